This design comes from an exercise in tuning for small area, a short achievable clock period and few clock cycles per item on the open sky130 flow, not from production work. Function was checked by simulation only, so behaviour that the tests miss may differ from the original. The runs stand in the order in which they began. Some may have run side by side, so a run need not build on the results above it, and the first need not be the original design. The series may have gaps, and a smaller design here may also do less where the tests do not look.

==> run.sh <==
#!/bin/bash
# synth_recipe.tcl (not shown) runs the flow's synth.tcl, then flattens the netlist and writes it again
# the make line also repeats each setting of config.mk as NAME=value (left out here)
make -C /OpenROAD-flow-scripts/flow DESIGN_CONFIG=/design/flow/config.mk WORK_HOME=/design/flow/orfs CLKGATE_MAP_FILE= SYNTH_SCRIPT=/design/flow/synth_recipe.tcl finish
==> design.v <==
module strumok_core (
    input  wire        clk,
    input  wire        rst,
    input  wire        in_valid,
    output wire        in_ready,
    input  wire [63:0] in_data,
    output reg         out_valid,
    input  wire        out_ready,
    output reg  [63:0] out_data
);
    localparam [63:0] C_AM  = 64'h9E3779B97F4A7C15;
    localparam [63:0] C_AMI = 64'hC2B2AE3D27D4EB4F;
    localparam [63:0] C_DIF = 64'h165667B19E3779F9;
    function [63:0] mul_alpha(input [63:0] w);
        mul_alpha = {w[55:0], 8'h00} ^ ({56'd0, w[63:56]} * C_AM);
    endfunction
    function [63:0] mul_alpha_inv(input [63:0] w);
        mul_alpha_inv = {8'h00, w[63:8]} ^ ({56'd0, w[7:0]} * C_AMI);
    endfunction
    function [63:0] diffuse(input [63:0] w);
        integer i;
        reg [63:0] acc;
        begin
            acc = 64'd0;
            for (i = 0; i < 8; i = i + 1)
                acc = acc ^ (({53'd0, i[2:0], w[8*i +: 8]} + 64'd1) * C_DIF);
            diffuse = acc;
        end
    endfunction
    localparam [7:0] ST_OK      = 8'h00;
    localparam [7:0] ST_BADKEY  = 8'h01;
    localparam [7:0] ST_BADIV   = 8'h02;
    localparam [7:0] ST_ILLEGAL = 8'h03;
    localparam [7:0] ST_NOINST  = 8'h04;
    localparam [7:0] ST_BADBLK  = 8'h05;
    localparam [3:0] OP_INIT  = 4'h1;
    localparam [3:0] OP_REKEY = 4'h2;
    localparam [3:0] OP_GEN   = 4'h3;
    localparam [3:0] OP_CRYPT = 4'h4;
    localparam [2:0] S_IDLE    = 3'd0;
    localparam [2:0] S_PAYLOAD = 3'd1;
    localparam [2:0] S_LOAD    = 3'd2;
    localparam [2:0] S_SCHED   = 3'd3;
    localparam [2:0] S_DONE    = 3'd4;
    localparam [2:0] S_RUN     = 3'd5;
    reg  [2:0]  state;
    reg         keyed;        
    reg         k512;         
    reg         is_init;      
    reg         is_crypt;     
    reg  [3:0]  wcnt;         
    reg  [4:0]  scnt;         
    reg  [63:0] keyw [0:7];
    reg  [63:0] ivw  [0:3];
    reg  [63:0] s    [0:15];
    reg  [63:0] r1, r2;
    wire [3:0] op    = in_data[3:0];
    wire [3:0] rsv   = in_data[7:4];
    wire [7:0] klen  = in_data[15:8];
    wire [7:0] ivlen = in_data[23:16];
    wire [7:0] dlen  = in_data[31:24];
    reg  [7:0] dec_status;
    always @(*) begin
        dec_status = ST_OK;
        if (rsv != 4'd0)
            dec_status = ST_ILLEGAL;
        else case (op)
            OP_INIT:
                if (dlen != 8'd0)                         dec_status = ST_ILLEGAL;
                else if (klen != 8'd32 && klen != 8'd64)  dec_status = ST_BADKEY;
                else if (ivlen != 8'd32)                  dec_status = ST_BADIV;
            OP_REKEY:
                if (klen != 8'd0 || dlen != 8'd0)         dec_status = ST_ILLEGAL;
                else if (!keyed)                          dec_status = ST_NOINST;
                else if (ivlen != 8'd32)                  dec_status = ST_BADIV;
            OP_GEN:
                if (klen != 8'd0 || ivlen != 8'd0 || dlen != 8'd0) dec_status = ST_ILLEGAL;
                else if (!keyed)                          dec_status = ST_NOINST;
            OP_CRYPT:
                if (klen != 8'd0 || ivlen != 8'd0)        dec_status = ST_ILLEGAL;
                else if (!keyed)                          dec_status = ST_NOINST;
                else if (dlen != 8'd128)                  dec_status = ST_BADBLK;
            default:
                dec_status = ST_ILLEGAL;
        endcase
    end
    wire        sched   = (state == S_SCHED);
    wire [63:0] fb      = (r1 + s[15]) ^ r2;
    wire [63:0] nv      = mul_alpha(s[0]) ^ s[13] ^ mul_alpha_inv(s[11]) ^ (sched ? fb : 64'd0);
    wire [63:0] r1_next = r2 + s[13];
    wire [63:0] r2_next = diffuse(r1);
    wire [63:0] z       = (r1_next + nv) ^ r2_next ^ s[1];
    wire [63:0] y       = is_crypt ? (z ^ in_data) : z;
    function [63:0] ks_entry(input [63:0] kw, input comp, input [63:0] v);
        ks_entry = (comp ? ~kw : kw) ^ v;
    endfunction
    reg [63:0] ld [0:15];
    always @(*) begin
        if (!k512) begin
            ld[0]  = ks_entry(keyw[3], 1'b0, ivw[0]);
            ld[1]  = ks_entry(keyw[2], 1'b0, 64'd0);
            ld[2]  = ks_entry(keyw[1], 1'b0, ivw[1]);
            ld[3]  = ks_entry(keyw[0], 1'b0, ivw[2]);
            ld[4]  = ks_entry(keyw[3], 1'b0, 64'd0);
            ld[5]  = ks_entry(keyw[2], 1'b0, ivw[3]);
            ld[6]  = ks_entry(keyw[1], 1'b1, 64'd0);
            ld[7]  = ks_entry(keyw[0], 1'b1, 64'd0);
            ld[8]  = ks_entry(keyw[3], 1'b0, 64'd0);
            ld[9]  = ks_entry(keyw[2], 1'b0, 64'd0);
            ld[10] = ks_entry(keyw[1], 1'b1, 64'd0);
            ld[11] = ks_entry(keyw[0], 1'b0, 64'd0);
            ld[12] = ks_entry(keyw[3], 1'b0, 64'd0);
            ld[13] = ks_entry(keyw[2], 1'b1, 64'd0);
            ld[14] = ks_entry(keyw[1], 1'b0, 64'd0);
            ld[15] = ks_entry(keyw[0], 1'b1, 64'd0);
        end else begin
            ld[0]  = ks_entry(keyw[7], 1'b0, ivw[0]);
            ld[1]  = ks_entry(keyw[6], 1'b0, 64'd0);
            ld[2]  = ks_entry(keyw[5], 1'b0, 64'd0);
            ld[3]  = ks_entry(keyw[4], 1'b0, ivw[1]);
            ld[4]  = ks_entry(keyw[3], 1'b0, 64'd0);
            ld[5]  = ks_entry(keyw[2], 1'b0, ivw[2]);
            ld[6]  = ks_entry(keyw[1], 1'b0, 64'd0);
            ld[7]  = ks_entry(keyw[0], 1'b1, 64'd0);
            ld[8]  = ks_entry(keyw[4], 1'b0, ivw[3]);
            ld[9]  = ks_entry(keyw[6], 1'b1, 64'd0);
            ld[10] = ks_entry(keyw[5], 1'b0, 64'd0);
            ld[11] = ks_entry(keyw[7], 1'b1, 64'd0);
            ld[12] = ks_entry(keyw[3], 1'b0, 64'd0);
            ld[13] = ks_entry(keyw[2], 1'b0, 64'd0);
            ld[14] = ks_entry(keyw[1], 1'b1, 64'd0);
            ld[15] = ks_entry(keyw[0], 1'b0, 64'd0);
        end
    end
    wire out_free = !out_valid || out_ready;
    assign in_ready = (state == S_IDLE)    ? out_free :
                      (state == S_PAYLOAD) ? 1'b1 :
                      (state == S_RUN)     ? (is_crypt && out_free) :
                                             1'b0;
    wire cmd_fire  = (state == S_IDLE) && in_valid && out_free;
    wire pay_fire  = (state == S_PAYLOAD) && in_valid;
    wire run_step  = (state == S_RUN) && out_free && (!is_crypt || in_valid);
    wire step_en   = sched || run_step;
    wire [3:0] nkw = k512 ? 4'd8 : 4'd4;
    integer j;
    always @(posedge clk) begin
        if (pay_fire) begin
            if (is_init && wcnt < nkw)
                keyw[wcnt[2:0]] <= in_data;
            else
                ivw[wcnt[1:0]] <= in_data;    
        end
        if (state == S_LOAD) begin
            for (j = 0; j < 16; j = j + 1)
                s[j] <= ld[j];
            r1 <= 64'd0;
            r2 <= 64'd0;
        end else if (step_en) begin
            for (j = 0; j < 15; j = j + 1)
                s[j] <= s[j+1];
            s[15] <= nv;
            r1 <= r1_next;
            r2 <= r2_next;
        end
    end
    always @(posedge clk) begin
        if (rst) begin
            state     <= S_IDLE;
            keyed     <= 1'b0;
            k512      <= 1'b0;
            is_init   <= 1'b0;
            is_crypt  <= 1'b0;
            wcnt      <= 4'd0;
            scnt      <= 5'd0;
            out_valid <= 1'b0;
            out_data  <= 64'd0;
        end else begin
            if (out_valid && out_ready)
                out_valid <= 1'b0;
            case (state)
                S_IDLE: if (cmd_fire) begin
                    wcnt <= 4'd0;
                    scnt <= 5'd0;
                    if (dec_status != ST_OK) begin
                        out_valid <= 1'b1;
                        out_data  <= {56'd0, dec_status};
                    end else if (op == OP_INIT) begin
                        is_init <= 1'b1;
                        k512    <= (klen == 8'd64);
                        state   <= S_PAYLOAD;
                    end else if (op == OP_REKEY) begin
                        is_init <= 1'b0;
                        state   <= S_PAYLOAD;
                    end else begin
                        is_crypt  <= (op == OP_CRYPT);
                        out_valid <= 1'b1;
                        out_data  <= {56'd0, ST_OK};
                        state     <= S_RUN;
                    end
                end
                S_PAYLOAD: if (pay_fire) begin
                    wcnt <= wcnt + 4'd1;
                    if (wcnt == (is_init ? nkw + 4'd3 : 4'd3))
                        state <= S_LOAD;
                end
                S_LOAD:
                    state <= S_SCHED;
                S_SCHED: begin
                    scnt <= scnt + 5'd1;
                    if (scnt == 5'd31)
                        state <= S_DONE;
                end
                S_DONE: if (out_free) begin
                    keyed     <= 1'b1;
                    out_valid <= 1'b1;
                    out_data  <= {56'd0, ST_OK};
                    state     <= S_IDLE;
                end
                S_RUN: if (run_step) begin
                    out_valid <= 1'b1;
                    out_data  <= y;
                    scnt      <= scnt + 5'd1;
                    if (scnt == 5'd15)
                        state <= S_IDLE;
                end
                default:
                    state <= S_IDLE;
            endcase
        end
    end
endmodule
==> config.mk <==
export PLATFORM = sky130hd
export DESIGN_NAME = strumok_core
export DESIGN_NICKNAME = strumok_core
export VERILOG_FILES = /design/flow/design.v
export SDC_FILE = /design/flow/constraint.sdc
export NUM_CORES = 4
export LEC_CHECK = 0
export CAP_MARGIN = 20
export CORE_MARGIN = 2
export CORE_UTILIZATION = 35
export SLEW_MARGIN = 20
==> constraint.sdc <==
create_clock -name core_clock -period 15.0 [get_ports {clk}]
set_input_delay 3.0000 -clock core_clock [delete_from_list [all_inputs] [get_ports {clk}]]
set_output_delay 3.0000 -clock core_clock [all_outputs]
set_load 0.01 [all_outputs]
==> summary.md, run 1 <==
| Metric | Value |
|---|---|
| Critical Path AT | `13830 ps` |
| Area grow syn2layout | `9.39%` |
| Number of max-cap violations | `0` |
| Syn Area/Cell | `9.97 um^2` |
| Register bit total from synthesis | `2001` |
| Outcome | `complete, no violations` |
| Synth Instances | `18716` |
| Clk sinks | `2001` |
| Min Clock Period, post-route | `13000 ps` |
| Yosys Warn Count | `3` |
| # IOs | `134` |
| # rows | `268` |
| CP startpoint | `r1[56]` |
| Largest fanout on the critical path | `11` |
| Initial Util | `0.351` |
| Global-route wire length before repair | `1140000 um` |
| Vias per cell | `5.49` |
| Unrepaired setup endpoints after global routing | `false` |
| CTS max path bufs | `4` |
| Chip Width | `734 um` |
| Max frequency | `77.0 MHz` |
| Final setup viols | `0` |
| Clock-pin slew on the worst setup and hold paths | `70 ps` |
| Root Driver | `clkbuf_16` |
| Final hold vios | `0` |
| 1st-iter DRT viols | `15836` |
| Worst Max-Slew Pin Slew | `1420 ps` |
| Commonest cells after routing, fill and taps aside | `inv_1 (2568), edfxtp_1 (1792), xnor2_1 (1766), fa_1 (1679), nand2_1 (1678)` |
| Slew headroom | `0.0517` |
| Register area share after synthesis | `0.311` |
| Fillers | `53067` |
| Die area | `0.539 mm^2` |
| Crit path max-delay family | `compound AO/OA/AOI/OAI gates` |
| Util after Layout | `0.384` |
| Worst path most repeated cell | `fa_1` |
| Clock skew | `138 ps` |
| Vias in the first global route | `140287` |
| Commonest non-fill, non-tap cell in the layout | `inv_1` |
| Port Buffers | `133` |
| Die Ht | `734 um` |
| Mapped Area | `0.187 mm^2` |
| WS Path Type | `reg2reg` |
| RR Startpoint | `r1[56]` |
| Setup bufs post-CTS | `0` |
| Proportion of layout cells with a drive suffix above 1 | `0.0393` |
| EDFF count, synth | `1792` |
| HP Start | `s[10][17]` |
| CP max stage delay | `1060 ps` |
| Hpwl dp | `694000 um` |
| Max-slew violations | `0` |
| CTS tree | `done` |
| ANT nets after route | `0` |
| Drt total wl | `831000 um` |
| DRC | `0` |
| Yosys cell types | `109` |
| Number of CTS-inserted buffers | `211` |
| WL/cell | `32.0 um` |
| Largest net degree at the start of global routing | `194` |
| GRT overflow | `0` |
| Final GP Congestion | `1.08` |
| Initial antenna violation count | `45` |
| CTS Hold Bufs | `0` |
| Worst Setup Start Kind | `register` |
| Final worst-path cycle share | `0.866` |
| Core ar. | `0.532 mm^2` |
| Syn_nets | `22085` |
| TritonRoute pass-1 iters | `6` |
| Nets | `22120` |
| Main synth FF type | `edfxtp_1` |
| Ys async rst share | `0` |
| HP Class | `reg2reg` |
| CP required | `15830 ps` |
| Htree depth | `4` |
| Gr usage total | `0.302` |
| Vias | `142432` |
| CP Buf/Inv Count | `3` |
| CP endpoint kind | `register` |
| Clock Latency Late Sink | `970 ps` |
| Resized Gates After CTS | `0` |
| Critical path's slowest cell | `dfxtp_1` |
## sequential cells by signal, indices dropped and copies added, names as in the netlist
name,count
is_init,1
s,1024
keyw,512
r2,64
scnt,5
wcnt,4
state,3
keyed,1
r1,64
out_data,64
is_crypt,1
ivw,256
out_valid,1
k512,1
## tightest hold or removal path, cell delays in order (launching register included)
cell      delay, ps
edfxtp_1        320
nand2_1          40
o21ai_0          60
## area by class of cell
cell class                 count  area [um^2]  area share
antenna                       16         40.0    0.000196
clock buffer                 262         5620      0.0275
clock inverter               124         1290     0.00632
inverter                    2572         9670      0.0473
multi-input combinational  13568       117000       0.575
sequential                  2001        58000       0.284
tap                         7020         8780      0.0430
timing repair buffer         397         3470      0.0170
## final timing paths
kind         cells past startpoint  slack (ps)           end
max reg2reg                     29        2000  out_data[37]
min                              2         450      s[9][17]
min reg2reg                      2         450      s[9][17]
max                             29        2000  out_data[37]
## routing by layer
layer / track usage / vias up / wire length (um)
met5: 0 / - / 218
met4: 0.159 / 34 / 54300
met3: 0.0477 / 1277 / 62200
met2: 0.474 / 6108 / 372000
met1: 0.402 / 72307 / 342000
li1: - / 62706 / -
## stage by stage
step                std cells  setup TNS (ps)  hold WS [ps]  instance area (um^2)  setup slack, ps
finish                  25960               0           448                204000             2000
global route            25946               0           460                204000             2200
CTS                     25944               0           431                204000             2590
detailed placement      25558               0           444                197000             2640
global placement        25553               0           435                197000             1860
floorplan               18716        -4550940           449                187000            -4440
## logic make-up after synthesis
logic type,Yosys count,synth area share
compound gates,3914,0.126
simple gates,3756,0.0870
fa+ha+maj,3301,0.289
buf+inv,3147,0.0634
xor+xnor,2515,0.120
flops,2001,0.311
mux,82,0.00446
## synthesized netlist by cell type, drive strengths merged (12+ instances only)
master  number  share of area
nand4      108         0.0036
a31oi      156         0.0055
fa        1679           0.18
o31a        14        0.00066
a21oi     1397          0.038
or2         28        0.00094
a21boi      21        0.00084
nor2b      147         0.0049
o21ai     1090          0.029
o211ai      55         0.0023
clkbuf     519          0.010
buf         56         0.0012
o21bai     120         0.0049
nand2     1680          0.034
and3       101         0.0034
a22oi       27         0.0011
o22ai       12        0.00040
and2        44         0.0015
a221oi      22         0.0011
edfxtp    1792           0.29
nor4        21        0.00074
a221o       17        0.00092
xor2       694          0.033
a211oi      70         0.0029
a21o       605          0.024
a31o        19        0.00089
nand3      243         0.0065
nor3        80         0.0021
a22o        19        0.00089
and4        23         0.0011
a211o       12        0.00056
dfxtp      209          0.022
mux2i       73         0.0039
o31ai       40         0.0016
nor2      1114          0.022
o21a        90         0.0036
xnor3       20         0.0024
a41oi       13        0.00061
inv       2572          0.052
xnor2     1799          0.085
or3         27        0.00090
ha        1622           0.11
nand2b      99         0.0033
Testbench counts, summed over its fixed seeds: cycles 8,080, blocks 392.
Power of run 1 is not shown: default switching activity piles up to over one toggle a cycle in this logic, so the estimate is an artifact.
==> inputs of run 2 (changes only) <==
==> design.v (replaced) <==
module strumok_core (
    input  wire        clk,
    input  wire        rst,
    input  wire        in_valid,
    output wire        in_ready,
    input  wire [63:0] in_data,
    output reg         out_valid,
    input  wire        out_ready,
    output reg  [63:0] out_data
);
    function [63:0] dif_lo0(input [3:0] x);
        dif_lo0 = (x[3] ? (x[2] ? (x[1] ? (x[0] ? 64'h65667b19e3779f90 : 64'h4f10136845402597) : (x[0] ? 64'h38b9abb6a708ab9e : 64'h2263440508d131a5)) : (x[1] ? (x[0] ? 64'h0c0cdc536a99b7ac : 64'hf5b674a1cc623db3) : (x[0] ? 64'hdf600cf02e2ac3ba : 64'hc909a53e8ff349c1))) : (x[2] ? (x[1] ? (x[0] ? 64'hb2b33d8cf1bbcfc8 : 64'h9c5cd5db538455cf) : (x[0] ? 64'h86066e29b54cdbd6 : 64'h6fb00678171561dd)) : (x[1] ? (x[0] ? 64'h59599ec678dde7e4 : 64'h43033714daa66deb) : (x[0] ? 64'h2caccf633c6ef3f2 : 64'h165667b19e3779f9))));
    endfunction
    function [63:0] dif_lo1(input [3:0] x);
        dif_lo1 = (x[3] ? (x[2] ? (x[1] ? (x[0] ? 64'hbbce2cb81af19890 : 64'ha577c5067cba1e97) : (x[0] ? 64'h8f215d54de82a49e : 64'h78caf5a3404b2aa5)) : (x[1] ? (x[0] ? 64'h62748df1a213b0ac : 64'h4c1e264003dc36b3) : (x[0] ? 64'h35c7be8e65a4bcba : 64'h1f7156dcc76d42c1))) : (x[2] ? (x[1] ? (x[0] ? 64'h091aef2b2935c8c8 : 64'hf2c487798afe4ecf) : (x[0] ? 64'hdc6e1fc7ecc6d4d6 : 64'hc617b8164e8f5add)) : (x[1] ? (x[0] ? 64'hafc15064b057e0e4 : 64'h996ae8b3122066eb) : (x[0] ? 64'h8314810173e8ecf2 : 64'h6cbe194fd5b172f9))));
    endfunction
    function [63:0] dif_lo2(input [3:0] x);
        dif_lo2 = (x[3] ? (x[2] ? (x[1] ? (x[0] ? 64'h1235de56526b9190 : 64'hfbdf76a4b4341797) : (x[0] ? 64'he5890ef315fc9d9e : 64'hcf32a74177c523a5)) : (x[1] ? (x[0] ? 64'hb8dc3f8fd98da9ac : 64'ha285d7de3b562fb3) : (x[0] ? 64'h8c2f702c9d1eb5ba : 64'h75d9087afee73bc1))) : (x[2] ? (x[1] ? (x[0] ? 64'h5f82a0c960afc1c8 : 64'h492c3917c27847cf) : (x[0] ? 64'h32d5d1662440cdd6 : 64'h1c7f69b4860953dd)) : (x[1] ? (x[0] ? 64'h06290202e7d1d9e4 : 64'hefd29a51499a5feb) : (x[0] ? 64'hd97c329fab62e5f2 : 64'hc325caee0d2b6bf9))));
    endfunction
    function [63:0] dif_lo3(input [3:0] x);
        dif_lo3 = (x[3] ? (x[2] ? (x[1] ? (x[0] ? 64'h689d8ff489e58a90 : 64'h52472842ebae1097) : (x[0] ? 64'h3bf0c0914d76969e : 64'h259a58dfaf3f1ca5)) : (x[1] ? (x[0] ? 64'h0f43f12e1107a2ac : 64'hf8ed897c72d028b3) : (x[0] ? 64'he29721cad498aeba : 64'hcc40ba19366134c1))) : (x[2] ? (x[1] ? (x[0] ? 64'hb5ea52679829bac8 : 64'h9f93eab5f9f240cf) : (x[0] ? 64'h893d83045bbac6d6 : 64'h72e71b52bd834cdd)) : (x[1] ? (x[0] ? 64'h5c90b3a11f4bd2e4 : 64'h463a4bef811458eb) : (x[0] ? 64'h2fe3e43de2dcdef2 : 64'h198d7c8c44a564f9))));
    endfunction
    function [63:0] dif_lo4(input [3:0] x);
        dif_lo4 = (x[3] ? (x[2] ? (x[1] ? (x[0] ? 64'hbf054192c15f8390 : 64'ha8aed9e123280997) : (x[0] ? 64'h9258722f84f08f9e : 64'h7c020a7de6b915a5)) : (x[1] ? (x[0] ? 64'h65aba2cc48819bac : 64'h4f553b1aaa4a21b3) : (x[0] ? 64'h38fed3690c12a7ba : 64'h22a86bb76ddb2dc1))) : (x[2] ? (x[1] ? (x[0] ? 64'h0c520405cfa3b3c8 : 64'hf5fb9c54316c39cf) : (x[0] ? 64'hdfa534a29334bfd6 : 64'hc94eccf0f4fd45dd)) : (x[1] ? (x[0] ? 64'hb2f8653f56c5cbe4 : 64'h9ca1fd8db88e51eb) : (x[0] ? 64'h864b95dc1a56d7f2 : 64'h6ff52e2a7c1f5df9))));
    endfunction
    function [63:0] dif_lo5(input [3:0] x);
        dif_lo5 = (x[3] ? (x[2] ? (x[1] ? (x[0] ? 64'h156cf330f8d97c90 : 64'hff168b7f5aa20297) : (x[0] ? 64'he8c023cdbc6a889e : 64'hd269bc1c1e330ea5)) : (x[1] ? (x[0] ? 64'hbc13546a7ffb94ac : 64'ha5bcecb8e1c41ab3) : (x[0] ? 64'h8f668507438ca0ba : 64'h79101d55a55526c1))) : (x[2] ? (x[1] ? (x[0] ? 64'h62b9b5a4071dacc8 : 64'h4c634df268e632cf) : (x[0] ? 64'h360ce640caaeb8d6 : 64'h1fb67e8f2c773edd)) : (x[1] ? (x[0] ? 64'h096016dd8e3fc4e4 : 64'hf309af2bf0084aeb) : (x[0] ? 64'hdcb3477a51d0d0f2 : 64'hc65cdfc8b39956f9))));
    endfunction
    function [63:0] dif_lo6(input [3:0] x);
        dif_lo6 = (x[3] ? (x[2] ? (x[1] ? (x[0] ? 64'h6bd4a4cf30537590 : 64'h557e3d1d921bfb97) : (x[0] ? 64'h3f27d56bf3e4819e : 64'h28d16dba55ad07a5)) : (x[1] ? (x[0] ? 64'h127b0608b7758dac : 64'hfc249e57193e13b3) : (x[0] ? 64'he5ce36a57b0699ba : 64'hcf77cef3dccf1fc1))) : (x[2] ? (x[1] ? (x[0] ? 64'hb92167423e97a5c8 : 64'ha2caff90a0602bcf) : (x[0] ? 64'h8c7497df0228b1d6 : 64'h761e302d63f137dd)) : (x[1] ? (x[0] ? 64'h5fc7c87bc5b9bde4 : 64'h497160ca278243eb) : (x[0] ? 64'h331af918894ac9f2 : 64'h1cc49166eb134ff9))));
    endfunction
    function [63:0] dif_lo7(input [3:0] x);
        dif_lo7 = (x[3] ? (x[2] ? (x[1] ? (x[0] ? 64'hc23c566d67cd6e90 : 64'habe5eebbc995f497) : (x[0] ? 64'h958f870a2b5e7a9e : 64'h7f391f588d2700a5)) : (x[1] ? (x[0] ? 64'h68e2b7a6eeef86ac : 64'h528c4ff550b80cb3) : (x[0] ? 64'h3c35e843b28092ba : 64'h25df8092144918c1))) : (x[2] ? (x[1] ? (x[0] ? 64'h0f8918e076119ec8 : 64'hf932b12ed7da24cf) : (x[0] ? 64'he2dc497d39a2aad6 : 64'hcc85e1cb9b6b30dd)) : (x[1] ? (x[0] ? 64'hb62f7a19fd33b6e4 : 64'h9fd912685efc3ceb) : (x[0] ? 64'h8982aab6c0c4c2f2 : 64'h732c4305228d48f9))));
    endfunction
    function [63:0] dif_hi(input [3:0] x);
        dif_hi = (x[3] ? (x[2] ? (x[1] ? (x[0] ? 64'h4f10136845402597 : 64'h38b9abb6a708ab9e) : (x[0] ? 64'h2263440508d131a5 : 64'h0c0cdc536a99b7ac)) : (x[1] ? (x[0] ? 64'hf5b674a1cc623db3 : 64'hdf600cf02e2ac3ba) : (x[0] ? 64'hc909a53e8ff349c1 : 64'hb2b33d8cf1bbcfc8))) : (x[2] ? (x[1] ? (x[0] ? 64'h9c5cd5db538455cf : 64'h86066e29b54cdbd6) : (x[0] ? 64'h6fb00678171561dd : 64'h59599ec678dde7e4)) : (x[1] ? (x[0] ? 64'h43033714daa66deb : 64'h2caccf633c6ef3f2) : (x[0] ? 64'h165667b19e3779f9 : 64'h0000000000000000))));
    endfunction
    function [63:0] am_t(input [3:0] x);
        am_t = (x[3] ? (x[2] ? (x[1] ? (x[0] ? 64'h454021de755d453b : 64'ha708a824f612c926) : (x[0] ? 64'h08d12e6b76c84d11 : 64'h6a99b4b1f77dd0fc)) : (x[1] ? (x[0] ? 64'hcc623af8783354e7 : 64'h2e2ac13ef8e8d8d2) : (x[0] ? 64'h8ff34785799e5cbd : 64'hf1bbcdcbfa53e0a8))) : (x[2] ? (x[1] ? (x[0] ? 64'h538454127b096493 : 64'hb54cda58fbbee87e) : (x[0] ? 64'h1715609f7c746c69 : 64'h78dde6e5fd29f054)) : (x[1] ? (x[0] ? 64'hdaa66d2c7ddf743f : 64'h3c6ef372fe94f82a) : (x[0] ? 64'h9e3779b97f4a7c15 : 64'h0000000000000000))));
    endfunction
    function [63:0] ami_t(input [3:0] x);
        ami_t = (x[3] ? (x[2] ? (x[1] ? (x[0] ? 64'h687835955579c9a1 : 64'ha5c587582da4de52) : (x[0] ? 64'he312d91b05cff303 : 64'h20602addddfb07b4)) : (x[1] ? (x[0] ? 64'h5dad7ca0b6261c65 : 64'h9aface638e513116) : (x[0] ? 64'hd8482026667c45c7 : 64'h159571e93ea75a78))) : (x[2] ? (x[1] ? (x[0] ? 64'h52e2c3ac16d26f29 : 64'h9030156eeefd83da) : (x[0] ? 64'hcd7d6731c728988b : 64'h0acab8f49f53ad3c)) : (x[1] ? (x[0] ? 64'h48180ab7777ec1ed : 64'h85655c7a4fa9d69e) : (x[0] ? 64'hc2b2ae3d27d4eb4f : 64'h0000000000000000))));
    endfunction
    function [63:0] add64(input [63:0] a, input [63:0] b);
        integer k, d;
        reg [63:0] g, p, h;
        begin
            g = a & b;
            p = a ^ b;
            h = p;
            for (d = 1; d < 64; d = d * 2)
                for (k = 0; k < 64; k = k + 1)
                    if ((k / d) % 2 == 1) begin
                        g[k] = g[k] | (p[k] & g[(k / d) * d - 1]);
                        p[k] = p[k] & p[(k / d) * d - 1];
                    end
            add64 = h ^ {g[62:0], 1'b0};
        end
    endfunction
    function [63:0] diffuse(input [63:0] w);
        diffuse = add64(dif_lo0(w[ 3: 0]), {dif_hi(w[ 7: 4]), 4'd0})
                ^ add64(dif_lo1(w[11: 8]), {dif_hi(w[15:12]), 4'd0})
                ^ add64(dif_lo2(w[19:16]), {dif_hi(w[23:20]), 4'd0})
                ^ add64(dif_lo3(w[27:24]), {dif_hi(w[31:28]), 4'd0})
                ^ add64(dif_lo4(w[35:32]), {dif_hi(w[39:36]), 4'd0})
                ^ add64(dif_lo5(w[43:40]), {dif_hi(w[47:44]), 4'd0})
                ^ add64(dif_lo6(w[51:48]), {dif_hi(w[55:52]), 4'd0})
                ^ add64(dif_lo7(w[59:56]), {dif_hi(w[63:60]), 4'd0});
    endfunction
    function [63:0] mul_alpha(input [63:0] w);
        mul_alpha = {w[55:0], 8'h00} ^ add64(am_t(w[59:56]), {am_t(w[63:60]), 4'd0});
    endfunction
    function [63:0] mul_alpha_inv(input [63:0] w);
        mul_alpha_inv = {8'h00, w[63:8]} ^ add64(ami_t(w[3:0]), {ami_t(w[7:4]), 4'd0});
    endfunction
    localparam [7:0] ST_OK      = 8'h00;
    localparam [7:0] ST_BADKEY  = 8'h01;
    localparam [7:0] ST_BADIV   = 8'h02;
    localparam [7:0] ST_ILLEGAL = 8'h03;
    localparam [7:0] ST_NOINST  = 8'h04;
    localparam [7:0] ST_BADBLK  = 8'h05;
    localparam [3:0] OP_INIT  = 4'h1;
    localparam [3:0] OP_REKEY = 4'h2;
    localparam [3:0] OP_GEN   = 4'h3;
    localparam [3:0] OP_CRYPT = 4'h4;
    localparam [2:0] P_IDLE  = 3'd0;
    localparam [2:0] P_KEY   = 3'd1;
    localparam [2:0] P_LOAD  = 3'd2;
    localparam [2:0] P_SCHED = 3'd3;
    localparam [2:0] P_RUN   = 3'd4;
    reg  [2:0]  ph;
    reg         keyed;
    reg         k512;
    reg         crypt;
    reg  [5:0]  cnt;
    reg  [2:0]  kph;          
    reg  [63:0] ring [0:7];
    reg  [63:0] s   [0:15];
    reg  [63:0] r1, r2;
    reg         hold_v;
    reg  [63:0] hold_d;
    wire [63:0] src   = hold_v ? hold_d : in_data;
    wire        src_v = hold_v | in_valid;
    reg         in_rdy;       
    assign in_ready = in_rdy;
    wire [3:0] op    = src[3:0];
    wire [3:0] rsv   = src[7:4];
    wire [7:0] klen  = src[15:8];
    wire [7:0] ivlen = src[23:16];
    wire [7:0] dlen  = src[31:24];
    reg  [7:0] dec_status;
    always @(*) begin
        dec_status = ST_OK;
        if (rsv != 4'd0)
            dec_status = ST_ILLEGAL;
        else case (op)
            OP_INIT:
                if (dlen != 8'd0)                         dec_status = ST_ILLEGAL;
                else if (klen != 8'd32 && klen != 8'd64)  dec_status = ST_BADKEY;
                else if (ivlen != 8'd32)                  dec_status = ST_BADIV;
            OP_REKEY:
                if (klen != 8'd0 || dlen != 8'd0)         dec_status = ST_ILLEGAL;
                else if (!keyed)                          dec_status = ST_NOINST;
                else if (ivlen != 8'd32)                  dec_status = ST_BADIV;
            OP_GEN:
                if (klen != 8'd0 || ivlen != 8'd0 || dlen != 8'd0) dec_status = ST_ILLEGAL;
                else if (!keyed)                          dec_status = ST_NOINST;
            OP_CRYPT:
                if (klen != 8'd0 || ivlen != 8'd0)        dec_status = ST_ILLEGAL;
                else if (!keyed)                          dec_status = ST_NOINST;
                else if (dlen != 8'd128)                  dec_status = ST_BADBLK;
            default:
                dec_status = ST_ILLEGAL;
        endcase
    end
    reg  [2:0] ksel;
    reg        kcomp;
    reg        kiv;
    always @(*) begin
        ksel = 3'd0; kcomp = 1'b0; kiv = 1'b0;
        if (!k512) case (cnt[3:0])
            4'd0:  begin ksel = 3'd3; kiv = 1'b1; end
            4'd1:  begin ksel = 3'd2; end
            4'd2:  begin ksel = 3'd1; kiv = 1'b1; end
            4'd3:  begin ksel = 3'd0; kiv = 1'b1; end
            4'd4:  begin ksel = 3'd3; end
            4'd5:  begin ksel = 3'd2; kiv = 1'b1; end
            4'd6:  begin ksel = 3'd1; kcomp = 1'b1; end
            4'd7:  begin ksel = 3'd0; kcomp = 1'b1; end
            4'd8:  begin ksel = 3'd3; end
            4'd9:  begin ksel = 3'd2; end
            4'd10: begin ksel = 3'd1; kcomp = 1'b1; end
            4'd11: begin ksel = 3'd0; end
            4'd12: begin ksel = 3'd3; end
            4'd13: begin ksel = 3'd2; kcomp = 1'b1; end
            4'd14: begin ksel = 3'd1; end
            default: begin ksel = 3'd0; kcomp = 1'b1; end
        endcase else case (cnt[3:0])
            4'd0:  begin ksel = 3'd7; kiv = 1'b1; end
            4'd1:  begin ksel = 3'd6; end
            4'd2:  begin ksel = 3'd5; end
            4'd3:  begin ksel = 3'd4; kiv = 1'b1; end
            4'd4:  begin ksel = 3'd3; end
            4'd5:  begin ksel = 3'd2; kiv = 1'b1; end
            4'd6:  begin ksel = 3'd1; end
            4'd7:  begin ksel = 3'd0; kcomp = 1'b1; end
            4'd8:  begin ksel = 3'd4; kiv = 1'b1; end
            4'd9:  begin ksel = 3'd6; kcomp = 1'b1; end
            4'd10: begin ksel = 3'd5; end
            4'd11: begin ksel = 3'd7; kcomp = 1'b1; end
            4'd12: begin ksel = 3'd3; end
            4'd13: begin ksel = 3'd2; end
            4'd14: begin ksel = 3'd1; kcomp = 1'b1; end
            default: begin ksel = 3'd0; end
        endcase
    end
    wire [2:0]  kidx = ksel - kph;
    wire [63:0] ldv = ring[kidx] ^ {64{kcomp}} ^ (kiv ? src : 64'd0);
    wire        fb_on = (ph == P_SCHED) && !cnt[5];
    wire [63:0] fb    = add64(r1, s[15]) ^ r2;
    wire [63:0] nv    = mul_alpha(s[0]) ^ s[13] ^ mul_alpha_inv(s[11]) ^ (fb_on ? fb : 64'd0);
    wire [63:0] r1n   = add64(r2, s[13]);
    wire [63:0] r2n   = diffuse(r1);
    wire [63:0] g     = fb ^ s[0];
    wire out_free = !out_valid || out_ready;
    wire [3:0] nkw = k512 ? 4'd7 : 4'd3;
    wire p_idle  = (ph == P_IDLE);
    wire p_key   = (ph == P_KEY);
    wire p_load  = (ph == P_LOAD);
    wire p_sched = (ph == P_SCHED);
    wire p_run   = (ph == P_RUN);
    wire kwr  = p_key && (kph == cnt[2:0]);
    wire take = src_v && ((p_idle && out_free) || kwr || (p_load && kiv) ||
                          (p_run && crypt && out_free));
    wire adv  = (p_load && (!kiv || src_v)) || p_sched ||
                (p_run && out_free && (!crypt || src_v));
    integer j;
    always @(posedge clk) begin
        if (!hold_v)
            hold_d <= in_data;
        for (j = 0; j < 7; j = j + 1)
            ring[j] <= ring[j+1];
        ring[7] <= (kwr && src_v) ? src : ring[0];
        if (adv) begin
            for (j = 0; j < 15; j = j + 1)
                s[j] <= s[j+1];
            s[15] <= p_load ? ldv : nv;
        end
        if (p_load) begin
            r1 <= 64'd0;
            r2 <= 64'd0;
        end else if (adv) begin
            r1 <= r1n;
            r2 <= r2n;
        end
        if (p_idle && take)
            out_data <= {56'd0, dec_status};
        else if (p_run && adv)
            out_data <= g ^ (crypt ? src : 64'd0);
    end
    always @(posedge clk) begin
        if (rst) begin
            ph        <= P_IDLE;
            keyed     <= 1'b0;
            k512      <= 1'b0;
            crypt     <= 1'b0;
            cnt       <= 6'd0;
            hold_v    <= 1'b0;
            in_rdy    <= 1'b1;
            out_valid <= 1'b0;
            kph       <= 3'd0;
        end else begin
            kph <= kph + 3'd1;
            if (hold_v) begin
                if (take) begin
                    hold_v <= 1'b0;
                    in_rdy <= 1'b1;
                end
            end else if (in_valid && !take) begin
                hold_v <= 1'b1;
                in_rdy <= 1'b0;
            end
            if (out_valid && out_ready)
                out_valid <= 1'b0;
            case (ph)
                P_IDLE: if (take) begin
                    out_valid <= 1'b1;
                    cnt       <= 6'd0;
                    if (dec_status == ST_OK) begin
                        if (op == OP_INIT) begin
                            keyed <= 1'b1;
                            k512  <= (klen == 8'd64);
                            kph   <= 3'd0;
                            ph    <= P_KEY;
                        end else if (op == OP_REKEY) begin
                            ph    <= P_LOAD;
                        end else begin
                            crypt <= (op == OP_CRYPT);
                            ph    <= P_RUN;
                        end
                    end
                end
                P_KEY: if (take) begin
                    cnt <= cnt + 6'd1;
                    if (cnt[3:0] == nkw) begin
                        cnt <= 6'd0;
                        ph  <= P_LOAD;
                    end
                end
                P_LOAD: if (adv) begin
                    cnt <= cnt + 6'd1;
                    if (cnt[3:0] == 4'd15) begin
                        cnt <= 6'd0;
                        ph  <= P_SCHED;
                    end
                end
                P_SCHED: begin
                    cnt <= cnt + 6'd1;
                    if (cnt[5])
                        ph <= P_IDLE;
                end
                P_RUN: if (adv) begin
                    out_valid <= 1'b1;
                    cnt       <= cnt + 6'd1;
                    if (cnt[3:0] == 4'd15)
                        ph <= P_IDLE;
                end
                default:
                    ph <= P_IDLE;
            endcase
        end
    end
endmodule
==> flow/run.sh (new file) <==
#!/bin/bash
set -euo pipefail
bash standard.sh SETUP_SLACK_MARGIN=9 finish > standard_flow.log 2>&1
==> standard.sh (new file) <==
#!/bin/bash
# synth_recipe.tcl (not shown) runs the flow's synth.tcl, then flattens the netlist and writes it again
# the make line also repeats each setting of config.mk as NAME=value (left out here)
make -C /OpenROAD-flow-scripts/flow DESIGN_CONFIG=/design/flow/config.mk WORK_HOME=/design/flow/orfs CLKGATE_MAP_FILE= SYNTH_SCRIPT=/design/flow/synth_recipe.tcl "${@:-finish}"
removed: run.sh
==> run 2 against run 1 <==
Compared with the run above: first-iteration DRC count down 12%; critical path type unchanged; register-to-register slack better by 7000 ps; largest cell class unchanged; cell area down 38%; synthesized area down 41%; sequential share of layout area up 8.8 points.
==> summary.md, run 2 <==
| Metric | Value |
|---|---|
| Worst Setup Start Kind | `register` |
| Mapped Area | `0.111 mm^2` |
| Final hold vios | `0` |
| Max-slew violations | `0` |
| Post-synthesis compound-gate area fraction | `0.162` |
| Hpwl dp | `422000 um` |
| RR Startpoint | `r1[56]` |
| Final setup viols | `0` |
| Max frequency | `166 MHz` |
| Commonest cells after routing, fill and taps aside | `xnor2_1 (1359), edfxtp_1 (1032), nand2_1 (932), a21oi_1 (867), ha_1 (857)` |
| Vias | `89109` |
| Core ar. | `0.315 mm^2` |
| CP startpoint | `r1[56]` |
| Htree depth | `4` |
| Yosys cell types | `107` |
| Initial antenna violation count | `41` |
| Min Clock Period, post-route | `6030 ps` |
| Root Driver | `clkbuf_16` |
| 1st-iter DRT viols | `13922` |
| EDFF count, synth | `1032` |
| Multi-input gate area | `0.0629 mm^2` |
| Clk sinks | `1819` |
| Initial Util | `0.352` |
| Proportion of layout cells with a drive suffix above 1 | `0.109` |
| Post-synthesis xor/xnor area fraction | `0.141` |
| Fillers | `30841` |
| Nets | `12012` |
| Chip Width | `566 um` |
| Commonest non-fill, non-tap cell in the layout | `xnor2_1` |
| TritonRoute pass-1 iters | `6` |
| Top-count cell post-synth | `xnor2_1` |
| Syn Area/Cell | `10.1 um^2` |
| ANT nets after route | `0` |
| Drt total wl | `513000 um` |
| Leading area contributor after synthesis | `edfxtp_1` |
| WS Path Type | `reg2reg` |
| Yosys Warn Count | `3` |
| CTS tree | `done` |
| DRC | `0` |
| Mux share of post-synthesis cell area | `0.0404` |
| Port Buffers | `133` |
| Outcome | `complete, no violations` |
| Synth Instances | `10900` |
| CTS max path bufs | `4` |
| Most frequent cells after synthesis | `xnor2_1 (1440), edfxtp_1 (1032), nand2_1 (936), a21oi_1 (913), ha_1 (903)` |
| Syn_nets | `11926` |
| Global-route wire length before repair | `681000 um` |
| WL/cell | `33.6 um` |
| Register area share after synthesis | `0.423` |
| Vias per cell | `5.83` |
| Final worst-path cycle share | `0.402` |
| Clock skew | `106 ps` |
| Number of flip-flops under the largest register name | `1024` |
| HP Class | `reg2reg` |
| Worst Max-Slew Pin Slew | `1330 ps` |
| GRT overflow | `0` |
| Register bit total from synthesis | `1819` |
| Ys async rst share | `0` |
| Unrepaired setup endpoints after global routing | `true` |
| Adder-cell share of the synthesized area | `0.112` |
| Clock Latency Late Sink | `850 ps` |
| Fin Setup TNS | `0 ps` |
| Die area | `0.321 mm^2` |
| CTS Hold Bufs | `0` |
| Main synth FF type | `edfxtp_1` |
| Largest family of logic cells by synthesized area | `compound AO/OA/AOI/OAI gates` |
| Area grow syn2layout | `13.6%` |
| CP endpoint kind | `register` |
| Simple-Gate Fraction of Synth Area | `0.0956` |
| Slew headroom | `0.112` |
| Synth top area share | `0.280` |
| Final GP Congestion | `1.11` |
| # rows | `206` |
| Vias in the first global route | `79297` |
| Die Ht | `566 um` |
| Clock-pin slew on the worst setup and hold paths | `70 ps` |
| CP required | `15670 ps` |
| Storage element area | `0.0468 mm^2` |
| Number of CTS-inserted buffers | `179` |
| # IOs | `134` |
| Util after Layout | `0.399` |
| Critical Path AT | `6700 ps` |
| Largest net degree at the start of global routing | `142` |
| Gr usage total | `0.308` |
| Top cells by area, synth | `edfxtp_1 (28%), dfxtp_1 (14%), xnor2_1 (11%), ha_1 (10%), a21oi_1 (4.1%)` |
| Largest fanout on the critical path | `21` |
| Worst hold slack | `312 ps` |
| Top reg by flops | `s` |
| HP Start | `ring[3][47]` |
| Number of max-cap violations | `0` |
==> run 2: changes by cell type after synthesis, sizes merged, moves of 479 or more <==
| cell | before | now |
|---|---|---|
| a21oi | 1397 | 918 |
| dfxtp | 209 | 787 |
| edfxtp | 1792 | 1032 |
| fa | 1679 | 55 |
| ha | 1622 | 903 |
| inv | 2572 | 262 |
| nand2 | 1680 | 936 |
==> run 2: path summary, 6_finish.rpt <==
check / endpoint / slack (ps) / cells past startpoint
worst min-delay path: ring[2][47] / 310 / 0
worst max register to register: r2[17] / 8970 / 23
worst min register to register: ring[2][47] / 310 / 0
worst max-delay path: r2[17] / 8970 / 23
==> run 2: final cells by class <==
| type | count | share of cell area |
|---|---|---|
| clock inverters | 81 | 0.00694 |
| well taps | 4160 | 0.0414 |
| multi-input cells | 8312 | 0.501 |
| inverters | 275 | 0.00929 |
| repair inverters | 3 | 0.000119 |
| flip-flops and latches | 1819 | 0.372 |
| clock buffers | 232 | 0.0394 |
| repair buffers | 396 | 0.0297 |
| diodes | 12 | 0.000239 |
==> run 2: kinds of logic (layout without fill, tap and decap cells) <==
| logic type | after synthesis | after routing |
|---|---|---|
| DFF | 1819 | 1819 |
| other | 0 | 12 |
| adders and majority gates | 958 | 958 |
| xor gates and xnor gates | 1750 | 1750 |
| muxes | 330 | 330 |
| and+or+nand+nor | 2386 | 2386 |
| AOI/OAI and AO/OA | 2888 | 2888 |
| buffers and inverters | 769 | 987 |
==> run 2: what timing repair did <==
item	CTS	global route
setup endpoints to repair	735	312
setup buffers	34	58
cloned	5	3
pin swaps	22	50
gates resized for setup	243	219
==> run 2: metal layers <==
layer,vias to the layer above,track usage,part of all wire
met5,-,0,0.00024
met4,22,0.118,0.048
met3,783,0.0865,0.12
met2,4959,0.429,0.40
met1,44102,0.445,0.44
li1,39243,-,-
==> run 2: critical path: stages (launching register included) <==
cell        delay, ps
dfxtp_1           340
buf_8             220
clkinvlp_4        200
ha_2              280
nand2_1            80
o21ai_0           150
a21oi_1           270
ha_1              190
inv_1              50
fa_1              380
inv_1             110
a211oi_1          100
o21ai_2           270
buf_4             150
nand2_1            80
o21ai_2           390
a21o_1            300
a21oi_1           130
fa_1              480
xnor2_2           570
xnor2_1           280
xnor2_1           220
xnor2_2           410
a211oi_1          130
==> run 2: through the flow <==
step	area [um^2]	std cells	worst slack (ps)
after global routing	126000	15279	8910
after CTS	124000	15216	8920
after global placement	117000	14864	7610
after floorplan	111000	10900	8350
after detailed placement	117000	14864	7580
final	126000	15290	8970
Testbench counts for the RTL of run 2, summed over its fixed seeds: cycles 8,432, blocks 392.
Power of run 2 is left out for the same reason.
==> inputs of run 3 (changes only) <==
--- a/design.v
+++ b/design.v
@@ -59,8 +59,10 @@
     endfunction
-    function [63:0] diffuse(input [63:0] w);
-        diffuse = add64(dif_lo0(w[ 3: 0]), {dif_hi(w[ 7: 4]), 4'd0})
+    function [63:0] diffuse_a(input [63:0] w);
+        diffuse_a = add64(dif_lo0(w[ 3: 0]), {dif_hi(w[ 7: 4]), 4'd0})
                 ^ add64(dif_lo1(w[11: 8]), {dif_hi(w[15:12]), 4'd0})
                 ^ add64(dif_lo2(w[19:16]), {dif_hi(w[23:20]), 4'd0})
-                ^ add64(dif_lo3(w[27:24]), {dif_hi(w[31:28]), 4'd0})
-                ^ add64(dif_lo4(w[35:32]), {dif_hi(w[39:36]), 4'd0})
+                ^ add64(dif_lo3(w[27:24]), {dif_hi(w[31:28]), 4'd0});
+    endfunction
+    function [63:0] diffuse_b(input [63:0] w);
+        diffuse_b = add64(dif_lo4(w[35:32]), {dif_hi(w[39:36]), 4'd0})
                 ^ add64(dif_lo5(w[43:40]), {dif_hi(w[47:44]), 4'd0})
@@ -98,3 +100,4 @@
     reg  [63:0] s   [0:15];
-    reg  [63:0] r1, r2;
+    reg  [63:0] r1, r2a, r2b;
+    wire [63:0] r2 = r2a ^ r2b;
     reg         hold_v;
@@ -180,5 +183,5 @@
     wire [63:0] fb    = add64(r1, s[15]) ^ r2;
-    wire [63:0] nv    = mul_alpha(s[0]) ^ s[13] ^ mul_alpha_inv(s[11]) ^ (fb_on ? fb : 64'd0);
+    reg  [63:0] lin;
+    wire [63:0] nv    = lin ^ (fb_on ? fb : 64'd0);
     wire [63:0] r1n   = add64(r2, s[13]);
-    wire [63:0] r2n   = diffuse(r1);
     wire [63:0] g     = fb ^ s[0];
@@ -207,2 +210,3 @@
             s[15] <= p_load ? ldv : nv;
+            lin   <= mul_alpha(s[1]) ^ s[14] ^ mul_alpha_inv(s[12]);
         end
@@ -210,6 +214,8 @@
             r1 <= 64'd0;
-            r2 <= 64'd0;
+            r2a <= 64'd0;
+            r2b <= 64'd0;
         end else if (adv) begin
             r1 <= r1n;
-            r2 <= r2n;
+            r2a <= diffuse_a(r1);
+            r2b <= diffuse_b(r1);
         end
==> flow/run.sh (replaced) <==
#!/bin/bash
set -euo pipefail
bash standard.sh SETUP_SLACK_MARGIN=10 finish > standard_flow.log 2>&1
--- a/config.mk
+++ b/config.mk
@@ -7,5 +7,5 @@
 export LEC_CHECK = 0
-export CAP_MARGIN = 20
+export CAP_MARGIN = 40
 export CORE_MARGIN = 2
 export CORE_UTILIZATION = 35
-export SLEW_MARGIN = 20
+export SLEW_MARGIN = 30
==> run 3 against run 2 <==
Compared with the run above: synthesized area increased by 4.2%; clock skew decreased by 22 ps; hold slack improved by 14 ps; global-route usage decreased by 5.6 points; cell count increased by 7.2%; setup slack improved by 1000 ps.
==> summary.md, run 3 <==
| Metric | Value |
|---|---|
| GR Util met3 | `0.0315` |
| Htree depth | `4` |
| CTS tree | `done` |
| CTS max path bufs | `4` |
| Final Worst Setup Slack | `9960 ps` |
| Worst path most repeated cell | `xnor2_1` |
| Number of CTS-inserted buffers | `193` |
| Chip Width | `578 um` |
| Clock Latency Late Sink | `900 ps` |
| HP Class | `reg2reg` |
| Synth Instances | `11523` |
| CP required | `15750 ps` |
| Core ar. | `0.328 mm^2` |
| Leading area contributor after synthesis | `edfxtp_1` |
| WS Path Type | `reg2reg` |
| Root Driver | `clkbuf_16` |
| DRC | `0` |
| Final worst-path cycle share | `0.336` |
| M1 GR Usage | `0.353` |
| Critical Path AT | `5790 ps` |
| Port Buffers | `133` |
| Max frequency | `199 MHz` |
| Syn_nets | `12551` |
| Worst setup path endpoint | `r2a[26]` |
| Vias in the first global route | `82788` |
| Proportion of layout cells with a drive suffix above 1 | `0.155` |
| Busiest grt layer | `met2` |
| ANT nets after route | `0` |
| Initial antenna violation count | `18` |
| Top reg by flops | `s` |
| Largest fanout on the critical path | `10` |
| TritonRoute pass-1 iters | `8` |
| Commonest cells after routing, fill and taps aside | `xnor2_1 (1294), nand2_1 (1182), edfxtp_1 (1096), a21oi_1 (866), dfxtp_1 (817)` |
| Worst Setup Start Kind | `register` |
| Unrepaired setup endpoints after global routing | `true` |
| Register area share after synthesis | `0.433` |
| CP Buf/Inv Count | `2` |
| Top-count cell post-synth | `xnor2_1` |
| CP cell instances | `buf_12, clkinvlp_4, ha_4, o21ai_1, a21o_1, o21ai_0, ha_1, fa_1, a21oi_1, nand4_1, nand3_2, nand3_2, a21o_4, a21o_1, a21o_1, xnor2_1, xnor2_1, xnor2_1, xnor2_1, a211oi_1` |
| HP Start | `ring[7][23]` |
| Synth top area share | `0.285` |
| Fin Setup TNS | `0 ps` |
| Clock skew | `83.7 ps` |
| Syn Area/Cell | `10.0 um^2` |
| WP depth | `20` |
| Clk sinks | `1947` |
| Pre-CTS WS | `7090 ps` |
| EDFF count, synth | `1096` |
| Hpwl dp | `339000 um` |
| FF-to-FF setup slack | `9960 ps` |
| Final setup viols | `0` |
| Vias | `91484` |
| Clock-pin slew on the worst setup and hold paths | `70 ps` |
| Crit path max-delay family | `compound AO/OA/AOI/OAI gates` |
| Commonest non-fill, non-tap cell in the layout | `xnor2_1` |
| Initial Util | `0.352` |
| Cells on worst reg2reg path | `20` |
| # rows | `210` |
| Yosys cell types | `95` |
| Yosys Warn Count | `3` |
| 1st-iter DRT viols | `11557` |
| Vias per cell | `5.58` |
| Slew headroom | `0.350` |
| Ys async rst share | `0` |
| CP startpoint | `r1[0]` |
| Mapped Area | `0.115 mm^2` |
| # IOs | `134` |
| Drt total wl | `440000 um` |
| Most frequent cells after synthesis | `xnor2_1 (1376), nand2_1 (1201), edfxtp_1 (1096), a21oi_1 (959), ha_1 (905)` |
| Largest net degree at the start of global routing | `131` |
| Min Clock Period, post-route | `5040 ps` |
| Worst Max-Slew Pin Slew | `968 ps` |
| Die Ht | `578 um` |
| Global-route wire length before repair | `611000 um` |
| Main synth FF type | `edfxtp_1` |
| GRT overflow | `0` |
| WL/cell | `26.9 um` |
| Number of max-cap violations | `0` |
| Nets | `12924` |
| Die area | `0.334 mm^2` |
| Final hold vios | `0` |
| CP endpoint kind | `register` |
| Fillers | `31619` |
| Number of flip-flops under the largest register name | `1024` |
| Area grow syn2layout | `18.1%` |
| Outcome | `complete, no violations` |
| CP max stage delay | `500 ps` |
| Gr usage total | `0.252` |
| M2 GR Usage | `0.388` |
| Reg2reg end | `r2a[26]` |
| Final GP Congestion | `1.06` |
| Critical path's slowest cell | `xnor2_1` |
| Register bit total from synthesis | `1947` |
| RR Startpoint | `r1[0]` |
| Top cells by area, synth | `edfxtp_1 (29%), dfxtp_1 (15%), xnor2_1 (10%), ha_1 (9.8%), a21oi_1 (4.2%)` |
| Max-slew violations | `0` |
-- run 3: cell count changes after synthesis, sizes merged, moves of 27 or more --
cell,change
dfxtp,+64
edfxtp,+64
nand2,+265
a21o,-63
a21oi,+43
mux4,-30
clkbuf,+39
xor2,+87
o21ai,+74
xnor2,-62
nand3,+27
-- run 3: final cells by class --
class,instances,area [um^2],share of cell area
Antenna cell,5,12.5,0.0000919
Clock buffer,243,5160,0.0379
Clock inverter,103,985,0.00723
Inverter,258,1230,0.00905
Multi-Input combinational cell,8776,66200,0.486
Sequential cell,1947,50000,0.367
Tap cell,4346,5440,0.0399
Timing Repair Buffer,715,7140,0.0524
Timing Repair inverter,5,36.3,0.000266
-- run 3: cell families (layout without fill, tap and decap cells) --
group | count (synthesis) | count (layout) | share of synthesized area
AO/OA/AOI/OAI | 3045 | 3046 | 0.162
XOR/XNOR | 1766 | 1766 | 0.136
adder cells (fa/ha/maj) | 960 | 960 | 0.108
buffers and inverters | 802 | 1324 | 0.0264
flip-flops | 1947 | 1947 | 0.433
multiplexers | 280 | 280 | 0.0312
other | 0 | 5 | 0
AND/OR/NAND/NOR | 2723 | 2724 | 0.104
-- run 3: metrics by stage --
| stage | instance area (um^2) | hold slack [ps] | cells | util |
|---|---|---|---|---|
| global route | 136000 | 337 | 16394 | 0.416 |
| floorplan | 115000 | 323 | 11523 | - |
| global placement | 121000 | 325 | 15594 | 0.370 |
| finish | 136000 | 326 | 16398 | 0.416 |
| CTS | 132000 | 319 | 16191 | 0.404 |
| detailed placement | 122000 | 329 | 15646 | 0.372 |
-- run 3: layer usage --
layer / routed length (um) / vias up
li1: - / 41992
met1: 190000 / 44446
met2: 192000 / 4255
met3: 34600 / 781
met4: 22900 / 10
met5: 81 / -
-- run 3: worst min-delay path by stage --
stage                     slack [ps]           to  cells past startpoint
after detailed placement         330  ring[4][20]                      0
after floorplan                  320  ring[4][17]                      0
final                            330  ring[6][23]                      0
after global routing             340   ring[0][1]                      0
after CTS                        320  ring[6][23]                      0
after global placement           330  ring[4][20]                      0
-- run 3: repair_timing --
item                                    4_1_cts  5_1_grt
resized for setup                           631      515
endpoints found under the setup margin     1181      176
cloned                                       15        5
pin swaps                                   102      182
hold buffers                                  0        0
setup buffers                               184      186
hold endpoints to repair                      0        0
-- run 3: worst reg2reg max path: cells and delay by family, from the launching register on --
kind	cells	cell delay (ps)
XOR/XNOR	4	1110
AO/OA/AOI/OAI	8	1640
adder cells (fa/ha/maj)	3	970
flip-flops	1	390
AND/OR/NAND/NOR	3	510
buffers and inverters	2	280
Testbench counts for the RTL of run 3, summed over its fixed seeds: cycles 8,432, blocks 392.
Power of run 3 is left out for the same reason.
==> inputs of run 4 (changes only) <==
==> flow/run.sh (replaced) <==
#!/bin/bash
set -euo pipefail
bash standard.sh SETUP_SLACK_MARGIN=11 finish > standard_flow.log 2>&1
==> run 4 against run 3 <==
Compared with the run above: highest routed layer unchanged; sequential share of layout area fell by 4.2 points; flip-flop and latch count did not move; clock-buffer cell count did not move; global-route usage rose by 1.7 points; core utilization rose by 5.5 points; clock skew rose by 0.94 ps; synthesized area did not move; register-to-register slack improved by 20 ps; routed wire length rose by 9.1%; die area did not move; non-clock buffer count rose by 715; synthesized cell count did not move; still clean on timing, DRC and antenna.
==> summary.md, run 4 <==
| Metric | Value |
|---|---|
| Outcome | `complete, no violations` |
| Area post-placement | `0.122 mm^2` |
| Clk sinks | `1947` |
| Final hold vios | `0` |
| Root Driver | `clkbuf_16` |
| Htree depth | `4` |
| Area grow syn2layout | `33.8%` |
| WS Path Type | `reg2reg` |
| 1st-iter DRT viols | `11891` |
| # IOs | `134` |
| Cells on worst reg2reg path | `21` |
| Mapped Area | `0.115 mm^2` |
| Worst Max-Slew Pin Slew | `941 ps` |
| Max frequency | `199 MHz` |
| Number of CTS-inserted buffers | `193` |
| Hold depth | `0` |
| Clock Latency Late Sink | `890 ps` |
| HP Class | `reg2reg` |
| Largest fanout on the critical path | `15` |
| Hpwl dp | `339000 um` |
| Clock-pin slew on the worst setup and hold paths | `60 ps` |
| Worst Setup Start Kind | `register` |
| # rows | `210` |
| GRT overflow | `0` |
| Chip Width | `578 um` |
| Proportion of layout cells with a drive suffix above 1 | `0.291` |
| Die area | `0.334 mm^2` |
| Top-count cell post-synth | `xnor2_1` |
| Final GP Congestion | `1.06` |
| Syn Area/Cell | `10.0 um^2` |
| Max-slew violations | `0` |
| HP Start | `ring[4][46]` |
| CP endpoint kind | `register` |
| CTS Hold Bufs | `0` |
| Drt total wl | `480000 um` |
| Register bit total from synthesis | `1947` |
| Nets | `13644` |
| Fillers | `29514` |
| Port Buffers | `133` |
| Synth top area share | `0.285` |
| Final worst-path cycle share | `0.334` |
| Commonest non-fill, non-tap cell in the layout | `nand2_1` |
| Gr usage total | `0.269` |
| Yosys cell types | `95` |
| FF-to-FF setup slack | `9980 ps` |
| Initial Util | `0.352` |
| DRC | `0` |
| Top cells by area, synth | `edfxtp_1 (29%), dfxtp_1 (15%), xnor2_1 (10%), ha_1 (9.8%), a21oi_1 (4.2%)` |
| Min Clock Period, post-route | `5020 ps` |
| EDFF count, synth | `1096` |
| ANT nets after route | `0` |
| Top reg by flops | `s` |
| Yosys Warn Count | `3` |
| CP startpoint | `r1[36]` |
| Leading area contributor after synthesis | `edfxtp_1` |
| Core ar. | `0.328 mm^2` |
| Worst hold slack | `325 ps` |
| CTS max path bufs | `4` |
| Commonest cells after routing, fill and taps aside | `nand2_1 (1132), edfxtp_1 (1096), xnor2_1 (1000), buf_4 (765), dfxtp_1 (730)` |
| CP required | `15780 ps` |
| Register area share after synthesis | `0.433` |
| Initial antenna violation count | `15` |
| Largest net degree at the start of global routing | `88` |
| Vias | `97385` |
| Most frequent cells after synthesis | `xnor2_1 (1376), nand2_1 (1201), edfxtp_1 (1096), a21oi_1 (959), ha_1 (905)` |
| Slew headroom | `0.368` |
| Ys async rst share | `0` |
| Syn_nets | `12551` |
| Final setup viols | `0` |
| Reg2reg end | `r2b[62]` |
| Number of flip-flops under the largest register name | `1024` |
| Global-route wire length before repair | `651000 um` |
| Die Ht | `578 um` |
| Number of max-cap violations | `0` |
| Vias per cell | `5.69` |
| Critical Path AT | `5800 ps` |
| Synth Instances | `11523` |
| Unrepaired setup endpoints after global routing | `true` |
| Vias in the first global route | `88803` |
| WL/cell | `28.1 um` |
| Worst hold endpoint | `ring[3][46]` |
| Fin Setup TNS | `0 ps` |
| Clock skew | `84.6 ps` |
| RR Startpoint | `r1[36]` |
| TritonRoute pass-1 iters | `8` |
| Main synth FF type | `edfxtp_1` |
| CTS tree | `done` |
| Post-route cell area | `0.154 mm^2` |
-- run 4: changes by cell type in the layout (fill, tap and decap cells not counted), moves of 69 or more --
cell,before,now
buf_4,429,765
xnor2_1,1294,1000
buf_6,29,282
xnor2_2,80,278
a21oi_1,866,711
a21oi_2,73,192
o21ai_0,692,596
xnor2_4,4,100
ha_1,792,700
dfxtp_1,817,730
clkdlybuf4s50_1,115,29
ha_4,41,121
dfxtp_2,23,92
-- run 4: worst max-delay path, cell delays in order, from the launching register on --
cell and delay [ps]:
dfxtp_2 360, buf_12 170, clkinvlp_4 180, ha_4 240, nand2_1 90, o21ai_0 150
a21boi_4 250, ha_4 230, o21a_1 170, o2111a_1 260, a221oi_4 340, a2111oi_4 120
or3_4 360, a311o_4 430, a31o_4 270, a31oi_4 230, buf_6 150, o31ai_4 120
a21oi_2 200, xnor2_1 140, xnor3_1 270, a21oi_1 150
-- run 4: repair_timing --
action | in CTS | in global routing
cloned | 86 | 58
pin swaps | 660 | 689
resized for setup | 2475 | 1035
setup buffers | 684 | 286
endpoints found under the setup margin | 1609 | 921
-- run 4: area by class of cell --
cell class | count | area, um^2 | area share
antenna | 9 | 22.5 | 0.000146
clock buffer | 243 | 5160 | 0.0335
clock inverter | 103 | 985 | 0.00638
inverter | 258 | 1260 | 0.00818
multi-input combinational | 8778 | 74500 | 0.483
sequential | 1947 | 50200 | 0.325
tap | 4346 | 5440 | 0.0352
timing repair buffer | 1430 | 16700 | 0.108
timing repair inverter | 8 | 68.8 | 0.000446
-- run 4: logic make-up (layout without fill, tap and decap cells) --
family,after synthesis,after routing,share of synthesized area
multiplexers,280,280,0.0312
AO/OA/AOI/OAI,3045,3046,0.162
buffers and inverters,802,2042,0.0264
flip-flops,1947,1947,0.433
adder cells (fa/ha/maj),960,960,0.108
AND/OR/NAND/NOR,2723,2726,0.104
XOR/XNOR,1766,1766,0.136
other,0,9,0
-- run 4: worst max-delay path by stage --
stage / end / slack [ps]
6_report: r2b[62] / 9980
5_1_grt: r2b[62] / 9860
4_1_cts: r2b[63] / 9980
3_5_place_dp: r2a[63] / 7090
3_3_place_gp: s[1][12] / 6340
2_1_floorplan: lin[0] / 8260
-- run 4: metrics by stage --
step / setup WS (ps) / instances / util
floorplan: 8260 / 11523 / -
global placement: 6340 / 15594 / 0.370
detailed placement: 7090 / 15646 / 0.372
CTS: 9980 / 16762 / 0.444
global route: 9860 / 17115 / 0.471
finish: 9980 / 17122 / 0.471
-- run 4: per-layer routing --
metal  part of all wire  GRT usage  vias to the layer above
met5           0.000092          0                        -
met2               0.44      0.415                     5168
met1               0.41      0.368                    47612
li1                   -          -                    43493
met3              0.088     0.0344                     1106
met4              0.068      0.140                        6
Power of run 4 is left out for the same reason.
==> inputs of run 5 (changes only) <==
--- a/design.v
+++ b/design.v
@@ -59,13 +59,17 @@
     endfunction
-    function [63:0] diffuse_a(input [63:0] w);
-        diffuse_a = add64(dif_lo0(w[ 3: 0]), {dif_hi(w[ 7: 4]), 4'd0})
-                ^ add64(dif_lo1(w[11: 8]), {dif_hi(w[15:12]), 4'd0})
-                ^ add64(dif_lo2(w[19:16]), {dif_hi(w[23:20]), 4'd0})
-                ^ add64(dif_lo3(w[27:24]), {dif_hi(w[31:28]), 4'd0});
-    endfunction
-    function [63:0] diffuse_b(input [63:0] w);
-        diffuse_b = add64(dif_lo4(w[35:32]), {dif_hi(w[39:36]), 4'd0})
-                ^ add64(dif_lo5(w[43:40]), {dif_hi(w[47:44]), 4'd0})
-                ^ add64(dif_lo6(w[51:48]), {dif_hi(w[55:52]), 4'd0})
-                ^ add64(dif_lo7(w[59:56]), {dif_hi(w[63:60]), 4'd0});
+    function [63:0] dq0(input [63:0] w);
+        dq0 = add64(dif_lo0(w[3:0]), {dif_hi(w[7:4]), 4'd0})
+            ^ add64(dif_lo1(w[11:8]), {dif_hi(w[15:12]), 4'd0});
+    endfunction
+    function [63:0] dq1(input [63:0] w);
+        dq1 = add64(dif_lo2(w[19:16]), {dif_hi(w[23:20]), 4'd0})
+            ^ add64(dif_lo3(w[27:24]), {dif_hi(w[31:28]), 4'd0});
+    endfunction
+    function [63:0] dq2(input [63:0] w);
+        dq2 = add64(dif_lo4(w[35:32]), {dif_hi(w[39:36]), 4'd0})
+            ^ add64(dif_lo5(w[43:40]), {dif_hi(w[47:44]), 4'd0});
+    endfunction
+    function [63:0] dq3(input [63:0] w);
+        dq3 = add64(dif_lo6(w[51:48]), {dif_hi(w[55:52]), 4'd0})
+            ^ add64(dif_lo7(w[59:56]), {dif_hi(w[63:60]), 4'd0});
     endfunction
@@ -100,4 +104,4 @@
     reg  [63:0] s   [0:15];
-    reg  [63:0] r1, r2a, r2b;
-    wire [63:0] r2 = r2a ^ r2b;
+    reg  [63:0] r1, r2a, r2b, r2c, r2d;
+    wire [63:0] r2 = r2a ^ r2b ^ r2c ^ r2d;
     reg         hold_v;
@@ -216,6 +220,10 @@
             r2b <= 64'd0;
+            r2c <= 64'd0;
+            r2d <= 64'd0;
         end else if (adv) begin
             r1 <= r1n;
-            r2a <= diffuse_a(r1);
-            r2b <= diffuse_b(r1);
+            r2a <= dq0(r1);
+            r2b <= dq1(r1);
+            r2c <= dq2(r1);
+            r2d <= dq3(r1);
         end
==> flow/run.sh (replaced) <==
#!/bin/bash
set -euo pipefail
bash standard.sh SETUP_SLACK_MARGIN=10 finish > standard_flow.log 2>&1
==> run 5 against run 4 <==
Compared with the run above: still clean on timing, DRC and antenna; cell area fell by 10%; global-route usage shrank 3.6 points; cell count is 0.97% lower; largest cell class unchanged.
==> summary.md, run 5 <==
| Metric | Value |
|---|---|
| Most frequent cells after synthesis | `xnor2_1 (1371), edfxtp_1 (1096), nand2_1 (1083), dfxtp_1 (979), a21oi_1 (933)` |
| Critical Path AT | `5780 ps` |
| WL/cell | `25.0 um` |
| Area post-placement | `0.126 mm^2` |
| CP startpoint | `r1[41]` |
| Cells on worst reg2reg path | `21` |
| Clock skew | `107 ps` |
| Synth Instances | `11994` |
| Hold depth | `0` |
| Worst hold endpoint | `ring[2][33]` |
| Register bit total from synthesis | `2075` |
| Syn_nets | `13021` |
| CTS tree | `done` |
| CTS max path bufs | `4` |
| CP required | `15700 ps` |
| # rows | `214` |
| Fin Setup TNS | `0 ps` |
| Chip Width | `588 um` |
| Number of max-cap violations | `0` |
| Gr usage total | `0.233` |
| Max-slew violations | `0` |
| Number of flip-flops under the largest register name | `1024` |
| Vias per cell | `5.52` |
| Nets | `13267` |
| Mapped Area | `0.120 mm^2` |
| Die area | `0.346 mm^2` |
| Top-count cell post-synth | `xnor2_1` |
| Htree depth | `4` |
| Worst Max-Slew Pin Slew | `1010 ps` |
| GRT overflow | `0` |
| Vias in the first global route | `84247` |
| # IOs | `134` |
| Vias | `93589` |
| Largest fanout on the critical path | `7` |
| EDFF count, synth | `1096` |
| Final worst-path cycle share | `0.339` |
| 1st-iter DRT viols | `11966` |
| Min Clock Period, post-route | `5080 ps` |
| Commonest non-fill, non-tap cell in the layout | `xnor2_1` |
| Final hold vios | `0` |
| FF-to-FF setup slack | `9920 ps` |
| Inst Count DP | `16254` |
| Main synth FF type | `edfxtp_1` |
| Proportion of layout cells with a drive suffix above 1 | `0.124` |
| Global-route wire length before repair | `597000 um` |
| Largest net degree at the start of global routing | `99` |
| CP endpoint kind | `register` |
| WS Path Type | `reg2reg` |
| TritonRoute pass-1 iters | `6` |
| Clock Latency Late Sink | `920 ps` |
| Max frequency | `197 MHz` |
| Synth top area share | `0.275` |
| Reg2reg end | `r2c[46]` |
| Layout Cells excl Fill | `16956` |
| Outcome | `complete, no violations` |
| Number of CTS-inserted buffers | `211` |
| Clock-pin slew on the worst setup and hold paths | `70 ps` |
| Hpwl dp | `321000 um` |
| Leading area contributor after synthesis | `edfxtp_1` |
| Slew headroom | `0.323` |
| Yosys Warn Count | `3` |
| Ys async rst share | `0` |
| Root Driver | `clkbuf_16` |
| Initial Util | `0.352` |
| Worst Setup Start Kind | `register` |
| DRC | `0` |
| Final GP Congestion | `0.985` |
| Core ar. | `0.340 mm^2` |
| Register area share after synthesis | `0.439` |
| Post-route cell area | `0.139 mm^2` |
| Yosys cell types | `100` |
| HP Start | `ring[3][33]` |
| Initial antenna violation count | `22` |
| CTS Hold Bufs | `0` |
| Top cells by area, synth | `edfxtp_1 (28%), dfxtp_1 (16%), xnor2_1 (10%), ha_1 (9.5%), a21oi_1 (3.9%)` |
| Drt total wl | `424000 um` |
| RR Startpoint | `r1[41]` |
| ANT nets after route | `0` |
| Unrepaired setup endpoints after global routing | `true` |
| Util after Layout | `0.408` |
| Clk sinks | `2075` |
| Commonest cells after routing, fill and taps aside | `xnor2_1 (1330), edfxtp_1 (1096), nand2_1 (1070), dfxtp_1 (945), a21oi_1 (880)` |
| Area grow syn2layout | `16.1%` |
| Final setup viols | `0` |
| Die Ht | `588 um` |
| Top reg by flops | `s` |
| Port Buffers | `133` |
| HP Class | `reg2reg` |
| Syn Area/Cell | `9.97 um^2` |
[run 5: area by class of cell]
cell class	count	area, um^2
fillers	32690	201000
multi-input cells	9024	66000
flip-flops and latches	2075	52600
repair buffers	624	6280
clock buffers	299	5940
well taps	4536	5680
inverters	299	1360
clock inverters	82	893
repair inverters	5	36.3
diodes	12	30.0
[run 5: how the worst max path moves through the flow]
| stage | to | slack (ps) | cells past startpoint |
|---|---|---|---|
| CTS | r2c[54] | 9990 | 18 |
| global placement | r1[37] | 6820 | 12 |
| detailed placement | s[11][43] | 7050 | 11 |
| finish | r2c[46] | 9920 | 21 |
| floorplan | lin[0] | 8290 | 6 |
| global route | r2c[46] | 9790 | 21 |
[run 5: metrics by stage]
step | worst slack, ps | hold slack (ps)
5_1_grt | 9790 | 334
4_1_cts | 9990 | 320
6_report | 9920 | 330
2_1_floorplan | 8290 | 324
3_3_place_gp | 6820 | 327
3_5_place_dp | 7050 | 330
[run 5: critical path: stages (launching register included)]
cell and delay (ps):
dfxtp_4 360, buf_12 140, clkinvlp_4 140, ha_4 290, o211ai_1 480, o21ai_1 190, ha_2 230, fa_2 360
a21oi_2 170, nand2_2 140, a41oi_2 280, o21a_1 200, o31a_1 190, buf_4 140, o41ai_4 60, buf_4 160
a21bo_2 250, a221o_1 400, a21oi_2 260, o21bai_2 110, xnor2_2 240, a211oi_1 110
[run 5: timing repair]
item / 4_1_cts / 5_1_grt
endpoints found under the setup margin: 1382 / 196
pin swaps: 41 / 100
setup buffers: 125 / 147
cloned: 18 / 6
gates resized for setup: 411 / 329
[run 5: kinds of logic after synthesis]
family | synth area share
adder cells (fa/ha/maj) | 0.104
AO/OA/AOI/OAI | 0.172
buffers and inverters | 0.0285
flip-flops | 0.439
AND/OR/NAND/NOR | 0.100
XOR/XNOR | 0.129
multiplexers | 0.0276
[run 5: per-layer routing]
metal / share of wire / track usage / routed length, um / up-vias
li1: - / - / - / 43503
met1: 0.43 / 0.331 / 184000 / 44997
met2: 0.43 / 0.353 / 183000 / 4394
met3: 0.090 / 0.0349 / 38000 / 685
met4: 0.045 / 0.0911 / 19100 / 10
met5: 0.00014 / 0 / 58 / -
Testbench counts for the RTL of run 5, summed over its fixed seeds: cycles 8,432, blocks 392.
Power of run 5 is left out for the same reason.
==> inputs of run 6 (changes only) <==
--- a/design.v
+++ b/design.v
@@ -59,17 +59,13 @@
     endfunction
-    function [63:0] dq0(input [63:0] w);
-        dq0 = add64(dif_lo0(w[3:0]), {dif_hi(w[7:4]), 4'd0})
-            ^ add64(dif_lo1(w[11:8]), {dif_hi(w[15:12]), 4'd0});
-    endfunction
-    function [63:0] dq1(input [63:0] w);
-        dq1 = add64(dif_lo2(w[19:16]), {dif_hi(w[23:20]), 4'd0})
-            ^ add64(dif_lo3(w[27:24]), {dif_hi(w[31:28]), 4'd0});
-    endfunction
-    function [63:0] dq2(input [63:0] w);
-        dq2 = add64(dif_lo4(w[35:32]), {dif_hi(w[39:36]), 4'd0})
-            ^ add64(dif_lo5(w[43:40]), {dif_hi(w[47:44]), 4'd0});
-    endfunction
-    function [63:0] dq3(input [63:0] w);
-        dq3 = add64(dif_lo6(w[51:48]), {dif_hi(w[55:52]), 4'd0})
-            ^ add64(dif_lo7(w[59:56]), {dif_hi(w[63:60]), 4'd0});
+    function [63:0] diffuse_a(input [63:0] w);
+        diffuse_a = add64(dif_lo0(w[ 3: 0]), {dif_hi(w[ 7: 4]), 4'd0})
+                ^ add64(dif_lo1(w[11: 8]), {dif_hi(w[15:12]), 4'd0})
+                ^ add64(dif_lo2(w[19:16]), {dif_hi(w[23:20]), 4'd0})
+                ^ add64(dif_lo3(w[27:24]), {dif_hi(w[31:28]), 4'd0});
+    endfunction
+    function [63:0] diffuse_b(input [63:0] w);
+        diffuse_b = add64(dif_lo4(w[35:32]), {dif_hi(w[39:36]), 4'd0})
+                ^ add64(dif_lo5(w[43:40]), {dif_hi(w[47:44]), 4'd0})
+                ^ add64(dif_lo6(w[51:48]), {dif_hi(w[55:52]), 4'd0})
+                ^ add64(dif_lo7(w[59:56]), {dif_hi(w[63:60]), 4'd0});
     endfunction
@@ -104,4 +100,4 @@
     reg  [63:0] s   [0:15];
-    reg  [63:0] r1, r2a, r2b, r2c, r2d;
-    wire [63:0] r2 = r2a ^ r2b ^ r2c ^ r2d;
+    reg  [63:0] r1, r2a, r2b;
+    wire [63:0] r2 = r2a ^ r2b;
     reg         hold_v;
@@ -220,10 +216,6 @@
             r2b <= 64'd0;
-            r2c <= 64'd0;
-            r2d <= 64'd0;
         end else if (adv) begin
             r1 <= r1n;
-            r2a <= dq0(r1);
-            r2b <= dq1(r1);
-            r2c <= dq2(r1);
-            r2d <= dq3(r1);
+            r2a <= diffuse_a(r1);
+            r2b <= diffuse_b(r1);
         end
--- a/config.mk
+++ b/config.mk
@@ -9,3 +9,3 @@
 export CORE_MARGIN = 2
-export CORE_UTILIZATION = 35
+export CORE_UTILIZATION = 50
 export SLEW_MARGIN = 30
==> run 6 against run 5 <==
Compared with the run above: core utilization is 18 points higher; hold slack lost 10 ps; synthesized cell count shrank 3.9%; non-clock buffer count grew 131; register-to-register slack worse by 70 ps; maximum frequency decreased by 1.4%; cell area down 1.8%; still clean; first-iteration DRC count is 6.1% lower; highest routed layer unchanged.
==> summary.md, run 6 <==
| Metric | Value |
|---|---|
| Outcome | `complete, no violations` |
| Vias per cell | `6.23` |
| Leading area contributor after synthesis | `edfxtp_1` |
| Register bit total from synthesis | `1947` |
| Commonest non-fill, non-tap cell in the layout | `xnor2_1` |
| CTS tree | `done` |
| Synth top area share | `0.285` |
| Min Clock Period, post-route | `5150 ps` |
| Slew headroom | `0.295` |
| Global-route wire length before repair | `640000 um` |
| Critical path's slowest cell | `o211ai_1` |
| Hpwl dp | `352000 um` |
| CP required | `15670 ps` |
| Final worst-path cycle share | `0.343` |
| 1st-iter DRT viols | `11242` |
| Htree depth | `4` |
| Final hold vios | `0` |
| Fin Setup TNS | `0 ps` |
| Syn Area/Cell | `10.0 um^2` |
| Synth Instances | `11523` |
| Final GP Congestion | `1.07` |
| Gr usage total | `0.376` |
| Inst Count DP | `14313` |
| Top Layer Used | `met5` |
| Most frequent cells after synthesis | `xnor2_1 (1376), nand2_1 (1201), edfxtp_1 (1096), a21oi_1 (959), ha_1 (905)` |
| Clock skew | `84.3 ps` |
| Root Driver | `clkbuf_16` |
| WS Path Type | `reg2reg` |
| Initial Util | `0.502` |
| Multi-input gate area | `0.0673 mm^2` |
| EDFF count, synth | `1096` |
| Top cells by area, synth | `edfxtp_1 (29%), dfxtp_1 (15%), xnor2_1 (10%), ha_1 (9.8%), a21oi_1 (4.2%)` |
| Main synth FF type | `edfxtp_1` |
| Layout Cells excl Fill | `15106` |
| Clk sinks | `1947` |
| Chip Width | `484 um` |
| GRT overflow | `0` |
| Worst Max-Slew Pin Slew | `1050 ps` |
| Number of flip-flops under the largest register name | `1024` |
| Initial antenna violation count | `15` |
| Wire length on met3 | `40500 um` |
| Top-count cell post-synth | `xnor2_1` |
| CTS max path bufs | `3` |
| Commonest cells after routing, fill and taps aside | `xnor2_1 (1265), nand2_1 (1178), edfxtp_1 (1096), a21oi_1 (845), dfxtp_1 (811)` |
| Area grow syn2layout | `18.2%` |
| Fillers | `19028` |
| Number of CTS-inserted buffers | `182` |
| Register area share after synthesis | `0.433` |
| M1 wire length | `186000 um` |
| Ys async rst share | `0` |
| Max-slew violations | `0` |
| Nets | `12951` |
| CP max stage delay | `480 ps` |
| CP endpoint kind | `register` |
| Vias in the first global route | `87818` |
| # IOs | `134` |
| Pre-CTS WS | `6580 ps` |
| Storage element area | `0.0500 mm^2` |
| Clock Latency Late Sink | `850 ps` |
| Drt total wl | `459000 um` |
| CP cell instances | `clkinvlp_4, ha_4, o211ai_1, o21ai_1, ha_2, fa_2, a21oi_2, nand2_2, a41o_4, a31o_4, a31oi_4, o31ai_4, buf_6, a221oi_4, buf_4, o21ai_2, a21o_4, a21oi_2, xnor2_2, xnor2_2, a21oi_1` |
| Unrepaired setup endpoints after global routing | `true` |
| Die area | `0.234 mm^2` |
| Clock-pin slew on the worst setup and hold paths | `70 ps` |
| Critical Path AT | `5820 ps` |
| Vias | `94071` |
| WL/cell | `30.4 um` |
| Proportion of layout cells with a drive suffix above 1 | `0.170` |
| Met2 WL post-DR | `204000 um` |
| Final setup viols | `0` |
| Largest fanout on the critical path | `5` |
| Number of max-cap violations | `0` |
| Yosys cell types | `95` |
| Yosys Warn Count | `3` |
| DRC | `0` |
| Worst Setup Start Kind | `register` |
| Top reg by flops | `s` |
| TritonRoute pass-1 iters | `7` |
| Core ar. | `0.230 mm^2` |
| Syn_nets | `12551` |
| HP Class | `reg2reg` |
| # rows | `176` |
| Die Ht | `484 um` |
| Final Worst Setup Slack | `9850 ps` |
| Largest net degree at the start of global routing | `165` |
| Port Buffers | `133` |
| Mapped Area | `0.115 mm^2` |
| ANT nets after route | `0` |
| Max frequency | `194 MHz` |
[run 6: metrics by stage]
stage,area (um^2),hold slack [ps],util
final,136000,320,0.593
after global routing,136000,318,0.593
after CTS,132000,306,0.576
after detailed placement,120000,331,0.523
after global placement,120000,326,0.521
after floorplan,115000,323,-
[run 6: what timing repair did]
action | in CTS | in global routing
setup endpoints to repair | 1196 | 260
hold buffers | 0 | 0
hold endpoints to repair | 0 | 0
pin swaps | 138 | 208
gates resized for setup | 808 | 561
setup buffers | 241 | 177
cloned | 23 | 5
[run 6: path summary, 6_finish.rpt]
check / slack (ps) / endpoint / start / cells past startpoint
max: 9850 / r2b[52] / r1[40] / 21
min: 320 / ring[1][16] / ring[2][16] / 0
max reg2reg: 9850 / r2b[52] / r1[40] / 21
min reg2reg: 320 / ring[1][16] / ring[2][16] / 0
[run 6: cell type report]
type / instances / share of cell area
Timing Repair Buffer: 755 / 0.0558
Sequential cell: 1947 / 0.367
Multi-Input combinational cell: 8775 / 0.494
Timing Repair inverter: 4 / 0.000229
Clock inverter: 112 / 0.0104
Antenna cell: 3 / 0.0000551
Inverter: 258 / 0.00897
Clock buffer: 226 / 0.0360
Tap cell: 3026 / 0.0278
[run 6: layer usage]
| layer | vias up | track usage |
|---|---|---|
| met3 | 892 | 0.0587 |
| li1 | 42022 | - |
| met5 | - | 0 |
| met2 | 4935 | 0.589 |
| met1 | 46210 | 0.508 |
| met4 | 12 | 0.180 |
[run 6: cell families after synthesis]
kind of cell    share of synthesized area
simple gates                        0.104
flops                               0.433
buf+inv                            0.0264
xor+xnor                            0.136
mux                                0.0312
fa+ha+maj                           0.108
compound gates                      0.162
[run 6: critical path: cells and delay by family, from the launching register on]
kind	cells	cell delay [ps]
AO/OA/AOI/OAI	12	2640
flip-flops	1	370
adder cells (fa/ha/maj)	3	950
AND/OR/NAND/NOR	1	120
XOR/XNOR	2	370
buffers and inverters	3	530
Testbench counts for the RTL of run 6, summed over its fixed seeds: cycles 8,432, blocks 392.
Power of run 6 is left out for the same reason.
==> inputs of run 7 (changes only) <==
--- a/config.mk
+++ b/config.mk
@@ -7,5 +7,5 @@
 export LEC_CHECK = 0
-export CAP_MARGIN = 40
+export CAP_MARGIN = 30
 export CORE_MARGIN = 2
-export CORE_UTILIZATION = 50
-export SLEW_MARGIN = 30
+export CORE_UTILIZATION = 40
+export SLEW_MARGIN = 25
==> run 7 against run 6 <==
Compared with the run above: critical path depth shrank 1; clock-buffer cell count up 22; die area is 25% higher; still clean; hold slack better by 6.5 ps; cell area is 0.42% higher; sequential share of layout area decreased by 0.15 points; routed wire length up 4.6%; setup slack better by 86 ps.
==> summary.md, run 7 <==
| Metric | Value |
|---|---|
| Nets | `12944` |
| Area post-placement | `0.121 mm^2` |
| Clock Latency Late Sink | `860 ps` |
| # rows | `197` |
| Crit path max-delay family | `compound AO/OA/AOI/OAI gates` |
| Ys async rst share | `0` |
| # IOs | `134` |
| Layout Cells excl Fill | `15855` |
| Chip Width | `541 um` |
| CP required | `15670 ps` |
| Clock-pin slew on the worst setup and hold paths | `70 ps` |
| Clock skew | `69.4 ps` |
| Mapped Area | `0.115 mm^2` |
| Largest fanout on the critical path | `6` |
| CP cell instances | `buf_12, clkinvlp_4, ha_4, o211ai_1, o21ai_1, ha_2, fa_2, a21oi_2, nand2_2, a41o_4, a31o_4, a31oi_4, o31ai_1, buf_4, a221oi_4, o31ai_4, xnor2_1, xnor2_1, xnor2_2, a21oi_1` |
| 1st-iter DRT viols | `10290` |
| Synth top area share | `0.285` |
| Top-count cell post-synth | `xnor2_1` |
| Worst Max-Slew Pin Slew | `1060 ps` |
| Final hold vios | `0` |
| Syn_nets | `12551` |
| Core ar. | `0.287 mm^2` |
| Proportion of layout cells with a drive suffix above 1 | `0.169` |
| Area grow syn2layout | `18.7%` |
| Critical Path AT | `5740 ps` |
| Die area | `0.293 mm^2` |
| Number of CTS-inserted buffers | `193` |
| Final GP Congestion | `1.03` |
| Syn Area/Cell | `10.0 um^2` |
| CTS Hold Bufs | `0` |
| EDFF count, synth | `1096` |
| CP max stage delay | `510 ps` |
| Number of flip-flops under the largest register name | `1024` |
| TritonRoute pass-1 iters | `7` |
| Final setup viols | `0` |
| Root Driver | `clkbuf_16` |
| ANT nets after route | `0` |
| Drt total wl | `480000 um` |
| Register bit total from synthesis | `1947` |
| Worst Setup Start Kind | `register` |
| Synth Instances | `11523` |
| Yosys Warn Count | `3` |
| CTS max path bufs | `4` |
| Cells on worst reg2reg path | `20` |
| Most frequent cells after synthesis | `xnor2_1 (1376), nand2_1 (1201), edfxtp_1 (1096), a21oi_1 (959), ha_1 (905)` |
| Vias per cell | `5.88` |
| Die Ht | `541 um` |
| Hpwl dp | `372000 um` |
| Yosys cell types | `95` |
| Min Clock Period, post-route | `5070 ps` |
| Critical path's slowest cell | `o211ai_1` |
| HP Class | `reg2reg` |
| CTS tree | `done` |
| Gr usage total | `0.313` |
| Initial antenna violation count | `23` |
| Leading area contributor after synthesis | `edfxtp_1` |
| Top reg by flops | `s` |
| RR Startpoint | `r1[41]` |
| Main synth FF type | `edfxtp_1` |
| Final worst-path cycle share | `0.338` |
| Global-route wire length before repair | `656000 um` |
| Clk sinks | `1947` |
| CP endpoint kind | `register` |
| DRC | `0` |
| Hold depth | `0` |
| Htree depth | `4` |
| Port Buffers | `133` |
| CP Buf/Inv Count | `3` |
| Vias | `93152` |
| HP Start | `ring[3][43]` |
| Largest net degree at the start of global routing | `195` |
| Post-route cell area | `0.137 mm^2` |
| GRT overflow | `0` |
| Unrepaired setup endpoints after global routing | `true` |
| Max frequency | `197 MHz` |
| Top cells by area, synth | `edfxtp_1 (29%), dfxtp_1 (15%), xnor2_1 (10%), ha_1 (9.8%), a21oi_1 (4.2%)` |
| Slew headroom | `0.286` |
| WS Path Type | `reg2reg` |
| WL/cell | `30.3 um` |
| Fin Setup TNS | `0 ps` |
| Vias in the first global route | `86239` |
| Reg2reg end | `r2b[53]` |
| Max-slew violations | `0` |
| Initial Util | `0.401` |
| Inst Count DP | `15058` |
| Commonest cells after routing, fill and taps aside | `xnor2_1 (1243), nand2_1 (1184), edfxtp_1 (1096), a21oi_1 (839), dfxtp_1 (813)` |
| Number of max-cap violations | `0` |
| Register area share after synthesis | `0.433` |
| Outcome | `complete, no violations` |
| Worst hold endpoint | `ring[2][43]` |
| FF-to-FF setup slack | `9930 ps` |
| Commonest non-fill, non-tap cell in the layout | `xnor2_1` |
| Worst path most repeated cell | `xnor2_1` |
-- run 7: logic make-up after synthesis --
group | Yosys count | share of synthesized area
flops | 1947 | 0.433
fa+ha+maj | 960 | 0.108
mux | 280 | 0.0312
buf+inv | 802 | 0.0264
xor+xnor | 1766 | 0.136
compound gates | 3045 | 0.162
simple gates | 2723 | 0.104
-- run 7: layer usage --
| metal | wire (um) | GRT usage | part of all wire |
|---|---|---|---|
| met5 | 43 | 0 | 0.000090 |
| met4 | 25800 | 0.142 | 0.054 |
| met3 | 35200 | 0.0346 | 0.073 |
| met2 | 213000 | 0.489 | 0.44 |
| met1 | 206000 | 0.435 | 0.43 |
-- run 7: what timing repair did --
item / in CTS / in global routing
setup endpoints to repair: 1199 / 563
setup buffers: 244 / 175
pin swaps: 153 / 215
resized for setup: 882 / 508
gates cloned: 14 / 10
-- run 7: area by class of cell --
cell class | instances | area [um^2]
Timing Repair inverter | 8 | 53.8
Fill cell | 26481 | 151000
Timing Repair Buffer | 732 | 7170
Clock inverter | 97 | 906
Tap cell | 3781 | 4730
Clock buffer | 248 | 5380
Sequential cell | 1947 | 50000
Inverter | 258 | 1230
Multi-Input combinational cell | 8776 | 67300
Antenna cell | 8 | 20.0
-- run 7: worst max-delay path by stage --
stage | endpoint | from | slack (ps) | cells past startpoint
final | r2b[53] | r1[41] | 9930 | 20
after global placement | r2b[60] | in_valid | 7230 | 11
after floorplan | lin[0] | out_ready | 8260 | 6
after CTS | r2a[63] | r1[19] | 9890 | 19
after global routing | r2b[53] | r1[41] | 9810 | 20
after detailed placement | r2a[57] | in_valid | 7210 | 11
-- run 7: metrics by stage --
| stage | worst slack (ps) | utilization | hold WS [ps] |
|---|---|---|---|
| after floorplan | 8260 | - | 323 |
| after global placement | 7230 | 0.420 | 327 |
| after detailed placement | 7210 | 0.420 | 332 |
| after CTS | 9890 | 0.463 | 316 |
| after global routing | 9810 | 0.476 | 325 |
| final | 9930 | 0.476 | 326 |
Power of run 7 is left out for the same reason.

==> afterwards: timing with drivers on the ports <==
The results above use ideal ports. As a check the final layouts listed here were re-extracted and re-timed, cells and wires unchanged. Step 1 sets driving cells, clkbuf_16 on the clock port and buf_2 on the other inputs (assumed; they add their load-dependent delay and slew). Step 2 also shifts input and output timing later by t, the mid clock arrival at the registers, as if the neighbouring blocks saw the same clock. Slacks: no drivers / after step 1 / after step 2; pairs: no drivers / after step 1.
run	t, ns	slack for setup (ns)	worst hold slack (ns)
run 1	1.004	2.005 / 2.005 / 2.005	0.448 / 0.448 / 0.448
run 2	0.929	8.968 / 8.968 / 8.247	0.312 / 0.312 / 0.312
run 3	0.942	9.964 / 9.964 / 9.184	0.326 / 0.326 / 0.326
run 4	0.943	9.984 / 9.984 / 9.446	0.325 / 0.325 / 0.325
run 5	0.966	9.921 / 9.921 / 9.197	0.330 / 0.330 / 0.330
run 6	0.889	9.849 / 9.849 / 9.097	0.320 / 0.320 / 0.320
run 7	0.935	9.935 / 9.935 / 9.089	0.326 / 0.326 / 0.326
After both steps setup and hold are still met in every run listed. The setup slack of run 7, which loses most, moves by 0.000 ns with the drivers and by -0.846 ns with both steps.
